This design comes from an exercise in tuning for small area on the open sky130 flow, not from production work. Where RTL was checked, it was by simulation tests only, not by an equivalence proof against the original. The runs stand in the order in which they began. Some may have run side by side, so a run need not build on the results above it, and the first need not be the original design. Some runs may be left out. An edit can pass the tests and still lose a function that they never use. For run 6, only the layout was checked, not whether the RTL still works. No activity file was given, so power comes from the tool's default toggle rates.

File: flow/constraint.sdc
create_clock -name core_clock -period 10.0 [get_ports {clk}]
set_input_delay 2.0000 -clock core_clock [delete_from_list [all_inputs] [get_ports {clk}]]
set_output_delay 2.0000 -clock core_clock [all_outputs]
set_load 0.01 [all_outputs]
File: flow/run.sh
#!/bin/bash
# synth_recipe.tcl (not shown) runs the flow's synth.tcl, then flattens the netlist and writes it again
# the make line also repeats each setting of config.mk as NAME=value (left out here)
make -C /OpenROAD-flow-scripts/flow DESIGN_CONFIG=/design/flow/config.mk WORK_HOME=/design/flow/orfs CLKGATE_MAP_FILE= SYNTH_SCRIPT=/design/flow/synth_recipe.tcl finish
File: flow/design.v
module srqd_core #(
    parameter PULSE_CYCLES = 4       
) (
    input  wire        clk,
    input  wire        rst,          
    input  wire        cmd_valid,
    output wire        cmd_ready,
    input  wire [15:0] cmd_word,
    output reg         rsp_valid,
    output reg  [2:0]  rsp_status,
    output reg  [1:0]  rsp_info,
    output reg  [31:0] result,
    output reg         fault,
    output wire [1:0]  sr_state,
    output wire [1:0]  qd_state,
    input  wire [5:0]  pin_deny,     
    input  wire        notify_fail,
    input  wire        line_fail,
    output reg         sr_data,
    output reg         sr_shclk,
    output reg         sr_latch,
    output reg         sr_oe,
    input  wire        qd_a,
    input  wire        qd_b,
    input  wire        qd_sw,
    output reg         qd_oe,
    output reg         qd_armed
);
    localparam ST_OK       = 3'd0;
    localparam ST_RESOURCE = 3'd1;
    localparam ST_NOTIFY   = 3'd2;
    localparam ST_LINE     = 3'd3;
    localparam ST_LIFE     = 3'd4;
    localparam ST_ILLEGAL  = 3'd5;
    localparam SR_UNCON = 2'd0;
    localparam SR_READY = 2'd1;
    localparam SR_FAIL  = 2'd2;
    localparam SR_TORN  = 2'd3;
    localparam QD_UNCON = 2'd0;
    localparam QD_LIVE  = 2'd1;
    localparam QD_FAIL  = 2'd2;
    localparam QD_REL   = 2'd3;
    localparam OP_SR_INIT      = 8'h10;
    localparam OP_SR_SERIALIZE = 8'h11;
    localparam OP_SR_LATCH     = 8'h12;
    localparam OP_SR_TEARDOWN  = 8'h13;
    localparam OP_QD_INIT      = 8'h20;
    localparam OP_QD_POLL      = 8'h21;
    localparam OP_QD_READ      = 8'h22;
    localparam OP_QD_RESET     = 8'h23;
    localparam OP_QD_RELEASE   = 8'h24;
    localparam OP_QD_PRESET    = 8'h25;
    localparam PH_DATA = 0;
    localparam PH_RISE = 1;
    localparam PH_FALL = PULSE_CYCLES + 1;
    reg        busy;
    reg        first;        
    reg [15:0] cmd;          
    reg [7:0]  step;         
    reg [2:0]  bitn;         
    reg [3:0]  phase;        
    reg        tail;         
    reg [1:0]  sr_st;
    reg [1:0]  qd_st;
    reg [31:0] count;
    reg        last_a;
    reg        curr_a;
    reg        sw_q;
    assign cmd_ready = ~busy;
    assign sr_state  = sr_st;
    assign qd_state  = qd_st;
    wire [7:0] op  = cmd[15:8];
    wire [7:0] imm = cmd[7:0];
    reg legal;
    always @(*) begin
        case (op)
            OP_SR_SERIALIZE, OP_QD_PRESET:               legal = 1'b1;
            OP_SR_INIT, OP_SR_LATCH, OP_SR_TEARDOWN,
            OP_QD_INIT, OP_QD_POLL, OP_QD_READ,
            OP_QD_RESET, OP_QD_RELEASE:                  legal = (imm == 8'h00);
            default:                                     legal = 1'b0;
        endcase
    end
    reg allowed;
    always @(*) begin
        case (op)
            OP_SR_INIT:      allowed = (sr_st == SR_UNCON);
            OP_SR_SERIALIZE: allowed = (sr_st == SR_READY);
            OP_SR_LATCH:     allowed = (sr_st == SR_READY);
            OP_SR_TEARDOWN:  allowed = (sr_st != SR_UNCON);
            OP_QD_INIT:      allowed = (qd_st == QD_UNCON);
            OP_QD_POLL:      allowed = (qd_st == QD_LIVE);
            default:         allowed = (qd_st != QD_UNCON);
        endcase
    end
    wire ser_bit = imm[3'd7 - bitn];
    wire sw_fall = qd_armed & sw_q & ~qd_sw;
    reg        done;
    reg [2:0]  done_status;
    reg [1:0]  done_info;
    reg        cnt_we;
    reg [31:0] cnt_next;
    always @(posedge clk) begin
        done        = 1'b0;
        done_status = ST_OK;
        done_info   = 2'd0;
        cnt_we      = 1'b0;
        cnt_next    = count;
        if (rst) begin
            busy       <= 1'b0;
            first      <= 1'b0;
            tail       <= 1'b0;
            cmd        <= 16'h0000;
            step       <= 8'd0;
            bitn       <= 3'd0;
            phase      <= 4'd0;
            sr_st      <= SR_UNCON;
            qd_st      <= QD_UNCON;
            count      <= 32'd0;
            last_a     <= 1'b0;
            curr_a     <= 1'b0;
            sw_q       <= 1'b1;
            rsp_valid  <= 1'b0;
            rsp_status <= ST_OK;
            rsp_info   <= 2'd0;
            result     <= 32'd0;
            fault      <= 1'b0;
            sr_data    <= 1'b0;
            sr_shclk   <= 1'b0;
            sr_latch   <= 1'b0;
            sr_oe      <= 1'b0;
            qd_oe      <= 1'b0;
            qd_armed   <= 1'b0;
        end else begin
            rsp_valid <= 1'b0;
            sw_q      <= qd_sw;
            first     <= 1'b0;
            if (!busy) begin
                if (cmd_valid) begin
                    busy  <= 1'b1;
                    first <= 1'b1;
                    tail  <= 1'b0;
                    cmd   <= cmd_word;
                    step  <= 8'd0;
                    bitn  <= 3'd0;
                    phase <= 4'd0;
                end
            end else if (first && !legal) begin
                begin done = 1'b1; done_status = ST_ILLEGAL; done_info = 2'd0; end
            end else if (first && !allowed) begin
                begin done = 1'b1; done_status = ST_LIFE; done_info = 2'd0; end
            end else begin
                case (op)
                OP_SR_INIT: begin
                    case (step)
                        8'd0: begin
                            if (pin_deny[0])      begin done = 1'b1; done_status = ST_RESOURCE; done_info = 2'd0; end
                            else if (pin_deny[1]) begin done = 1'b1; done_status = ST_RESOURCE; done_info = 2'd1; end
                            else if (pin_deny[2]) begin done = 1'b1; done_status = ST_RESOURCE; done_info = 2'd2; end
                            else begin
                                sr_oe <= 1'b1;
                                step  <= 8'd1;
                            end
                        end
                        8'd1, 8'd2, 8'd3: begin
                            if (line_fail) begin
                                fault <= 1'b1;
                                sr_st <= SR_FAIL;
                                begin done = 1'b1; done_status = ST_LINE; done_info = 2'd0; end
                            end else begin
                                if (step == 8'd1) sr_data  <= 1'b0;
                                if (step == 8'd2) sr_shclk <= 1'b0;
                                if (step == 8'd3) sr_latch <= 1'b0;
                                if (step == 8'd3) begin
                                    sr_st <= SR_READY;
                                    begin done = 1'b1; done_status = ST_OK; done_info = 2'd0; end
                                end else begin
                                    step <= step + 8'd1;
                                end
                            end
                        end
                        default: ;
                    endcase
                end
                OP_SR_SERIALIZE: begin
                    if ((phase == PH_DATA || phase == PH_RISE || phase == PH_FALL)
                        && line_fail) begin
                        fault <= 1'b1;
                        sr_st <= SR_FAIL;
                        begin done = 1'b1; done_status = ST_LINE; done_info = 2'd0; end
                    end else begin
                        if (phase == PH_DATA) sr_data  <= ser_bit;
                        if (phase == PH_RISE) sr_shclk <= 1'b1;
                        if (phase == PH_FALL) begin
                            sr_shclk <= 1'b0;
                            phase    <= 4'd0;
                            bitn     <= bitn + 3'd1;
                            if (bitn == 3'd7) begin done = 1'b1; done_status = ST_OK; done_info = 2'd0; end
                        end else begin
                            phase <= phase + 4'd1;
                        end
                    end
                end
                OP_SR_LATCH: begin
                    step <= step + 8'd1;
                    if ((step == 8'd0 || step == PULSE_CYCLES) && line_fail) begin
                        fault <= 1'b1;
                        sr_st <= SR_FAIL;
                        begin done = 1'b1; done_status = ST_LINE; done_info = 2'd0; end
                    end else begin
                        if (step == 8'd0) sr_latch <= 1'b1;
                        if (step == PULSE_CYCLES) begin
                            sr_latch <= 1'b0;
                            begin done = 1'b1; done_status = ST_OK; done_info = 2'd0; end
                        end
                    end
                end
                OP_SR_TEARDOWN: begin
                    if (sr_st == SR_TORN) begin
                        begin done = 1'b1; done_status = ST_OK; done_info = 2'd0; end
                    end else if (!tail) begin
                        if (phase == PH_DATA || phase == PH_RISE || phase == PH_FALL) begin
                            if (line_fail) fault <= 1'b1;
                            else begin
                                if (phase == PH_DATA) sr_data  <= 1'b0;
                                if (phase == PH_RISE) sr_shclk <= 1'b1;
                                if (phase == PH_FALL) sr_shclk <= 1'b0;
                            end
                        end
                        if (phase == PH_FALL) begin
                            phase <= 4'd0;
                            bitn  <= bitn + 3'd1;
                            if (bitn == 3'd7) begin
                                tail <= 1'b1;
                                step <= 8'd0;
                            end
                        end else begin
                            phase <= phase + 4'd1;
                        end
                    end else begin
                        step <= step + 8'd1;
                        if (step == 8'd0 || step == PULSE_CYCLES ||
                            step == PULSE_CYCLES + 1 || step == PULSE_CYCLES + 2 ||
                            step == PULSE_CYCLES + 3) begin
                            if (line_fail) fault <= 1'b1;
                            else begin
                                if (step == 8'd0)             sr_latch <= 1'b1;
                                if (step == PULSE_CYCLES)     sr_latch <= 1'b0;
                                if (step == PULSE_CYCLES + 1) sr_data  <= 1'b0;
                                if (step == PULSE_CYCLES + 2) sr_shclk <= 1'b0;
                                if (step == PULSE_CYCLES + 3) sr_latch <= 1'b0;
                            end
                        end
                        if (step == PULSE_CYCLES + 3) begin
                            sr_oe <= 1'b0;
                            sr_st <= SR_TORN;
                            begin done = 1'b1; done_status = ST_OK; done_info = 2'd0; end
                        end
                    end
                end
                OP_QD_INIT: begin
                    case (step)
                        8'd0: begin
                            if (pin_deny[3])      begin done = 1'b1; done_status = ST_RESOURCE; done_info = 2'd0; end
                            else if (pin_deny[4]) begin done = 1'b1; done_status = ST_RESOURCE; done_info = 2'd1; end
                            else if (pin_deny[5]) begin done = 1'b1; done_status = ST_RESOURCE; done_info = 2'd2; end
                            else begin
                                qd_oe <= 1'b1;
                                step  <= 8'd1;
                            end
                        end
                        8'd1: begin
                            cnt_we   = 1'b1;
                            cnt_next = 32'd0;
                            if (notify_fail) begin
                                qd_oe <= 1'b0;
                                begin done = 1'b1; done_status = ST_NOTIFY; done_info = 2'd0; end
                            end else begin
                                qd_armed <= 1'b1;
                                step     <= 8'd2;
                            end
                        end
                        8'd2: begin
                            if (line_fail) begin
                                fault <= 1'b1;
                                qd_st <= QD_FAIL;
                                begin done = 1'b1; done_status = ST_LINE; done_info = 2'd0; end
                            end else begin
                                last_a <= qd_a;
                                qd_st  <= QD_LIVE;
                                begin done = 1'b1; done_status = ST_OK; done_info = 2'd0; end
                            end
                        end
                        default: ;
                    endcase
                end
                OP_QD_POLL: begin
                    if (step == 8'd0) begin
                        if (line_fail) begin
                            fault <= 1'b1;
                            qd_st <= QD_FAIL;
                            begin done = 1'b1; done_status = ST_LINE; done_info = 2'd0; end
                        end else begin
                            curr_a <= qd_a;
                            step   <= 8'd1;
                        end
                    end else begin
                        if (line_fail) begin
                            fault <= 1'b1;
                            qd_st <= QD_FAIL;
                            begin done = 1'b1; done_status = ST_LINE; done_info = 2'd0; end
                        end else begin
                            if (curr_a != last_a) begin
                                cnt_we = 1'b1;
                                if (qd_b != curr_a) cnt_next = count + 32'd1;
                                else                cnt_next = count - 32'd1;
                            end
                            last_a <= curr_a;
                            begin done = 1'b1; done_status = ST_OK; done_info = 2'd0; end
                        end
                    end
                end
                OP_QD_READ: begin
                    result <= count;
                    begin done = 1'b1; done_status = ST_OK; done_info = 2'd0; end
                end
                OP_QD_RESET: begin
                    cnt_we   = 1'b1;
                    cnt_next = 32'd0;
                    begin done = 1'b1; done_status = ST_OK; done_info = 2'd0; end
                end
                OP_QD_RELEASE: begin
                    qd_armed <= 1'b0;
                    qd_oe    <= 1'b0;
                    qd_st    <= QD_REL;
                    begin done = 1'b1; done_status = ST_OK; done_info = 2'd0; end
                end
                OP_QD_PRESET: begin
                    cnt_we   = 1'b1;
                    cnt_next = {count[23:0], imm};
                    begin done = 1'b1; done_status = ST_OK; done_info = 2'd0; end
                end
                default: begin done = 1'b1; done_status = ST_ILLEGAL; done_info = 2'd0; end
                endcase
            end
            if (sw_fall)     count <= 32'd0;
            else if (cnt_we) count <= cnt_next;
            if (done) begin
                busy       <= 1'b0;
                rsp_valid  <= 1'b1;
                rsp_status <= done_status;
                rsp_info   <= done_info;
            end
        end
    end
endmodule
File: flow/config.mk
export PLATFORM = sky130hd
export DESIGN_NAME = srqd_core
export DESIGN_NICKNAME = srqd_core
export VERILOG_FILES = /design/flow/design.v
export SDC_FILE = /design/flow/constraint.sdc
export NUM_CORES = 4
export LEC_CHECK = 0
export CAP_MARGIN = 20
export CORE_MARGIN = 2
export CORE_UTILIZATION = 40
export PLACE_DENSITY = 0.6
export SLEW_MARGIN = 20
==> results of run 1 <==
==> area by class of cell <==
| type | count | area (µm²) | share of cell area |
|---|---|---|---|
| tap | 270 | 337.8 | 0.03529 |
| inverter | 28 | 105.1 | 0.01098 |
| clock inverter | 14 | 127.6 | 0.01333 |
| multi-input combinational | 858 | 5309 | 0.5546 |
| sequential | 118 | 2362 | 0.2468 |
| clock buffer | 18 | 439.2 | 0.04588 |
| timing repair buffer | 92 | 890.9 | 0.09307 |
==> tightest hold or removal path, stage by stage (launching register included) <==
cell,delay [ns]
dfxtp_1,0.30
nand2_1,0.05
a21oi_1,0.05
==> metal layers <==
layer	vias to the layer above	GRT usage	wire length, µm
met5	-	0	0
met4	0	0.09515	789
met3	57	0.05031	1863
met2	389	0.4195	13090
met1	4140	0.3440	12180
li1	4111	-	-
==> power by group through the flow <==
stage	Combinational [µW]	Sequential, µW	Clock, µW
floorplan	125	497	0
global placement	171	508	0
global route	189	500	632
finish	175	498	602
CTS	172	498	610
detailed placement	171	508	0
==> Yosys cell counts (10+ instances only) <==
| master | instances |
|---|---|
| nor4_1 | 21 |
| and4_1 | 12 |
| and2_1 | 12 |
| or4_1 | 13 |
| buf_2 | 14 |
| mux2i_1 | 16 |
| nor2_1 | 80 |
| a21oi_1 | 100 |
| a221oi_1 | 20 |
| inv_1 | 25 |
| and3_1 | 13 |
| clkbuf_1 | 66 |
| o21a_1 | 10 |
| xnor2_1 | 25 |
| o31ai_1 | 17 |
| nand4_1 | 24 |
| dfxtp_1 | 118 |
| nand3_1 | 44 |
| a211oi_1 | 12 |
| nand2_1 | 177 |
| nor3_1 | 43 |
| ha_1 | 11 |
| o21ai_0 | 36 |
| or3_1 | 15 |
==> flip-flops by register name, summed over array words and instances, names as in the netlist, 2 cells and up <==
| signal | count |
|---|---|
| bitn | 3 |
| sr_st | 2 |
| qd_st | 2 |
| rsp_status | 3 |
| phase | 4 |
| rsp_info | 2 |
| count | 32 |
| cmd | 16 |
| result | 32 |
| step | 8 |
==> kinds of logic after synthesis <==
logic type / Yosys count
and+or+nand+nor: 499
AOI/OAI and AO/OA: 299
buffers and inverters: 120
DFF: 118
xor gates and xnor gates: 28
muxes: 21
adders and majority gates: 11
==> worst max-delay path by stage <==
stage | depth (start not counted) | startpoint | end | slack [ns]
after floorplan | 14 | qd_b | count[30] | 4.49
after global placement | 12 | qd_b | count[30] | 4.53
after detailed placement | 9 | qd_b | count[25] | 4.45
after CTS | 11 | qd_b | count[28] | 4.89
after global routing | 11 | qd_b | count[20] | 4.53
final | 9 | qd_b | count[25] | 4.81
==> layout by cell type, fill, tap and decap left out, types with 13 or more instances in the layout <==
cell type and instances:
inv_1 25, or3_1 15, nand4_1 24, xnor2_1 25, dfxtp_1 118, nor2_1 80, and3_1 13, nor4_1 21
o31ai_1 17, o21ai_0 35, nand3_1 44, mux2i_1 16, a221oi_1 20, or4_1 13, a21oi_1 100, nor3_1 42
clkdlybuf4s50_1 78, nand2_1 177, clkbuf_16 17
==> stage by stage <==
step                      power (µW)  std cells  cell area, µm²    util
after floorplan                622.4       1096            8140       -
after global placement         678.9       1365            8989  0.4471
after detailed placement       679.2       1366            9004  0.4478
after CTS                       1280       1398            9570  0.4760
after global routing            1321       1398            9572  0.4761
final                           1275       1398            9572  0.4761
==> flow_metrics.tcl, run 1 <==
set metrics [dict create \
    fill_cells 2025 \
    port_buffers 79 \
    fp.coreArea_mm2 0.02010 \
    avgViaCountPerCell 6.221 \
    yosysTopAreaCell "dfxtp_1" \
    syn_area_mm2 0.008140 \
    wl_per_cell_um 19.98 \
    grt_overflow 0 \
    synth_compound_area_frac 0.2555 \
    switching_share 0.2977 \
    finalWirelength_um 27930 \
    cp-end-kind "flip-flop" \
    synth_top_area_frac 0.2902 \
    rsz0062_at_grt "no" \
    maxCapViolCount 0 \
    cts-root-buf "clkbuf_16" \
    ctsResizeCount 0 \
    tritoncts "done" \
    dp_hpwl_um 18880 \
    synth.avg_cell_area_um2 7.427 \
    cp.required_ns 10.30 \
    place_ws_ns 4.451 \
    worst_slew_pin_slew_ns 0.9753 \
    syn_nets 1137 \
    synth_simple_gate_area_frac 0.3172 \
    ctsHtreeMaxLevel 4 \
    die_h_um 146.7 \
    hold_path_depth 2 \
    relSlewSlack 0.3481 \
    synth_xor_area_frac 0.03013 \
    clk_latency_ns 0.43 \
    ant_nets 0 \
    drt_iter0_drc 1056 \
    hp-start "result[26]" \
    drive_above_1_share 0.08422 \
    cts.sinks 118 \
    yosysWarnings 1 \
    die_area_mm2 0.02151 \
    fmax_mhz 192.8 \
    cts_max_path_buffers 2 \
    grt_pass1_vias 8094 \
    num_io_pins 80 \
    setup_slack_ns 4.814 \
    timing.critical_path.buf_inv 2 \
    status "finished clean" \
    finalSetupViolations 0 \
    hold_path_class "reg -> reg" \
    vdd_drop_max_mv 0.1198 \
    arrival_ns 5.48 \
    hold_buffers 0 \
    syn2layout_area_growth_pct 17.58 \
    seq_power_share 0.391 \
    synth_edf_count 0 \
    comb_power_share 0.137 \
    period_needed_ns 5.186 \
    async_reset_ff_frac 0 \
    num-nets-final 1156 \
    initial_core_util 0.4049 \
    synth_cells 1096 \
    path_cells "clkdlybuf4s50_1 > xor2_4 > inv_2 > nor3_1 > o21ai_0 > nor4_1 > nor4b_1 > a2111oi_0 > o21ai_1" \
    gp_congestion 0.9563 \
    critPathKind "in -> reg" \
    cts_setup_buffers 0 \
    drt_first_pass_iters 6 \
    synthMuxAreaShare 0.02936 \
    rows 52 \
    grt_pass1_wl_um 45050 \
    leakagePower_uw 0.003251 \
    finalMaxSlewViolations 0 \
    drcViolationCount 0 \
    synth_comb_area_leader "simple AND/OR/NAND/NOR gates" \
    start_kind "input port" \
    r2r-start "cmd[15]" \
    reg2reg_slack_ns 6.18 \
    slowest_delay_ns 0.68 \
    die_w_um 146.7 \
    worst_r2r_path_depth 8 \
    synth_ff_type "dfxtp_1" \
    min_period_over_period 0.5186 \
    synth_seq_area_share 0.2902 \
    p_int_uw 895.2 \
    hold_end "result[26]" \
    cp_top_family "buffers and inverters" \
    crit_path_top_delay_cell "xor2_4" \
    r2r-end "count[1]" \
    diodes 0 \
    grt_antenna_before_repair 0 \
    cp_max_fo 46 \
    clkPwrFrac 0.472 \
    track_usage 0.2594 \
    grt_max_degree 65 \
    cts_buffers 17 \
    synthDistinctLibCells 90 \
    cellPowerDensity_mw_per_mm2 133.2 \
    final_hold_viol_count 0 \
    cts.clk_slew.worst_paths_ns 0.06 \
    fin_tns_setup_ns 0 \
    hold_ws_ns 0.4496 \
    power_switching_uw 379.5 \
    vias 8697 \
    synth.area.top_cells "dfxtp_1 (29%), nand2_1 (8.2%), a21oi_1 (6.1%), nor2_1 (3.7%), clkbuf_1 (3.0%)" \
    synth-adder-area-share 0.01691 \
    fin_worst_skew_ns 0.01139 \
    ys_seq_elements 118 \
]
==> run 2: changes to the inputs <==
==> flow/design.v (replaced) <==
module srqd_core #(
    parameter PULSE_CYCLES = 4       
) (
    input  wire        clk,
    input  wire        rst,          
    input  wire        cmd_valid,
    output wire        cmd_ready,
    input  wire [15:0] cmd_word,
    output wire        rsp_valid,
    output reg  [2:0]  rsp_status,
    output reg  [1:0]  rsp_info,
    output reg  [31:0] result,
    output reg         fault,
    output wire [1:0]  sr_state,
    output wire [1:0]  qd_state,
    input  wire [5:0]  pin_deny,
    input  wire        notify_fail,
    input  wire        line_fail,
    output reg         sr_data,
    output reg         sr_shclk,
    output reg         sr_latch,
    output wire        sr_oe,
    input  wire        qd_a,
    input  wire        qd_b,
    input  wire        qd_sw,
    output wire        qd_oe,
    output wire        qd_armed
);
    localparam ST_OK       = 3'd0;
    localparam ST_RESOURCE = 3'd1;
    localparam ST_NOTIFY   = 3'd2;
    localparam ST_LINE     = 3'd3;
    localparam ST_LIFE     = 3'd4;
    localparam ST_ILLEGAL  = 3'd5;
    localparam SR_UNCON = 2'd0;
    localparam SR_READY = 2'd1;
    localparam SR_FAIL  = 2'd2;
    localparam SR_TORN  = 2'd3;
    localparam QD_UNCON = 2'd0;
    localparam QD_LIVE  = 2'd1;
    localparam QD_FAIL  = 2'd2;
    localparam QD_REL   = 2'd3;
    localparam M_IDLE  = 3'd0;
    localparam M_RESP  = 3'd1;
    localparam M_ONE   = 3'd2;       
    localparam M_SRI   = 3'd3;       
    localparam M_SHIFT = 3'd4;       
    localparam M_LAT   = 3'd5;       
    localparam M_QDI   = 3'd6;       
    localparam M_POLL  = 3'd7;       
    localparam K_NOP   = 3'd0;
    localparam K_READ  = 3'd1;
    localparam K_RESET = 3'd2;
    localparam K_REL   = 3'd3;
    localparam K_PRE   = 3'd4;
    localparam K_LIFE  = 3'd6;
    localparam K_ILL   = 3'd7;
    localparam P_RISE = 3'd0;
    localparam P_FALL = 3'd4;
    localparam P_DATA = 3'd7;
    reg [2:0]  mode;
    reg [2:0]  ph;
    reg [2:0]  bitn;
    reg        td;           
    reg [7:0]  imm;
    reg [1:0]  sr_st;
    reg [1:0]  qd_st;
    reg [31:0] count;
    reg        last_a;
    reg        curr_a;
    reg        sw_q;
    wire idle = (mode[2:1] == 2'b00);
    assign cmd_ready = idle;
    assign rsp_valid = (mode == M_RESP);
    assign sr_state  = sr_st;
    assign qd_state  = qd_st;
    wire sr_up = sr_st[0] ^ sr_st[1];            
    wire qd_up = qd_st[0] ^ qd_st[1];            
    assign sr_oe    = sr_up | (mode == M_SRI && ph != 3'd0);
    assign qd_oe    = qd_up | (mode == M_QDI && ph != 3'd0);
    assign qd_armed = qd_up | (mode == M_QDI && ph == 3'd2);
    wire sw_fall = qd_armed & sw_q & ~qd_sw;
    wire [7:0] op   = cmd_word[15:8];
    wire       imm0 = (cmd_word[7:0] == 8'h00);
    reg [2:0] n_mode;
    reg [2:0] n_ph;
    always @(*) begin
        n_mode = M_ONE;
        n_ph   = K_ILL;
        case (op)
            8'h10: if (imm0) begin
                       if (sr_st == SR_UNCON) begin n_mode = M_SRI; n_ph = 3'd0; end
                       else n_ph = K_LIFE;
                   end
            8'h11: if (sr_st == SR_READY) begin n_mode = M_SHIFT; n_ph = P_DATA; end
                   else n_ph = K_LIFE;
            8'h12: if (imm0) begin
                       if (sr_st == SR_READY) begin n_mode = M_LAT; n_ph = P_RISE; end
                       else n_ph = K_LIFE;
                   end
            8'h13: if (imm0) begin
                       if (sr_st == SR_TORN) n_ph = K_NOP;
                       else if (sr_up) begin n_mode = M_SHIFT; n_ph = P_DATA; end
                       else n_ph = K_LIFE;
                   end
            8'h20: if (imm0) begin
                       if (qd_st == QD_UNCON) begin n_mode = M_QDI; n_ph = 3'd0; end
                       else n_ph = K_LIFE;
                   end
            8'h21: if (imm0) begin
                       if (qd_st == QD_LIVE) begin n_mode = M_POLL; n_ph = 3'd0; end
                       else n_ph = K_LIFE;
                   end
            8'h22: if (imm0) n_ph = (qd_st == QD_UNCON) ? K_LIFE : K_READ;
            8'h23: if (imm0) n_ph = (qd_st == QD_UNCON) ? K_LIFE : K_RESET;
            8'h24: if (imm0) n_ph = (qd_st == QD_UNCON) ? K_LIFE : K_REL;
            8'h25:           n_ph = (qd_st == QD_UNCON) ? K_LIFE : K_PRE;
            default: ;
        endcase
    end
    wire m_one   = (mode == M_ONE);
    wire m_sri   = (mode == M_SRI);
    wire m_shift = (mode == M_SHIFT);
    wire m_lat   = (mode == M_LAT);
    wire m_qdi   = (mode == M_QDI);
    wire m_poll  = (mode == M_POLL);
    wire ph0 = (ph == 3'd0);
    wire ph1 = (ph == 3'd1);
    wire ph2 = (ph == 3'd2);
    wire ph3 = (ph == 3'd3);
    wire ph4 = (ph == 3'd4);
    wire ph5 = (ph == 3'd5);
    wire ph6 = (ph == 3'd6);
    wire ph7 = (ph == 3'd7);
    wire bit7 = (bitn == 3'd7);
    wire sr_ev = (m_sri & ~ph0) | ((m_shift | m_lat) & ~(ph1 | ph2 | ph3));
    wire qd_ev = (m_qdi & ph2) | m_poll;
    wire ev_fail = (sr_ev | qd_ev) & line_fail;
    wire ok = ~line_fail;
    wire sr_deny = pin_deny[0] | pin_deny[1] | pin_deny[2];
    wire qd_deny = pin_deny[3] | pin_deny[4] | pin_deny[5];
    wire stop_fail = ev_fail & ~td;
    wire done = m_one
              | (m_sri & ((ph0 & sr_deny) | ph3))
              | (m_shift & ph4 & bit7 & ~td)
              | (m_lat & ((ph4 & ~td) | ph7))
              | (m_qdi & ((ph0 & qd_deny) | (ph1 & notify_fail) | ph2))
              | (m_poll & ph1)
              | stop_fail;
    reg [2:0] d_status;
    reg [1:0] d_info;
    always @(*) begin
        d_status = ST_OK;
        d_info   = 2'd0;
        if (m_one) begin
            if (ph == K_LIFE) d_status = ST_LIFE;
            if (ph == K_ILL)  d_status = ST_ILLEGAL;
        end else if (stop_fail) begin
            d_status = ST_LINE;
        end else if (m_sri & ph0) begin
            d_status = ST_RESOURCE;
            d_info   = pin_deny[0] ? 2'd0 : pin_deny[1] ? 2'd1 : 2'd2;
        end else if (m_qdi & ph0) begin
            d_status = ST_RESOURCE;
            d_info   = pin_deny[3] ? 2'd0 : pin_deny[4] ? 2'd1 : 2'd2;
        end else if (m_qdi & ph1) begin
            d_status = ST_NOTIFY;
        end
    end
    wire ser_bit = imm[3'd7 - bitn];
    wire        dn = (qd_b == curr_a);
    wire [32:0] tgl;
    assign tgl[0] = m_poll & ph1 & ok & (curr_a != last_a);
    genvar gi;
    generate
        for (gi = 0; gi < 32; gi = gi + 1) begin : g_tgl
            assign tgl[gi+1] = tgl[gi] & (count[gi] ^ dn);
        end
    endgenerate
    wire cnt_zero = rst | sw_fall | (m_qdi & ph1) | (m_one & (ph == K_RESET));
    wire cnt_pre  = m_one & (ph == K_PRE);
    wire rd       = m_one & (ph == K_READ) & ~rst;
    always @(posedge clk) begin
        sw_q <= qd_sw;
        result <= ({32{rd}} & count) | ({32{~rd & ~rst}} & result);
        count  <= ({32{~cnt_zero & cnt_pre}} & {count[23:0], imm})
                | ({32{~cnt_zero & ~cnt_pre}} & (count ^ tgl[31:0]));
        if (idle) begin
            imm  <= cmd_word[7:0];
            td   <= (op == 8'h13);
            bitn <= 3'd0;
        end else if (m_shift & ph4) begin
            bitn <= bitn + 3'd1;
        end
        if (m_poll & ph0) curr_a <= qd_a;
        if ((m_qdi & ph2 & ok) | (m_poll & ph1 & ok)) last_a <= m_qdi ? qd_a : curr_a;
        if (rst) begin
            mode       <= M_IDLE;
            sr_st      <= SR_UNCON;
            qd_st      <= QD_UNCON;
            rsp_status <= ST_OK;
            rsp_info   <= 2'd0;
            fault      <= 1'b0;
            sr_data    <= 1'b0;
            sr_shclk   <= 1'b0;
            sr_latch   <= 1'b0;
        end else begin
            if (idle) begin
                mode <= cmd_valid ? n_mode : M_IDLE;
                ph   <= n_ph;
            end else if (done) begin
                mode <= M_RESP;
            end else begin
                if (m_shift & ph4 & bit7) mode <= M_LAT;
                ph <= (m_shift & ph4) ? {3{~bit7}} : ph + 3'd1;
            end
            if (done) begin
                rsp_status <= d_status;
                rsp_info   <= d_info;
            end
            if (ev_fail) fault <= 1'b1;
            if (ok) begin
                if (m_shift & ph7) sr_data <= ser_bit;
                if (m_lat & ph5)   sr_data <= 1'b0;
                if (m_shift & ph0) sr_shclk <= 1'b1;
                if (m_shift & ph4) sr_shclk <= 1'b0;
                if (m_lat & ph6)   sr_shclk <= 1'b0;
                if (m_lat & ph0)   sr_latch <= 1'b1;
                if (m_lat & (ph4 | ph7)) sr_latch <= 1'b0;
            end
            if (m_sri & ~ph0 & line_fail) sr_st <= SR_FAIL;
            else if (m_sri & ph3)         sr_st <= SR_READY;
            if ((m_shift | m_lat) & stop_fail) sr_st <= SR_FAIL;
            if (m_lat & ph7)              sr_st <= SR_TORN;
            if (m_qdi & ph2)              qd_st <= line_fail ? QD_FAIL : QD_LIVE;
            if (m_poll & line_fail)       qd_st <= QD_FAIL;
            if (m_one & (ph == K_REL))    qd_st <= QD_REL;
        end
    end
endmodule
==> flow_metrics.tcl, run 2 <==
set metrics [dict create \
    clk_latency_ns 0.36 \
    cts.clk_slew.worst_paths_ns 0.07 \
    fill_cells 1278 \
    grt_overflow 0 \
    arrival_ns 2.65 \
    ant_nets 0 \
    final_hold_viol_count 0 \
    finalWirelength_um 13280 \
    drt_iter0_drc 360 \
    cellPowerDensity_mw_per_mm2 129.7 \
    mostFrequentLayoutCells "dfxtp_1 (84), clkdlybuf4s50_1 (79), nand2_1 (61)" \
    gp_congestion 0.8664 \
    cp_top_family "buffers and inverters" \
    ys_seq_elements 98 \
    num-nets-final 696 \
    r2r-end "count[25]" \
    synth_top_area_frac 0.3113 \
    hold_path_depth 2 \
    crit_path_top_delay_cell "dfxtp_1" \
    p_int_uw 635.6 \
    tritoncts "done" \
    worst_r2r_path_depth 8 \
    clkPwrFrac 0.406 \
    slowest_delay_ns 0.70 \
    comb_power_share 0.102 \
    reg2reg_slack_ns 7.14 \
    status "finished clean" \
    cts.sinks 98 \
    drt_first_pass_iters 6 \
    die_h_um 120.2 \
    grt_pass1_vias 4562 \
    wl_per_cell_um 15.92 \
    grt_pass1_wl_um 22470 \
    cts-root-buf "clkbuf_16" \
    fmax_mhz 215.3 \
    synth_cells 604 \
    critPathKind "reg -> out" \
    yosysTopAreaCell "dfxtp_1" \
    synth_most_common_cell "dfxtp_1" \
    dp_hpwl_um 9590 \
    fp.coreArea_mm2 0.01324 \
    min_period_over_period 0.4646 \
    finalMaxSlewViolations 0 \
    port_buffers 79 \
    die_area_mm2 0.01445 \
    synth.area.top_cells "dfxtp_1 (31%), edfxtp_1 (7.8%), xnor2_1 (7.1%), a22o_1 (5.5%), nand2_1 (4.2%)" \
    avgViaCountPerCell 5.501 \
    yosysWarnings 1 \
    num_io_pins 80 \
    largestRegisters "count: 32 flops, result: 32 flops, imm: 8 flops" \
    fin_area_mm2 0.006543 \
    syn_nets 647 \
    r2r-start "ph[1]" \
    fin_tns_setup_ns 0 \
    drive_above_1_share 0.08511 \
    diodes 0 \
    synth_seq_area_share 0.3891 \
    synth.avg_cell_area_um2 8.945 \
    start_kind "flip-flop" \
    hold_buffers 0 \
    grt_antenna_before_repair 0 \
    cp-end-kind "output port" \
    leakagePower_uw 0.002235 \
    worst_slew_pin_slew_ns 1.053 \
    synthDistinctLibCells 68 \
    cts_buffers 9 \
    place_area_mm2 0.006252 \
    fin_worst_skew_ns 0.01090 \
    syn2layout_area_growth_pct 21.10 \
    drcViolationCount 0 \
    synth_ff_type "dfxtp_1" \
    path_cells "or2_2 > clkinv_1 > and2_1 > clkdlybuf4s50_1" \
    timing.critical_path.buf_inv 2 \
    cts_max_path_buffers 2 \
    finalSetupViolations 0 \
    vias 4588 \
    async_reset_ff_frac 0 \
    final_cells 834 \
    track_usage 0.1935 \
    rows 42 \
    cp_max_fo 19 \
    hp-start "rsp_info[1]" \
    relSlewSlack 0.2964 \
    cts_setup_buffers 0 \
    cp.required_ns 8.00 \
    die_w_um 120.2 \
    dp.cells 818 \
    maxCapViolCount 0 \
    grt_max_degree 33 \
    seq_power_share 0.492 \
    hold_path_class "reg -> reg" \
    vdd_drop_max_mv 0.08822 \
    period_needed_ns 4.646 \
    synth_commonest_cells "dfxtp_1 (84), nand2_1 (61), nor2_1 (48), xnor2_1 (44), a22o_1 (34)" \
    synth_edf_count 14 \
    rsz0062_at_grt "no" \
    switching_share 0.2511 \
    hold_end "rsp_info[1]" \
    layout_commonest_cell "dfxtp_1" \
    ctsHtreeMaxLevel 3 \
    initial_core_util 0.4080 \
    power_switching_uw 213.0 \
    ctsResizeCount 0 \
    syn_area_mm2 0.005403 \
]
[run 2: cell families after synthesis]
kind of cell,after synthesis,synth area share
multiplexers,17,0.03960
buffers and inverters,61,0.05211
flip-flops,98,0.3891
AND/OR/NAND/NOR,228,0.2297
AO/OA/AOI/OAI,138,0.1786
adder cells (fa/ha/maj),13,0.03011
XOR/XNOR,49,0.08082
[run 2: worst max-delay path by stage]
stage | slack (ns) | cells past startpoint | from | to
finish | 5.35 | 4 | mode[1] | rsp_valid
global route | 5.13 | 4 | mode[1] | rsp_valid
CTS | 5.34 | 4 | mode[1] | rsp_valid
detailed placement | 5.37 | 8 | qd_b | count[25]
global placement | 5.43 | 8 | qd_b | count[25]
floorplan | 6.31 | 6 | cmd_word[13] | mode[0]
[run 2: power by group through the flow]
stage / clock network [µW] / logic [µW] / registers, µW
after floorplan: 0 / 57.9 / 421
after global placement: 0 / 85.5 / 426
after detailed placement: 0 / 86.3 / 426
after CTS: 351 / 86.7 / 417
after global routing: 366 / 94.9 / 419
final: 344 / 86.5 / 418
[run 2: area by class of cell]
| cell class | instances | area, µm² | share of cell area |
|---|---|---|---|
| multi-input combinational | 445 | 3045 | 0.4655 |
| sequential | 98 | 2102 | 0.3213 |
| timing repair buffer | 84 | 828.3 | 0.1266 |
| clock buffer | 13 | 270.3 | 0.04131 |
| tap | 176 | 220.2 | 0.03366 |
| inverter | 15 | 56.30 | 0.008606 |
| clock inverter | 3 | 20.02 | 0.003060 |
[run 2: metal layers]
| metal | global-route usage | part of all wire |
|---|---|---|
| met3 | 0.04245 | 0.047 |
| met2 | 0.3185 | 0.48 |
| met5 | 0 | 0 |
| met4 | 0.07703 | 0.019 |
| met1 | 0.2474 | 0.46 |
[run 2: metrics by stage]
stage | power (µW) | setup WS, ns | hold slack [ns] | util
floorplan | 478.5 | 6.311 | 0.4378 | -
global placement | 511.5 | 5.432 | 0.4481 | 0.4721
detailed placement | 512.6 | 5.375 | 0.4450 | 0.4721
CTS | 854.7 | 5.345 | 0.4545 | 0.4940
global route | 879.3 | 5.128 | 0.4735 | 0.4940
finish | 848.6 | 5.354 | 0.4519 | 0.4940
[run 2: worst register-to-register path, delay by kind of cell (launching register included)]
family | cells | cell delay (ns)
xor gates and xnor gates | 1 | 0.16
adders and majority gates | 1 | 0.29
AOI/OAI and AO/OA | 2 | 0.50
and+or+nand+nor | 3 | 1.25
DFF | 1 | 0.43
buffers and inverters | 1 | 0.10
==> run 3: changes to the inputs <==
==> flow/flow/run.sh (new file) <==
#!/bin/bash
# Standard layout, run whole.
cd "$(dirname "$0")/.."
bash standard.sh > standard.log 2>&1
==> flow/standard.sh (new file) <==
#!/bin/bash
# synth_recipe.tcl (not shown) runs the flow's synth.tcl, then flattens the netlist and writes it again
# the make line also repeats each setting of config.mk as NAME=value (left out here)
make -C /OpenROAD-flow-scripts/flow DESIGN_CONFIG=/design/flow/config.mk WORK_HOME=/design/flow/orfs CLKGATE_MAP_FILE= SYNTH_SCRIPT=/design/flow/synth_recipe.tcl "${@:-finish}"
removed: flow/run.sh
==> flow_metrics.tcl, run 3 <==
set metrics [dict create \
    ctsResizeCount 0 \
    clk_latency_ns 0.36 \
    power_switching_uw 213.0 \
    start_kind "flip-flop" \
    rows 42 \
    cts_buffers 9 \
    cp.required_ns 8.00 \
    ctsHtreeMaxLevel 3 \
    track_usage 0.1935 \
    worst_slew_pin_slew_ns 1.053 \
    cp-startpoint "mode[1]" \
    timing.critical_path.buf_inv 2 \
    cp_max_fo 19 \
    synth_most_common_cell "dfxtp_1" \
    wl_per_cell_um 15.92 \
    fp.coreArea_mm2 0.01324 \
    mostFrequentLayoutCells "dfxtp_1 (84), clkdlybuf4s50_1 (79), nand2_1 (61)" \
    num-nets-final 696 \
    grt_pass1_wl_um 22470 \
    hold_buffers 0 \
    dp_hpwl_um 9590 \
    grt-busiest-layer "met2" \
    crit_cells 4 \
    fill_cells 1278 \
    critPathKind "reg -> out" \
    synth_cells 604 \
    yosysTopAreaCell "dfxtp_1" \
    synth_ff_type "dfxtp_1" \
    leakagePower_uw 0.002235 \
    drive_above_1_share 0.08511 \
    die_area_mm2 0.01445 \
    final_core_utilization 0.4940 \
    die_h_um 120.2 \
    fin_worst_skew_ns 0.01090 \
    synth_commonest_cells "dfxtp_1 (84), nand2_1 (61), nor2_1 (48), xnor2_1 (44), a22o_1 (34)" \
    cts_max_path_buffers 2 \
    rsz0062_at_grt "no" \
    arrival_ns 2.65 \
    syn2layout_area_growth_pct 21.10 \
    crit_path_top_delay_cell "dfxtp_1" \
    synthDistinctLibCells 68 \
    ant_nets 0 \
    hold_ws_ns 0.4519 \
    vias 4588 \
    slowest_delay_ns 0.70 \
    cts_setup_buffers 0 \
    comb_power_share 0.102 \
    cts.clk_slew.worst_paths_ns 0.07 \
    status "finished clean" \
    drt_first_pass_iters 6 \
    p_int_uw 635.6 \
    port_buffers 79 \
    period_needed_ns 4.646 \
    cp_top_family "buffers and inverters" \
    fin_area_mm2 0.006543 \
    initial_core_util 0.4080 \
    grt_use_met2 0.3185 \
    worst_r2r_path_depth 8 \
    path_cells "or2_2 > clkinv_1 > and2_1 > clkdlybuf4s50_1" \
    cellPowerDensity_mw_per_mm2 129.7 \
    diodes 0 \
    place_area_mm2 0.006252 \
    fmax_mhz 215.3 \
    grtUsageMet1 0.2474 \
    finalWirelength_um 13280 \
    critPathCapture "rsp_valid" \
    finalSetupViolations 0 \
    switching_share 0.2511 \
    die_w_um 120.2 \
    syn_nets 647 \
    cts-root-buf "clkbuf_16" \
    relSlewSlack 0.2964 \
    reg2reg_slack_ns 7.14 \
    hold_path_class "reg -> reg" \
    fin_tns_setup_ns 0 \
    hold_path_depth 2 \
    power_uw 848.6 \
    layout_commonest_cell "dfxtp_1" \
    vdd_drop_max_mv 0.08822 \
    largestRegisters "count: 32 flops, result: 32 flops, imm: 8 flops" \
    seq_power_share 0.492 \
    synth_seq_area_share 0.3891 \
    r2r-start "ph[1]" \
    cts.sinks 98 \
    clkPwrFrac 0.406 \
    final_hold_viol_count 0 \
    gp_congestion 0.8664 \
    min_period_over_period 0.4646 \
    ys_seq_elements 98 \
    yosysWarnings 1 \
    synth.area.top_cells "dfxtp_1 (31%), edfxtp_1 (7.8%), xnor2_1 (7.1%), a22o_1 (5.5%), nand2_1 (4.2%)" \
    synth_top_area_frac 0.3113 \
    syn_area_mm2 0.005403 \
    grt_pass1_vias 4562 \
    grt_overflow 0 \
    r2r-end "count[25]" \
    drcViolationCount 0 \
    async_reset_ff_frac 0 \
    maxCapViolCount 0 \
    drt_iter0_drc 360 \
    grtUsageMet3 0.04245 \
    grt_max_degree 33 \
    grt_antenna_before_repair 0 \
    tritoncts "done" \
    finalMaxSlewViolations 0 \
    num_io_pins 80 \
    cp-end-kind "output port" \
    synth_edf_count 14 \
    synth.avg_cell_area_um2 8.945 \
    avgViaCountPerCell 5.501 \
]
==> run 3: final cells by class <==
type / instances / area [µm²] / share of cell area
Sequential cell: 98 / 2102 / 0.3213
Clock inverter: 3 / 20.02 / 0.003060
Multi-Input combinational cell: 445 / 3045 / 0.4655
Clock buffer: 13 / 270.3 / 0.04131
Timing Repair Buffer: 84 / 828.3 / 0.1266
Inverter: 15 / 56.30 / 0.008606
Tap cell: 176 / 220.2 / 0.03366
==> run 3: worst min-delay path, cell delays in order (launching register included) <==
cell	delay (ns)
dfxtp_1	0.31
nand2_1	0.05
a21oi_1	0.05
==> run 3: power groups by stage <==
stage               Sequential [µW]  Clock (µW)  Combinational [µW]
floorplan                       421           0                57.9
finish                          418         344                86.5
global route                    419         366                94.9
CTS                             417         351                86.7
global placement                426           0                85.5
detailed placement              426           0                86.3
==> run 3: how the worst min path moves through the flow <==
| stage | end | slack [ns] | start |
|---|---|---|---|
| 3_5_place_dp | rsp_info[1] | 0.44 | rsp_info[1] |
| 4_1_cts | rsp_info[1] | 0.45 | rsp_info[1] |
| 5_1_grt | rsp_info[1] | 0.47 | rsp_info[1] |
| 2_1_floorplan | count[1] | 0.44 | imm[1] |
| 6_report | rsp_info[1] | 0.45 | rsp_info[1] |
| 3_3_place_gp | rsp_info[1] | 0.45 | rsp_info[1] |
==> run 3: kinds of logic after synthesis <==
family / share of synthesized area
adders and majority gates: 0.03011
and+or+nand+nor: 0.2297
xor gates and xnor gates: 0.08082
AOI/OAI and AO/OA: 0.1786
muxes: 0.03960
buffers and inverters: 0.05211
DFF: 0.3891
==> run 3: metal layers <==
metal	routed length, µm	share of wire
met1	6051	0.46
met5	0	0
met2	6352	0.48
met3	624	0.047
met4	248	0.019
==> run 3: stage by stage <==
step | worst slack [ns] | std cells
floorplan | 6.311 | 604
global placement | 5.432 | 818
detailed placement | 5.375 | 818
CTS | 5.345 | 834
global route | 5.128 | 834
finish | 5.354 | 834
==> run 4: changes to the inputs <==
==> flow/flow/run.sh (replaced) <==
#!/bin/bash
# The standard layout (standard.sh), with:
#  - synthesis mapped by an area-oriented abc script (flow/synth.tcl),
#  - ports buffered with the smallest buffer,
#  - a clock tree of mid-size buffers without dummy loads.
# make's output goes to standard.log; each ORFS step logs to orfs/logs.
set -euo pipefail
W=$PWD
bash standard.sh \
  SYNTH_SCRIPT=$W/flow/synth.tcl MY_ABC_SCRIPT=$W/flow/area.abc \
  "BUFFER_PORTS_ARGS=-buffer_cell sky130_fd_sc_hd__buf_1" \
  "CTS_ARGS=-sink_clustering_enable -repair_clock_nets -dont_use_dummy_load -buf_list sky130_fd_sc_hd__clkbuf_8 -sink_clustering_size 16" \
  finish > standard.log 2>&1
==> flow/flow/area.abc (new file) <==
strash; &get -n; &st; &dch -f; &nf -a -R 1000; &put
==> flow/flow/synth.tcl (new file) <==
# The standard flow's synthesis (synth_recipe.tcl) with one change: abc maps with the
# area-oriented script in MY_ABC_SCRIPT instead of ORFS's speed script.
proc synth {args} { yosys synth -nofsm -noshare {*}$args }
proc abc {args} {
  set i [lsearch -exact $args -script]
  if { $i >= 0 } { set args [lreplace $args $i [expr {$i + 1}] -script $::env(MY_ABC_SCRIPT)] }
  yosys abc {*}$args
}
source $::env(SCRIPTS_DIR)/synth.tcl
# left out here: clear keep_hierarchy, flatten, clean up, hide names made inside functions, write 1_2_yosys.v
==> flow_metrics.tcl, run 4 <==
set metrics [dict create \
    tritoncts "done" \
    ctsResizeCount 0 \
    clkPwrFrac 0.289 \
    synth_commonest_cells "dfxtp_1 (84), a22o_1 (64), nor2_1 (52), nand2_1 (47), xnor2_1 (34)" \
    rows 39 \
    diodes 0 \
    die_h_um 112.3 \
    gp_congestion 0.8648 \
    grt_overflow 0 \
    ctsHtreeMaxLevel 3 \
    relSlewSlack 0.2693 \
    drcViolationCount 0 \
    cts.sinks 98 \
    critPathKind "in -> reg" \
    cp_max_fo 31 \
    finalSetupViolations 0 \
    min_period_over_period 0.7348 \
    slowest_delay_ns 0.42 \
    crit_path_top_delay_cell "buf_4" \
    seq_power_share 0.604 \
    dp_hpwl_um 8399 \
    avgViaCountPerCell 5.426 \
    cp-end-kind "flip-flop" \
    grt_pass1_wl_um 18660 \
    clk_latency_ns 0.37 \
    cts-root-buf "clkbuf_8" \
    async_reset_ff_frac 0 \
    syn_nets 532 \
    mostFrequentLayoutCells "dfxtp_1 (84), buf_1 (79), a22o_1 (64)" \
    leakagePower_uw 0.002011 \
    fin_worst_skew_ns 0.03673 \
    period_needed_ns 7.348 \
    status "finished clean" \
    vdd_drop_max_mv 0.05541 \
    grt_pass1_vias 3861 \
    comb_power_share 0.107 \
    track_usage 0.1803 \
    synth.area.top_cells "dfxtp_1 (36%), a22o_1 (12%), edfxtp_1 (9.0%), xnor2_1 (6.4%), xor2_1 (6.0%)" \
    syn_area_mm2 0.004689 \
    synthDistinctLibCells 38 \
    drive_above_1_share 0.04103 \
    maxCapViolCount 0 \
    synth_cells 489 \
    synth.avg_cell_area_um2 9.590 \
    grt_max_degree 33 \
    rsz0062_at_grt "no" \
    fmax_mhz 136.1 \
    finalMaxSlewViolations 0 \
    hold_path_class "reg -> reg" \
    yosysWarnings 1 \
    vias 3950 \
    switching_share 0.2560 \
    synth_most_common_cell "dfxtp_1" \
    grt_antenna_before_repair 0 \
    finalWirelength_um 11170 \
    yosysTopAreaCell "dfxtp_1" \
    die_w_um 112.3 \
    start_kind "input port" \
    layout_commonest_cell "dfxtp_1" \
    wl_per_cell_um 15.34 \
    fp.coreArea_mm2 0.01142 \
    port_buffers 79 \
    arrival_ns 7.62 \
    synth_ff_type "dfxtp_1" \
    p_int_uw 518.7 \
    num-nets-final 630 \
    initial_core_util 0.4107 \
    cts_setup_buffers 0 \
    cts_max_path_buffers 2 \
    cts_buffers 9 \
    ys_seq_elements 98 \
    cp.required_ns 10.27 \
    syn2layout_area_growth_pct 14.78 \
    drt_iter0_drc 302 \
    final_hold_viol_count 0 \
    place_ws_ns 2.259 \
    setup_slack_ns 2.652 \
    die_area_mm2 0.01261 \
    cts.clk_slew.worst_paths_ns 0.10 \
    synth_seq_area_share 0.4482 \
    fin_tns_setup_ns 0 \
    largestRegisters "count: 32 flops, result: 32 flops, imm: 8 flops" \
    drt_first_pass_iters 5 \
    synth_top_area_frac 0.3586 \
    num_io_pins 80 \
    power_switching_uw 178.5 \
    cellPowerDensity_mw_per_mm2 129.5 \
    worst_slew_pin_slew_ns 1.094 \
    hold_buffers 0 \
    synth_edf_count 14 \
    ant_nets 0 \
]
run 4: cell count changes after synthesis, moves of 14 or more:
cell / before / now
xor2_1: 4 / 32
inv_1: 14 / 0
o21ai_1: 19 / 0
nand2_1: 61 / 47
a22o_1: 34 / 64
clkbuf_1: 29 / 0
run 4: final timing paths:
check / startpoint / end / slack, ns / depth (start not counted)
hold reg to reg: fault / fault / 0.45 / 2
hold / removal: fault / fault / 0.45 / 2
setup / recovery: qd_b / count[31] / 2.65 / 32
setup reg to reg: ph[1] / count[31] / 3.78 / 33
run 4: cells by family (layout without fill, tap and decap cells):
kind of cell	after synthesis	in the layout	share of synthesized area
multiplexers	6	6	0.01814
AND/OR/NAND/NOR	164	164	0.1612
flip-flops	98	98	0.4482
buffers and inverters	14	110	0.01121
XOR/XNOR	66	66	0.1233
adder cells (fa/ha/maj)	13	13	0.03469
AO/OA/AOI/OAI	128	128	0.2033
run 4: layer usage:
| metal | vias up | GRT usage | part of all wire |
|---|---|---|---|
| met4 | 0 | 0.05854 | 0.014 |
| met2 | 89 | 0.3036 | 0.48 |
| met3 | 13 | 0.03510 | 0.039 |
| met5 | - | 0 | 0 |
| met1 | 1870 | 0.2339 | 0.47 |
| li1 | 1978 | - | - |
run 4: worst max-delay path: cells and delay by family:
kind | cells | cell delay, ns
simple gates | 26 | 4.39
buf+inv | 2 | 0.59
xor+xnor | 3 | 0.41
compound gates | 1 | 0.19
run 4: power by group through the flow:
stage,Sequential (µW),Combinational (µW),Clock [µW]
CTS,421,74.9,207
floorplan,427,47.5,0
global placement,429,73.4,0
global route,423,83.9,224
finish,421,74.8,202
detailed placement,430,74.4,0
run 4: metrics by stage:
step | total power, µW | hold slack [ns] | cell area [µm²] | std cells | utilization
2_1_floorplan | 474.9 | 0.4574 | 4690 | 489 | -
3_3_place_gp | 502.9 | 0.4343 | 5248 | 718 | 0.4596
3_5_place_dp | 504.3 | 0.4409 | 5259 | 719 | 0.4606
4_1_cts | 702.9 | 0.4517 | 5383 | 728 | 0.4714
5_1_grt | 730.5 | 0.4850 | 5383 | 728 | 0.4714
6_report | 697.2 | 0.4460 | 5383 | 728 | 0.4714
run 4: area by class of cell:
cell class / instances / area (µm²)
clock buffers: 9 / 123.9
fillers: 1140 / 6036
inverters: 14 / 52.55
multi-input cells: 377 / 2565
flip-flops and latches: 98 / 2102
well taps: 143 / 178.9
repair buffers: 87 / 360.3
==> run 5: changes to the inputs <==
--- a/flow/design.v
+++ b/flow/design.v
@@ -7,8 +7,8 @@
     output wire        cmd_ready,
     input  wire [15:0] cmd_word,
     output wire        rsp_valid,
-    output reg  [2:0]  rsp_status,
-    output reg  [1:0]  rsp_info,
+    output wire [2:0]  rsp_status,
+    output wire [1:0]  rsp_info,
     output reg  [31:0] result,
     output reg         fault,
     output wire [1:0]  sr_state,
@@ -49,10 +49,10 @@
     localparam M_QDI   = 3'd6;       
     localparam M_POLL  = 3'd7;       
     localparam K_NOP   = 3'd0;
-    localparam K_READ  = 3'd1;
-    localparam K_RESET = 3'd2;
-    localparam K_REL   = 3'd3;
-    localparam K_PRE   = 3'd4;
+    localparam K_READ  = 3'd2;
+    localparam K_RESET = 3'd3;
+    localparam K_REL   = 3'd4;
+    localparam K_PRE   = 3'd5;
     localparam K_LIFE  = 3'd6;
     localparam K_ILL   = 3'd7;
     localparam P_RISE = 3'd0;
@@ -79,7 +79,7 @@
     assign sr_oe    = sr_up | (mode == M_SRI && ph != 3'd0);
     assign qd_oe    = qd_up | (mode == M_QDI && ph != 3'd0);
     assign qd_armed = qd_up | (mode == M_QDI && ph == 3'd2);
-    wire sw_fall = qd_armed & sw_q & ~qd_sw;
+    wire sw_fall = qd_up & sw_q & ~qd_sw;
     wire [7:0] op   = cmd_word[15:8];
     wire       imm0 = (cmd_word[7:0] == 8'h00);
     reg [2:0] n_mode;
@@ -147,24 +147,25 @@
               | (m_qdi & ((ph0 & qd_deny) | (ph1 & notify_fail) | ph2))
               | (m_poll & ph1)
               | stop_fail;
-    reg [2:0] d_status;
-    reg [1:0] d_info;
+    localparam C_RES1 = 3'd6;
+    localparam C_RES2 = 3'd7;
+    reg [2:0] rc;
+    assign rsp_status = {rc[2] & ~rc[1], rc[1] & ~rc[2], rc[0] | (rc[2] & rc[1])};
+    assign rsp_info   = {rc[2] & rc[1] & rc[0], rc[2] & rc[1] & ~rc[0]};
+    reg [2:0] d_code;
     always @(*) begin
-        d_status = ST_OK;
-        d_info   = 2'd0;
+        d_code = ST_OK;
         if (m_one) begin
-            if (ph == K_LIFE) d_status = ST_LIFE;
-            if (ph == K_ILL)  d_status = ST_ILLEGAL;
+            if (ph == K_LIFE) d_code = ST_LIFE;
+            if (ph == K_ILL)  d_code = ST_ILLEGAL;
         end else if (stop_fail) begin
-            d_status = ST_LINE;
+            d_code = ST_LINE;
         end else if (m_sri & ph0) begin
-            d_status = ST_RESOURCE;
-            d_info   = pin_deny[0] ? 2'd0 : pin_deny[1] ? 2'd1 : 2'd2;
+            d_code = pin_deny[0] ? ST_RESOURCE : pin_deny[1] ? C_RES1 : C_RES2;
         end else if (m_qdi & ph0) begin
-            d_status = ST_RESOURCE;
-            d_info   = pin_deny[3] ? 2'd0 : pin_deny[4] ? 2'd1 : 2'd2;
+            d_code = pin_deny[3] ? ST_RESOURCE : pin_deny[4] ? C_RES1 : C_RES2;
         end else if (m_qdi & ph1) begin
-            d_status = ST_NOTIFY;
+            d_code = ST_NOTIFY;
         end
     end
     wire ser_bit = imm[3'd7 - bitn];
@@ -192,14 +193,13 @@
         end else if (m_shift & ph4) begin
             bitn <= bitn + 3'd1;
         end
-        if (m_poll & ph0) curr_a <= qd_a;
+        curr_a <= qd_a;      
         if ((m_qdi & ph2 & ok) | (m_poll & ph1 & ok)) last_a <= m_qdi ? qd_a : curr_a;
         if (rst) begin
             mode       <= M_IDLE;
             sr_st      <= SR_UNCON;
             qd_st      <= QD_UNCON;
-            rsp_status <= ST_OK;
-            rsp_info   <= 2'd0;
+            rc         <= ST_OK;
             fault      <= 1'b0;
             sr_data    <= 1'b0;
             sr_shclk   <= 1'b0;
@@ -208,16 +208,12 @@
             if (idle) begin
                 mode <= cmd_valid ? n_mode : M_IDLE;
                 ph   <= n_ph;
-            end else if (done) begin
-                mode <= M_RESP;
             end else begin
-                if (m_shift & ph4 & bit7) mode <= M_LAT;
+                if (done) mode <= M_RESP;
+                else if (m_shift & ph4 & bit7) mode <= M_LAT;
                 ph <= (m_shift & ph4) ? {3{~bit7}} : ph + 3'd1;
             end
-            if (done) begin
-                rsp_status <= d_status;
-                rsp_info   <= d_info;
-            end
+            if (done) rc <= d_code;
             if (ev_fail) fault <= 1'b1;
             if (ok) begin
                 if (m_shift & ph7) sr_data <= ser_bit;
==> flow_metrics.tcl, run 5 <==
set metrics [dict create \
    syn2layout_area_growth_pct 14.46 \
    synthDistinctLibCells 44 \
    drt_first_pass_iters 4 \
    diodes 0 \
    status "finished clean" \
    clk_latency_ns 0.38 \
    num_io_pins 80 \
    track_usage 0.1787 \
    syn_area_mm2 0.004613 \
    min_period_over_period 0.7243 \
    fmax_mhz 138.1 \
    die_h_um 111.4 \
    worst_path_most_repeated_cell "nor2_1" \
    avgViaCountPerCell 5.319 \
    die_area_mm2 0.01241 \
    period_needed_ns 7.243 \
    cts_max_path_buffers 2 \
    final_core_utilization 0.4664 \
    synth_commonest_cells "dfxtp_1 (83), nand2_1 (76), nor2_1 (46), o21ai_0 (39), xnor2_1 (34)" \
    fin_tns_setup_ns 0 \
    grt_max_degree 33 \
    fin_worst_skew_ns 0.02921 \
    fp.coreArea_mm2 0.01132 \
    hp-start "fault" \
    yosysWarnings 1 \
    vias 3952 \
    power_uw 702.5 \
    cts_setup_buffers 0 \
    place_area_mm2 0.005156 \
    r2r-start "ph[1]" \
    vdd_drop_max_mv 0.06827 \
    finalWirelength_um 10900 \
    synth_edf_count 13 \
    finalSetupViolations 0 \
    synth_most_common_cell "dfxtp_1" \
    cp-startpoint "qd_b" \
    die_w_um 111.4 \
    cts-root-buf "clkbuf_8" \
    synth.area.top_cells "dfxtp_1 (36%), edfxtp_1 (8.5%), xnor2_1 (6.5%), a22o_1 (6.3%), nand2_1 (6.2%)" \
    arrival_ns 7.45 \
    ctsResizeCount 0 \
    gp_congestion 0.9125 \
    start_kind "input port" \
    cts.clk_slew.worst_paths_ns 0.08 \
    drcViolationCount 0 \
    drt_iter0_drc 259 \
    rsz0062_at_grt "no" \
    slowest_delay_ns 0.42 \
    grt_overflow 0 \
    dp_hpwl_um 8054 \
    synth_cells 507 \
    synth_seq_area_share 0.4448 \
    rows 39 \
    critPathKind "in -> reg" \
    worst_slew_pin_slew_ns 1.017 \
    mostFrequentLayoutCells "dfxtp_1 (83), buf_1 (79), nand2_1 (76)" \
    synth_ff_type "dfxtp_1" \
    ctsHtreeMaxLevel 3 \
    maxCapViolCount 0 \
    yosysTopAreaCell "dfxtp_1" \
    ys_seq_elements 96 \
    wl_per_cell_um 14.68 \
    ant_nets 0 \
    hold_ws_ns 0.4394 \
    port_buffers 79 \
    grt_pass1_vias 3809 \
    cts.sinks 96 \
    grt_pass1_wl_um 18340 \
    num-nets-final 645 \
    drive_above_1_share 0.03333 \
    syn_nets 550 \
    initial_core_util 0.4075 \
    largestRegisters "count: 32 flops, result: 32 flops, imm: 8 flops" \
    relSlewSlack 0.3217 \
    cts_buffers 9 \
    final_hold_viol_count 0 \
    finalMaxSlewViolations 0 \
    cp-end-kind "flip-flop" \
    grt_antenna_before_repair 0 \
    leakagePower_uw 0.001800 \
    synth_top_area_frac 0.3602 \
    crit_path_top_delay_cell "buf_4" \
    layout_commonest_cell "dfxtp_1" \
    cellPowerDensity_mw_per_mm2 133.0 \
    async_reset_ff_frac 0 \
    cp_max_fo 31 \
    fin_area_mm2 0.005280 \
    cp.required_ns 10.21 \
    tritoncts "done" \
    hold_path_class "reg -> reg" \
    hold_buffers 0 \
    synth.avg_cell_area_um2 9.099 \
]
[run 5: cell count changes after synthesis, moves of 3 or more]
cell,previous run,this run
a21oi_1,23,20
a22o_1,64,33
and2_0,4,0
nand2_1,47,76
nand3b_1,1,4
nor2_1,52,46
nor2b_1,6,9
nor3_1,12,16
nor3b_1,4,1
nor4_1,4,1
o21ai_0,13,39
or2_0,5,2
[run 5: path summary, 6_finish.rpt]
path / cells after the start / end / slack (ns)
worst max-delay path: 33 / count[31] / 2.76
worst min-delay path: 2 / fault / 0.44
worst max register to register: 34 / count[31] / 3.76
worst min register to register: 2 / fault / 0.44
[run 5: layer usage]
metal  vias up  GRT usage  routed length, µm
li1       1999          -                  -
met1      1846     0.2380               5253
met2        87     0.2931               5083
met3        20    0.03103                358
met4         0    0.06584                209
met5         -          0                  0
[run 5: kinds of logic (layout without fill, tap and decap cells)]
group	Yosys count	count (layout)	share of synthesized area
buf+inv	15	108	0.01220
flops	96	96	0.4448
compound gates	126	126	0.1834
fa+ha+maj	13	13	0.03526
simple gates	185	185	0.1804
xor+xnor	66	66	0.1253
mux	6	6	0.01871
[run 5: power by group]
group / internal (µW) / total (µW) / switching (µW)
clock: 80.9 / 202 / 121
combinational: 31.9 / 85.2 / 53.3
sequential: 403 / 415 / 12.3
total: 516 / 702 / 187
[run 5: stage by stage]
| step | instances | worst slack [ns] |
|---|---|---|
| floorplan | 507 | 1.536 |
| global placement | 734 | 2.607 |
| detailed placement | 734 | 2.361 |
| CTS | 743 | 2.715 |
| global route | 743 | 1.990 |
| finish | 743 | 2.757 |
[run 5: layout make-up]
type / instances / area, µm²
Fill cell: 1132 / 6041
Tap cell: 143 / 178.9
Sequential cell: 96 / 2052
Clock buffer: 9 / 123.9
Multi-Input combinational cell: 396 / 2535
Inverter: 15 / 56.30
Timing Repair Buffer: 84 / 334.1
[run 5: critical path, delay by kind of cell]
| family | cells | cell delay (ns) |
|---|---|---|
| simple gates | 27 | 4.31 |
| xor+xnor | 3 | 0.45 |
| compound gates | 1 | 0.08 |
| buf+inv | 2 | 0.59 |
==> run 6: changes to the inputs <==
--- a/flow/design.v
+++ b/flow/design.v
@@ -40,14 +40,14 @@
     localparam QD_LIVE  = 2'd1;
     localparam QD_FAIL  = 2'd2;
     localparam QD_REL   = 2'd3;
-    localparam M_IDLE  = 3'd0;
-    localparam M_RESP  = 3'd1;
-    localparam M_ONE   = 3'd2;       
-    localparam M_SRI   = 3'd3;       
-    localparam M_SHIFT = 3'd4;       
-    localparam M_LAT   = 3'd5;       
-    localparam M_QDI   = 3'd6;       
-    localparam M_POLL  = 3'd7;       
+    localparam M_SRI   = 3'd0;       
+    localparam M_SHIFT = 3'd1;       
+    localparam M_LAT   = 3'd2;       
+    localparam M_IDLE  = 3'd3;
+    localparam M_QDI   = 3'd4;       
+    localparam M_POLL  = 3'd5;       
+    localparam M_ONE   = 3'd6;       
+    localparam M_RESP  = 3'd7;
     localparam K_NOP   = 3'd0;
     localparam K_READ  = 3'd2;
     localparam K_RESET = 3'd3;
@@ -69,7 +69,7 @@
     reg        last_a;
     reg        curr_a;
     reg        sw_q;
-    wire idle = (mode[2:1] == 2'b00);
+    wire idle = mode[1] & mode[0];
     assign cmd_ready = idle;
     assign rsp_valid = (mode == M_RESP);
     assign sr_state  = sr_st;
@@ -82,42 +82,24 @@
     wire sw_fall = qd_up & sw_q & ~qd_sw;
     wire [7:0] op   = cmd_word[15:8];
     wire       imm0 = (cmd_word[7:0] == 8'h00);
-    reg [2:0] n_mode;
-    reg [2:0] n_ph;
-    always @(*) begin
-        n_mode = M_ONE;
-        n_ph   = K_ILL;
-        case (op)
-            8'h10: if (imm0) begin
-                       if (sr_st == SR_UNCON) begin n_mode = M_SRI; n_ph = 3'd0; end
-                       else n_ph = K_LIFE;
-                   end
-            8'h11: if (sr_st == SR_READY) begin n_mode = M_SHIFT; n_ph = P_DATA; end
-                   else n_ph = K_LIFE;
-            8'h12: if (imm0) begin
-                       if (sr_st == SR_READY) begin n_mode = M_LAT; n_ph = P_RISE; end
-                       else n_ph = K_LIFE;
-                   end
-            8'h13: if (imm0) begin
-                       if (sr_st == SR_TORN) n_ph = K_NOP;
-                       else if (sr_up) begin n_mode = M_SHIFT; n_ph = P_DATA; end
-                       else n_ph = K_LIFE;
-                   end
-            8'h20: if (imm0) begin
-                       if (qd_st == QD_UNCON) begin n_mode = M_QDI; n_ph = 3'd0; end
-                       else n_ph = K_LIFE;
-                   end
-            8'h21: if (imm0) begin
-                       if (qd_st == QD_LIVE) begin n_mode = M_POLL; n_ph = 3'd0; end
-                       else n_ph = K_LIFE;
-                   end
-            8'h22: if (imm0) n_ph = (qd_st == QD_UNCON) ? K_LIFE : K_READ;
-            8'h23: if (imm0) n_ph = (qd_st == QD_UNCON) ? K_LIFE : K_RESET;
-            8'h24: if (imm0) n_ph = (qd_st == QD_UNCON) ? K_LIFE : K_REL;
-            8'h25:           n_ph = (qd_st == QD_UNCON) ? K_LIFE : K_PRE;
-            default: ;
-        endcase
-    end
+    wire op_hi = (op[7:6] == 2'b00) & ~op[3];
+    wire g_sr  = op_hi & (op[5:4] == 2'b01) & ~op[2];             
+    wire g_qd  = op_hi & (op[5:4] == 2'b10) & ~(op[2] & op[1]);   
+    wire legal = (g_sr & (imm0 | (~op[1] & op[0])))
+               | (g_qd & (imm0 | (op[2] & op[0])));
+    wire sr_uncon = (sr_st == SR_UNCON);
+    wire qd_uncon = (qd_st == QD_UNCON);
+    wire sr_allow = (op[1:0] == 2'b00) ? sr_uncon :
+                    (op[1:0] == 2'b11) ? ~sr_uncon : (sr_st == SR_READY);
+    wire qd_allow = (op[2:0] == 3'b000) ? qd_uncon :
+                    (op[2:0] == 3'b001) ? (qd_st == QD_LIVE) : ~qd_uncon;
+    wire allow = op[5] ? qd_allow : sr_allow;
+    wire one   = ~legal | ~allow
+               | (~op[5] & op[1] & op[0] & (sr_st == SR_TORN))
+               | (op[5] & (op[2] | op[1]));
+    wire [2:0] n_mode = one ? M_ONE : {op[5], ~op[5] & op[1] & ~op[0], op[0]};
+    wire [2:0] n_ph   = one ? ((~legal | ~allow) ? {2'b11, ~legal} : {3{op[5]}} & op[2:0])
+                            : {3{op[0] & ~op[5]}};
     wire m_one   = (mode == M_ONE);
     wire m_sri   = (mode == M_SRI);
     wire m_shift = (mode == M_SHIFT);
@@ -188,7 +170,7 @@
                 | ({32{~cnt_zero & ~cnt_pre}} & (count ^ tgl[31:0]));
         if (idle) begin
             imm  <= cmd_word[7:0];
-            td   <= (op == 8'h13);
+            td   <= op[1] & op[0];      
             bitn <= 3'd0;
         end else if (m_shift & ph4) begin
             bitn <= bitn + 3'd1;
==> flow/flow/run.sh (replaced) <==
#!/bin/bash
# The standard layout (standard.sh), with:
#  - synthesis mapped by an area-oriented abc script (flow/synth.tcl), without
#    the half/full-adder extraction step,
#  - ports buffered with the smallest buffer,
#  - a clock tree of small buffers without dummy loads.
# make's output goes to standard.log; each ORFS step logs to orfs/logs.
set -euo pipefail
W=$PWD
bash standard.sh \
  SYNTH_SCRIPT=$W/flow/synth.tcl MY_ABC_SCRIPT=$W/flow/area.abc ADDER_MAP_FILE= \
  "BUFFER_PORTS_ARGS=-buffer_cell sky130_fd_sc_hd__buf_1" \
  "CTS_ARGS=-sink_clustering_enable -repair_clock_nets -dont_use_dummy_load -buf_list sky130_fd_sc_hd__clkbuf_8 -sink_clustering_size 24" \
  finish > standard.log 2>&1
==> flow_metrics.tcl, run 6 <==
set metrics [dict create \
    arrival_ns 7.42 \
    comb_power_share 0.239 \
    fmax_mhz 139.2 \
    cellPowerDensity_mw_per_mm2 178.2 \
    fin_worst_skew_ns 0.03177 \
    vdd_drop_max_mv 0.1431 \
    synth_edf_count 13 \
    grt_overflow 0 \
    clkPwrFrac 0.223 \
    worst_slew_pin_slew_ns 0.7337 \
    track_usage 0.1784 \
    cp.required_ns 10.24 \
    cts_buffers 9 \
    regArea_mm2 0.002052 \
    cts.clk_slew.worst_paths_ns 0.10 \
    maxCapViolCount 0 \
    cp_max_fo 10 \
    synth.area.top_cells "dfxtp_1 (38%), edfxtp_1 (9.0%), xnor2_1 (7.4%), a22o_1 (6.4%), xor2_1 (6.4%)" \
    synth_most_common_cell "dfxtp_1" \
    die_area_mm2 0.01176 \
    ant_nets 0 \
    cts_max_path_buffers 2 \
    avgViaCountPerCell 5.296 \
    drt_first_pass_iters 4 \
    slowest_delay_ns 0.38 \
    finalMaxSlewViolations 0 \
    num_io_pins 80 \
    rows 38 \
    die_w_um 108.4 \
    multi_input_area_mm2 0.002320 \
    synth_ff_type "dfxtp_1" \
    fin_area_mm2 0.005024 \
    finalWirelength_um 10290 \
    wl_per_cell_um 14.60 \
    cp_top_family "simple AND/OR/NAND/NOR gates" \
    cts.sinks 96 \
    hold_path_class "reg -> reg" \
    place_area_mm2 0.004896 \
    grt_max_degree 33 \
    drcViolationCount 0 \
    switching_share 0.3298 \
    grt_pass1_wl_um 16660 \
    gp_congestion 0.8982 \
    cp-end-kind "flip-flop" \
    fill_cells 1066 \
    fp.coreArea_mm2 0.01075 \
    reg2reg_slack_ns 3.59 \
    synth_commonest_cells "dfxtp_1 (83), nand2_1 (65), o21ai_0 (46), xnor2_1 (37), nor2_1 (35)" \
    drt_iter0_drc 274 \
    yosysWarnings 1 \
    async_reset_ff_frac 0 \
    syn2layout_area_growth_pct 15.18 \
    ctsHtreeMaxLevel 3 \
    synth.avg_cell_area_um2 9.241 \
    critPathKind "in -> reg" \
    syn_nets 502 \
    hold_buffers 0 \
    dp_hpwl_um 7411 \
    synthDistinctLibCells 37 \
    p_int_uw 600.0 \
    final_hold_viol_count 0 \
    period_needed_ns 7.182 \
    final_cells 705 \
    layout_commonest_cell "dfxtp_1" \
    min_period_over_period 0.7182 \
    initial_core_util 0.4059 \
    fin_tns_setup_ns 0 \
    finalSetupViolations 0 \
    ys_seq_elements 96 \
    dp.cells 696 \
    synth_cells 472 \
    ctsResizeCount 0 \
    tritoncts "done" \
    seq_power_share 0.537 \
    setup_slack_ns 2.818 \
    worst_path_most_repeated_cell "nor2_1" \
    diodes 0 \
    mostFrequentLayoutCells "dfxtp_1 (83), buf_1 (79), nand2_1 (65)" \
    leakagePower_uw 0.001664 \
    yosysTopAreaCell "dfxtp_1" \
    crit_path_top_delay_cell "xor2_4" \
    place_ws_ns 2.406 \
    cts-root-buf "clkbuf_8" \
    power_uw 895.2 \
    syn_area_mm2 0.004362 \
    timing.critical_path.buf_inv 1 \
    vias 3734 \
    grt_pass1_vias 3421 \
    rsz0062_at_grt "no" \
    status "finished clean" \
    port_buffers 79 \
    drive_above_1_share 0.03717 \
    clk_latency_ns 0.37 \
    relSlewSlack 0.5109 \
    grt_antenna_before_repair 0 \
    die_h_um 108.4 \
    start_kind "input port" \
    cts_setup_buffers 0 \
    largestRegisters "count: 32 flops, result: 32 flops, imm: 8 flops" \
    power_switching_uw 295.2 \
    num-nets-final 597 \
    synth_seq_area_share 0.4705 \
    synth_top_area_frac 0.3810 \
]
[run 6: cells by family (layout without fill, tap and decap cells)]
| family | Yosys count | after routing | synth area share |
|---|---|---|---|
| AO/OA/AOI/OAI | 127 | 127 | 0.1870 |
| XOR/XNOR | 69 | 69 | 0.1386 |
| buffers and inverters | 5 | 98 | 0.004303 |
| flip-flops | 96 | 96 | 0.4705 |
| multiplexers | 3 | 3 | 0.01262 |
| AND/OR/NAND/NOR | 172 | 172 | 0.1870 |
[run 6: cell type report]
cell class,count,share of cell area
Clock buffer,9,0.02466
Inverter,5,0.003736
Multi-Input combinational cell,371,0.4618
Sequential cell,96,0.4085
Tap cell,140,0.03487
Timing Repair Buffer,84,0.06650
[run 6: through the flow]
stage	hold WS [ns]	util
CTS	0.4678	0.4672
global route	0.5021	0.4675
global placement	0.4557	0.4556
finish	0.4630	0.4675
detailed placement	0.4579	0.4556
floorplan	0.4378	-
[run 6: path summary, 6_finish.rpt]
kind | startpoint | to | cells after the start
worst max-delay path | qd_b | count[31] | 34
worst min-delay path | imm[4] | count[4] | 2
worst max register to register | ph[0] | count[31] | 35
worst min register to register | imm[4] | count[4] | 2
[run 6: power groups by stage]
| stage | logic (µW) | registers [µW] | clock network [µW] |
|---|---|---|---|
| 2_1_floorplan | 148 | 476 | 0 |
| 3_3_place_gp | 213 | 487 | 0 |
| 3_5_place_dp | 213 | 489 | 0 |
| 4_1_cts | 215 | 480 | 206 |
| 5_1_grt | 239 | 490 | 219 |
| 6_report | 214 | 481 | 200 |
[run 6: per-layer routing]
| layer | global-route usage | wire length, µm |
|---|---|---|
| met3 | 0.03556 | 497 |
| met2 | 0.2795 | 4824 |
| met5 | 0 | 0 |
| met4 | 0.06044 | 111 |
| met1 | 0.2455 | 4856 |
[run 6: tightest hold or removal path, stage by stage (launching register included)]
cell      delay, ns
edfxtp_1       0.35
nand2_1        0.05
o21ai_0        0.06
==> run 7: changes to the inputs <==
--- a/flow/design.v
+++ b/flow/design.v
@@ -169,12 +169,11 @@
         count  <= ({32{~cnt_zero & cnt_pre}} & {count[23:0], imm})
                 | ({32{~cnt_zero & ~cnt_pre}} & (count ^ tgl[31:0]));
         if (idle) begin
-            imm  <= cmd_word[7:0];
-            td   <= op[1] & op[0];      
-            bitn <= 3'd0;
-        end else if (m_shift & ph4) begin
-            bitn <= bitn + 3'd1;
-        end
+            imm <= cmd_word[7:0];
+            td  <= op[1] & op[0];       
+        end
+        bitn <= {3{~idle}} & (bitn + {2'b00, m_shift & ph4});
+        ph <= idle ? n_ph : (m_shift & ph4) ? {3{~bit7}} : ph + 3'd1;
         curr_a <= qd_a;      
         if ((m_qdi & ph2 & ok) | (m_poll & ph1 & ok)) last_a <= m_qdi ? qd_a : curr_a;
         if (rst) begin
@@ -187,14 +186,12 @@
             sr_shclk   <= 1'b0;
             sr_latch   <= 1'b0;
         end else begin
-            if (idle) begin
+            if (idle)
                 mode <= cmd_valid ? n_mode : M_IDLE;
-                ph   <= n_ph;
-            end else begin
-                if (done) mode <= M_RESP;
-                else if (m_shift & ph4 & bit7) mode <= M_LAT;
-                ph <= (m_shift & ph4) ? {3{~bit7}} : ph + 3'd1;
-            end
+            else if (done)
+                mode <= M_RESP;
+            else if (m_shift & ph4 & bit7)
+                mode <= M_LAT;
             if (done) rc <= d_code;
             if (ev_fail) fault <= 1'b1;
             if (ok) begin
==> flow_metrics.tcl, run 7 <==
set metrics [dict create \
    critPathCapture "count[31]" \
    cts_max_path_buffers 2 \
    fp.coreArea_mm2 0.01042 \
    r2r-end "count[31]" \
    port_buffers 79 \
    yosysTopAreaCell "dfxtp_1" \
    drt_first_pass_iters 4 \
    cts.clk_slew.worst_paths_ns 0.09 \
    wl_per_cell_um 14.20 \
    crit_cells 34 \
    vdd_drop_max_mv 0.07836 \
    cts-root-buf "clkbuf_8" \
    cts_buffers 9 \
    cts_setup_buffers 0 \
    tritoncts "done" \
    clk_latency_ns 0.36 \
    synth_commonest_cells "dfxtp_1 (86), nand2_1 (73), o21ai_0 (46), nor2_1 (42), xnor2_1 (37)" \
    syn_nets 506 \
    finalMaxSlewViolations 0 \
    fill_cells 1017 \
    final_hold_viol_count 0 \
    reg2reg_slack_ns 3.75 \
    finalWirelength_um 9996 \
    die_area_mm2 0.01165 \
    avgViaCountPerCell 5.278 \
    die_w_um 107.9 \
    status "finished clean" \
    arrival_ns 7.46 \
    diodes 0 \
    synth_most_common_cell "dfxtp_1" \
    yosysWarnings 1 \
    grt_max_degree 33 \
    num-nets-final 600 \
    critPathKind "in -> reg" \
    hold_ws_ns 0.4518 \
    grt_overflow 0 \
    num_io_pins 80 \
    ys_seq_elements 96 \
    synth_seq_area_share 0.4679 \
    timing.critical_path.buf_inv 2 \
    start_kind "input port" \
    drcViolationCount 0 \
    synth_cells 476 \
    grt_pass1_vias 3488 \
    grt_pass1_wl_um 16780 \
    synthDistinctLibCells 40 \
    cp_max_fo 31 \
    maxCapViolCount 0 \
    r2r-start "ph[0]" \
    min_period_over_period 0.7245 \
    worst_slew_pin_slew_ns 1.004 \
    fin_tns_setup_ns 0 \
    fin_worst_skew_ns 0.02898 \
    crit_path_top_delay_cell "buf_4" \
    hold_path_class "reg -> reg" \
    ant_nets 0 \
    ctsResizeCount 0 \
    drive_above_1_share 0.03345 \
    rows 37 \
    synth.area.top_cells "dfxtp_1 (40%), xnor2_1 (7.5%), edfxtp_1 (6.9%), a22o_1 (6.5%), xor2_1 (6.5%)" \
    leakagePower_uw 0.001673 \
    track_usage 0.1790 \
    grt_antenna_before_repair 0 \
    syn2layout_area_growth_pct 15.00 \
    hold_path_depth 2 \
    synth.avg_cell_area_um2 9.079 \
    ctsHtreeMaxLevel 3 \
    cts.sinks 96 \
    relSlewSlack 0.3309 \
    largestRegisters "count: 32 flops, result: 32 flops, imm: 8 flops" \
    cellPowerDensity_mw_per_mm2 179.4 \
    vias 3716 \
    rsz0062_at_grt "no" \
    final_core_utilization 0.4771 \
    gp_congestion 0.8700 \
    cp_top_family "simple AND/OR/NAND/NOR gates" \
    fmax_mhz 138.0 \
    syn_area_mm2 0.004322 \
    worst_path_most_repeated_cell "nor2_1" \
    cp-startpoint "qd_b" \
    synth_edf_count 10 \
    synth_top_area_frac 0.3984 \
    mostFrequentLayoutCells "dfxtp_1 (86), buf_1 (79), nand2_1 (73)" \
    async_reset_ff_frac 0 \
    cp.required_ns 10.22 \
    initial_core_util 0.4149 \
    die_h_um 107.9 \
    worst_r2r_path_depth 34 \
    period_needed_ns 7.245 \
    synth_ff_type "dfxtp_1" \
    slowest_delay_ns 0.43 \
    cp-end-kind "flip-flop" \
    layout_commonest_cell "dfxtp_1" \
    drt_iter0_drc 251 \
    dp_hpwl_um 7288 \
    finalSetupViolations 0 \
    hold_buffers 0 \
]
-- run 7: worst min-delay path by stage --
stage / startpoint / slack, ns / to
CTS: fault / 0.46 / fault
global placement: fault / 0.44 / fault
global route: fault / 0.49 / fault
finish: fault / 0.45 / fault
detailed placement: fault / 0.45 / fault
floorplan: imm[1] / 0.44 / count[1]
-- run 7: through the flow --
stage               worst slack (ns)  power, µW  area [µm²]  instances
CTS                            2.790      900.2        4970        704
global route                   1.951      950.0        4970        704
floorplan                      1.608      627.8        4322        476
detailed placement             2.418      702.3        4846        695
global placement               2.629      700.7        4846        695
finish                         2.755      891.8        4970        704
-- run 7: cells by family after synthesis --
kind of cell | count (synthesis) | synth area share
xor gates and xnor gates | 69 | 0.1398
DFF | 96 | 0.4679
buffers and inverters | 5 | 0.004343
muxes | 3 | 0.01274
and+or+nand+nor | 183 | 0.1951
AOI/OAI and AO/OA | 120 | 0.1801
-- run 7: tightest hold or removal path, cell delays in order (launching register included) --
cell      delay (ns)
dfxtp_1         0.31
clkinv_1        0.04
a21oi_1         0.05
-- run 7: cell type report --
cell class,count,area [µm²],share of cell area
multi-input combinational,375,2308,0.4645
sequential,96,2022,0.4068
timing repair buffer,83,326.6,0.06571
tap,136,170.2,0.03424
clock buffer,9,123.9,0.02492
inverter,5,18.77,0.003776
-- run 7: per-layer routing --
layer / routed length, µm / up-vias / global-route usage
met5: 0 / - / 0
met4: 116 / 0 / 0.05861
met3: 482 / 8 / 0.03436
met2: 4469 / 103 / 0.2704
met1: 4927 / 1719 / 0.2575
li1: - / 1886 / -
-- run 7: power breakdown --
part / switching [µW] / internal (µW)
registers: 52.3 / 434
clock network: 116 / 80.9
logic: 129 / 79.3
total: 297 / 594
==> run 8: changes to the inputs <==
--- a/flow/flow/run.sh
+++ b/flow/flow/run.sh
@@ -10,5 +10,5 @@
 bash standard.sh \
   SYNTH_SCRIPT=$W/flow/synth.tcl MY_ABC_SCRIPT=$W/flow/area.abc ADDER_MAP_FILE= \
   "BUFFER_PORTS_ARGS=-buffer_cell sky130_fd_sc_hd__buf_1" \
-  "CTS_ARGS=-sink_clustering_enable -repair_clock_nets -dont_use_dummy_load -buf_list sky130_fd_sc_hd__clkbuf_8 -sink_clustering_size 24" \
+  "CTS_ARGS=-sink_clustering_enable -repair_clock_nets -dont_use_dummy_load -buf_list sky130_fd_sc_hd__clkbuf_8 -sink_clustering_size 32 -sink_clustering_max_diameter 300 -sink_buffer_max_cap_derate 1.0" \
   finish > standard.log 2>&1
==> flow_metrics.tcl, run 8 <==
set metrics [dict create \
    syn2layout_area_growth_pct 15.00 \
    die_h_um 107.9 \
    synth_commonest_cells "dfxtp_1 (86), nand2_1 (73), o21ai_0 (46), nor2_1 (42), xnor2_1 (37)" \
    final_hold_viol_count 0 \
    clkPwrFrac 0.221 \
    relSlewSlack 0.3309 \
    fp.coreArea_mm2 0.01042 \
    synth_top_area_frac 0.3984 \
    gp_congestion 0.8700 \
    finalMaxSlewViolations 0 \
    port_buffers 79 \
    switching_share 0.3335 \
    vdd_drop_max_mv 0.07836 \
    crit_cells 34 \
    synth_most_common_cell "dfxtp_1" \
    worst_slew_pin_slew_ns 1.004 \
    syn_nets 506 \
    rows 37 \
    avgViaCountPerCell 5.278 \
    slowest_delay_ns 0.43 \
    async_reset_ff_frac 0 \
    diodes 0 \
    synth_edf_count 10 \
    arrival_ns 7.46 \
    cp-startpoint "qd_b" \
    cp_top_family "simple AND/OR/NAND/NOR gates" \
    cellPowerDensity_mw_per_mm2 179.4 \
    cts_max_path_buffers 2 \
    cts.clk_slew.worst_paths_ns 0.09 \
    min_period_over_period 0.7245 \
    die_w_um 107.9 \
    cp.required_ns 10.22 \
    grt_pass1_vias 3488 \
    critPathKind "in -> reg" \
    yosysWarnings 1 \
    dp_hpwl_um 7288 \
    cts.sinks 96 \
    die_area_mm2 0.01165 \
    critPathCapture "count[31]" \
    leakagePower_uw 0.001673 \
    drt_first_pass_iters 4 \
    grt_pass1_wl_um 16780 \
    status "finished clean" \
    syn_area_mm2 0.004322 \
    ant_nets 0 \
    synth.area.top_cells "dfxtp_1 (40%), xnor2_1 (7.5%), edfxtp_1 (6.9%), a22o_1 (6.5%), xor2_1 (6.5%)" \
    num_io_pins 80 \
    mostFrequentLayoutCells "dfxtp_1 (86), buf_1 (79), nand2_1 (73)" \
    synth_cells 476 \
    yosysTopAreaCell "dfxtp_1" \
    tritoncts "done" \
    synth_ff_type "dfxtp_1" \
    r2r-start "ph[0]" \
    grt_antenna_before_repair 0 \
    layout_commonest_cell "dfxtp_1" \
    seq_power_share 0.546 \
    multi_input_area_mm2 0.002308 \
    synthDistinctLibCells 40 \
    grt_overflow 0 \
    drive_above_1_share 0.03345 \
    synth_seq_area_share 0.4679 \
    start_kind "input port" \
    final_core_utilization 0.4771 \
    drcViolationCount 0 \
    cts_setup_buffers 0 \
    crit_path_top_delay_cell "buf_4" \
    p_int_uw 594.4 \
    clk_latency_ns 0.36 \
    track_usage 0.1790 \
    regArea_mm2 0.002022 \
    cts_buffers 9 \
    cp-end-kind "flip-flop" \
    initial_core_util 0.4149 \
    drt_iter0_drc 251 \
    grt_max_degree 33 \
    ctsResizeCount 0 \
    r2r-end "count[31]" \
    final_cells 704 \
    comb_power_share 0.234 \
    worst_path_most_repeated_cell "nor2_1" \
    timing.critical_path.buf_inv 2 \
    vias 3716 \
    hold_path_class "reg -> reg" \
    dp.cells 695 \
    rsz0062_at_grt "no" \
    period_needed_ns 7.245 \
    fin_tns_setup_ns 0 \
    maxCapViolCount 0 \
    ys_seq_elements 96 \
    reg2reg_slack_ns 3.75 \
    finalSetupViolations 0 \
    hold_buffers 0 \
    power_switching_uw 297.4 \
    synth.avg_cell_area_um2 9.079 \
    cp_max_fo 31 \
    fmax_mhz 138.0 \
    fill_cells 1017 \
    ctsHtreeMaxLevel 3 \
    cts-root-buf "clkbuf_8" \
    finalWirelength_um 9996 \
    largestRegisters "count: 32 flops, result: 32 flops, imm: 8 flops" \
    fin_worst_skew_ns 0.02898 \
    num-nets-final 600 \
    worst_r2r_path_depth 34 \
    wl_per_cell_um 14.20 \
]
run 8: final cells by class:
type / instances / area share
flip-flops and latches: 96 / 0.4068
well taps: 136 / 0.03424
repair buffers: 83 / 0.06571
clock buffers: 9 / 0.02492
multi-input cells: 375 / 0.4645
inverters: 5 / 0.003776
run 8: routing by layer:
| layer | GRT usage | share of wire |
|---|---|---|
| met1 | 0.2575 | 0.49 |
| met2 | 0.2704 | 0.45 |
| met3 | 0.03436 | 0.048 |
| met4 | 0.05861 | 0.012 |
| met5 | 0 | 0 |
run 8: kinds of logic after synthesis:
logic type / count (synthesis) / synth area share
AOI/OAI and AO/OA: 120 / 0.1801
xor gates and xnor gates: 69 / 0.1398
and+or+nand+nor: 183 / 0.1951
buffers and inverters: 5 / 0.004343
muxes: 3 / 0.01274
DFF: 96 / 0.4679
run 8: worst min-delay path by stage:
stage | startpoint | to | slack (ns) | cells past startpoint
floorplan | imm[1] | count[1] | 0.44 | 2
global placement | fault | fault | 0.44 | 2
detailed placement | fault | fault | 0.45 | 2
CTS | fault | fault | 0.46 | 2
global route | fault | fault | 0.49 | 2
finish | fault | fault | 0.45 | 2
run 8: power groups by stage:
stage          sequential [µW]  combinational, µW  clock [µW]
6_report                   487                208         197
5_1_grt                    495                234         221
4_1_cts                    486                209         206
3_5_place_dp               495                208           0
3_3_place_gp               493                207           0
2_1_floorplan              478                150           0
run 8: metrics by stage:
stage	instance area [µm²]	total power, µW	setup WS (ns)	hold WS (ns)
3_5_place_dp	4846	702.3	2.418	0.4519
4_1_cts	4970	900.2	2.790	0.4612
2_1_floorplan	4322	627.8	1.608	0.4378
6_report	4970	891.8	2.755	0.4518
3_3_place_gp	4846	700.7	2.629	0.4441
5_1_grt	4970	950.0	1.951	0.4873
run 8: tightest hold or removal path, stage by stage (launching register included):
cell and delay (ns):
dfxtp_1 0.31, clkinv_1 0.04, a21oi_1 0.05
==> run 9: changes to the inputs <==
--- a/flow/flow/run.sh
+++ b/flow/flow/run.sh
@@ -10,5 +10,5 @@
 bash standard.sh \
   SYNTH_SCRIPT=$W/flow/synth.tcl MY_ABC_SCRIPT=$W/flow/area.abc ADDER_MAP_FILE= \
   "BUFFER_PORTS_ARGS=-buffer_cell sky130_fd_sc_hd__buf_1" \
-  "CTS_ARGS=-sink_clustering_enable -repair_clock_nets -dont_use_dummy_load -buf_list sky130_fd_sc_hd__clkbuf_8 -sink_clustering_size 32 -sink_clustering_max_diameter 300 -sink_buffer_max_cap_derate 1.0" \
+  "CTS_ARGS=-sink_clustering_enable -repair_clock_nets -dont_use_dummy_load -buf_list {sky130_fd_sc_hd__clkbuf_4 sky130_fd_sc_hd__clkbuf_8} -sink_clustering_size 24" \
   finish > standard.log 2>&1
==> flow_metrics.tcl, run 9 <==
set metrics [dict create \
    status "finished clean" \
    cp.required_ns 10.22 \
    fill_cells 1017 \
    cts_max_path_buffers 2 \
    cts.clk_slew.worst_paths_ns 0.09 \
    hold_ws_ns 0.4518 \
    synth_seq_area_share 0.4679 \
    min_period_over_period 0.7245 \
    largestRegisters "count: 32 flops, result: 32 flops, imm: 8 flops" \
    period_needed_ns 7.245 \
    die_w_um 107.9 \
    final_hold_viol_count 0 \
    num_io_pins 80 \
    synth.avg_cell_area_um2 9.079 \
    clk_latency_ns 0.36 \
    finalSetupViolations 0 \
    dp_hpwl_um 7288 \
    synth_commonest_cells "dfxtp_1 (86), nand2_1 (73), o21ai_0 (46), nor2_1 (42), xnor2_1 (37)" \
    fin_area_mm2 0.004970 \
    initial_core_util 0.4149 \
    leakagePower_uw 0.001673 \
    grt_pass1_wl_um 16780 \
    syn_nets 506 \
    async_reset_ff_frac 0 \
    drive_above_1_share 0.03345 \
    worst_path_most_repeated_cell "nor2_1" \
    synth_top_area_frac 0.3984 \
    fmax_mhz 138.0 \
    ctsResizeCount 0 \
    seq_power_share 0.546 \
    power_uw 891.8 \
    regArea_mm2 0.002022 \
    num-nets-final 600 \
    syn2layout_area_growth_pct 15.00 \
    rsz0062_at_grt "no" \
    yosysTopAreaCell "dfxtp_1" \
    synth_edf_count 10 \
    synthDistinctLibCells 40 \
    worst_slew_pin_slew_ns 1.004 \
    ant_nets 0 \
    slowest_delay_ns 0.43 \
    hold_path_class "reg -> reg" \
    final_core_utilization 0.4771 \
    p_int_uw 594.4 \
    fin_worst_skew_ns 0.02898 \
    drt_iter0_drc 251 \
    mostFrequentLayoutCells "dfxtp_1 (86), buf_1 (79), nand2_1 (73)" \
    die_h_um 107.9 \
    avgViaCountPerCell 5.278 \
    yosysWarnings 1 \
    track_usage 0.1790 \
    cts_buffers 9 \
    ys_seq_elements 96 \
    die_area_mm2 0.01165 \
    synth_ff_type "dfxtp_1" \
    tritoncts "done" \
    clkPwrFrac 0.221 \
    critPathKind "in -> reg" \
    synth_cells 476 \
    rows 37 \
    drt_first_pass_iters 4 \
    grt_max_degree 33 \
    maxCapViolCount 0 \
    crit_path_top_delay_cell "buf_4" \
    vias 3716 \
    arrival_ns 7.46 \
    finalMaxSlewViolations 0 \
    grt_antenna_before_repair 0 \
    cts_setup_buffers 0 \
    power_switching_uw 297.4 \
    port_buffers 79 \
    layout_commonest_cell "dfxtp_1" \
    cts-root-buf "clkbuf_8" \
    synth.area.top_cells "dfxtp_1 (40%), xnor2_1 (7.5%), edfxtp_1 (6.9%), a22o_1 (6.5%), xor2_1 (6.5%)" \
    switching_share 0.3335 \
    drcViolationCount 0 \
    vdd_drop_max_mv 0.07836 \
    wl_per_cell_um 14.20 \
    syn_area_mm2 0.004322 \
    grt_overflow 0 \
    grt_pass1_vias 3488 \
    cp_max_fo 31 \
    ctsHtreeMaxLevel 3 \
    multi_input_area_mm2 0.002308 \
    start_kind "input port" \
    gp_congestion 0.8700 \
    relSlewSlack 0.3309 \
    cp-end-kind "flip-flop" \
    finalWirelength_um 9996 \
    synth_most_common_cell "dfxtp_1" \
    place_area_mm2 0.004846 \
    diodes 0 \
    hold_buffers 0 \
    cts.sinks 96 \
    fin_tns_setup_ns 0 \
    fp.coreArea_mm2 0.01042 \
    comb_power_share 0.234 \
    cellPowerDensity_mw_per_mm2 179.4 \
]
[run 9: cell counts after synthesis]
No cell type changed its count.
[run 9: per-layer routing]
layer / track usage / part of all wire / vias to the layer above / routed length, µm
met5: 0 / 0 / - / 0
met4: 0.05861 / 0.012 / 0 / 116
met3: 0.03436 / 0.048 / 8 / 482
met2: 0.2704 / 0.45 / 103 / 4469
met1: 0.2575 / 0.49 / 1719 / 4927
li1: - / - / 1886 / -
[run 9: logic make-up after synthesis]
group / count (synthesis) / share of synthesized area
muxes: 3 / 0.01274
xor gates and xnor gates: 69 / 0.1398
AOI/OAI and AO/OA: 120 / 0.1801
buffers and inverters: 5 / 0.004343
DFF: 96 / 0.4679
and+or+nand+nor: 183 / 0.1951
[run 9: layout make-up]
| type | instances | share of cell area |
|---|---|---|
| Sequential cell | 96 | 0.4068 |
| Inverter | 5 | 0.003776 |
| Timing Repair Buffer | 83 | 0.06571 |
| Tap cell | 136 | 0.03424 |
| Multi-Input combinational cell | 375 | 0.4645 |
| Clock buffer | 9 | 0.02492 |
[run 9: critical path: cells and delay by family]
kind / cells / cell delay, ns
and+or+nand+nor: 28 / 4.28
buffers and inverters: 2 / 0.62
xor gates and xnor gates: 3 / 0.45
AOI/OAI and AO/OA: 1 / 0.08
[run 9: worst paths after layout]
check	endpoint	slack, ns	startpoint	cells after the start
hold / removal	fault	0.45	fault	2
setup / recovery	count[31]	2.76	qd_b	34
hold reg to reg	fault	0.45	fault	2
setup reg to reg	count[31]	3.75	ph[0]	34
[run 9: power groups by stage]
stage	clock (µW)	combinational (µW)	sequential, µW
6_report	197	208	487
5_1_grt	221	234	495
4_1_cts	206	209	486
3_5_place_dp	0	208	495
3_3_place_gp	0	207	493
2_1_floorplan	0	150	478
[run 9: through the flow]
stage	worst slack [ns]	instances
after floorplan	1.608	476
after global placement	2.629	695
final	2.755	704
after global routing	1.951	704
after CTS	2.790	704
after detailed placement	2.418	695
==> run 10: changes to the inputs <==
--- a/flow/design.v
+++ b/flow/design.v
@@ -61,13 +61,12 @@
     reg [2:0]  mode;
     reg [2:0]  ph;
     reg [2:0]  bitn;
-    reg        td;           
+    reg        aux;          
     reg [7:0]  imm;
     reg [1:0]  sr_st;
     reg [1:0]  qd_st;
     reg [31:0] count;
     reg        last_a;
-    reg        curr_a;
     reg        sw_q;
     wire idle = mode[1] & mode[0];
     assign cmd_ready = idle;
@@ -121,39 +120,37 @@
     wire ok = ~line_fail;
     wire sr_deny = pin_deny[0] | pin_deny[1] | pin_deny[2];
     wire qd_deny = pin_deny[3] | pin_deny[4] | pin_deny[5];
-    wire stop_fail = ev_fail & ~td;
+    wire stop_fail = ev_fail & ~(aux & ~mode[2]);
     wire done = m_one
               | (m_sri & ((ph0 & sr_deny) | ph3))
-              | (m_shift & ph4 & bit7 & ~td)
-              | (m_lat & ((ph4 & ~td) | ph7))
+              | (m_shift & ph4 & bit7 & ~aux)
+              | (m_lat & ((ph4 & ~aux) | ph7))
               | (m_qdi & ((ph0 & qd_deny) | (ph1 & notify_fail) | ph2))
               | (m_poll & ph1)
               | stop_fail;
-    localparam C_RES1 = 3'd6;
-    localparam C_RES2 = 3'd7;
+    localparam C_OK    = 3'd0;
+    localparam C_RES0  = 3'd1;
+    localparam C_NOTE  = 3'd2;
+    localparam C_LINE  = 3'd3;
+    localparam C_RES1  = 3'd4;
+    localparam C_RES2  = 3'd5;
+    localparam C_LIFE  = 3'd6;
+    localparam C_ILL   = 3'd7;
     reg [2:0] rc;
-    assign rsp_status = {rc[2] & ~rc[1], rc[1] & ~rc[2], rc[0] | (rc[2] & rc[1])};
-    assign rsp_info   = {rc[2] & rc[1] & rc[0], rc[2] & rc[1] & ~rc[0]};
-    reg [2:0] d_code;
-    always @(*) begin
-        d_code = ST_OK;
-        if (m_one) begin
-            if (ph == K_LIFE) d_code = ST_LIFE;
-            if (ph == K_ILL)  d_code = ST_ILLEGAL;
-        end else if (stop_fail) begin
-            d_code = ST_LINE;
-        end else if (m_sri & ph0) begin
-            d_code = pin_deny[0] ? ST_RESOURCE : pin_deny[1] ? C_RES1 : C_RES2;
-        end else if (m_qdi & ph0) begin
-            d_code = pin_deny[3] ? ST_RESOURCE : pin_deny[4] ? C_RES1 : C_RES2;
-        end else if (m_qdi & ph1) begin
-            d_code = ST_NOTIFY;
-        end
-    end
+    assign rsp_status = {rc[2] & rc[1], rc[1] & ~rc[2], rc[0] | (rc[2] & ~rc[1])};
+    assign rsp_info   = {rc[2] & ~rc[1] & rc[0], rc[2] & ~rc[1] & ~rc[0]};
+    wire       acq    = (m_sri | m_qdi) & ph0;
+    wire       den0   = m_qdi ? pin_deny[3] : pin_deny[0];
+    wire       den1   = m_qdi ? pin_deny[4] : pin_deny[1];
+    wire       k_err  = ph[2] & ph[1];                  
+    wire [2:0] d_code = acq       ? (den0 ? C_RES0 : den1 ? C_RES1 : C_RES2) :
+                        m_one     ? {k_err, k_err, k_err & ph[0]} :
+                        stop_fail ? C_LINE :
+                        (m_qdi & ph1) ? C_NOTE : C_OK;
     wire ser_bit = imm[3'd7 - bitn];
-    wire        dn = (qd_b == curr_a);
+    wire        dn = (qd_b == aux);
     wire [32:0] tgl;
-    assign tgl[0] = m_poll & ph1 & ok & (curr_a != last_a);
+    assign tgl[0] = m_poll & ph1 & ok & (aux != last_a);
     genvar gi;
     generate
         for (gi = 0; gi < 32; gi = gi + 1) begin : g_tgl
@@ -170,17 +167,18 @@
                 | ({32{~cnt_zero & ~cnt_pre}} & (count ^ tgl[31:0]));
         if (idle) begin
             imm <= cmd_word[7:0];
-            td  <= op[1] & op[0];       
+            aux  <= op[1] & op[0];       
+        end else if (m_poll) begin
+            aux  <= qd_a;                
         end
         bitn <= {3{~idle}} & (bitn + {2'b00, m_shift & ph4});
         ph <= idle ? n_ph : (m_shift & ph4) ? {3{~bit7}} : ph + 3'd1;
-        curr_a <= qd_a;      
-        if ((m_qdi & ph2 & ok) | (m_poll & ph1 & ok)) last_a <= m_qdi ? qd_a : curr_a;
+        if ((m_qdi & ph2 & ok) | (m_poll & ph1 & ok)) last_a <= m_qdi ? qd_a : aux;
         if (rst) begin
             mode       <= M_IDLE;
             sr_st      <= SR_UNCON;
             qd_st      <= QD_UNCON;
-            rc         <= ST_OK;
+            rc         <= C_OK;
             fault      <= 1'b0;
             sr_data    <= 1'b0;
             sr_shclk   <= 1'b0;
--- a/flow/flow/run.sh
+++ b/flow/flow/run.sh
@@ -10,5 +10,5 @@
 bash standard.sh \
   SYNTH_SCRIPT=$W/flow/synth.tcl MY_ABC_SCRIPT=$W/flow/area.abc ADDER_MAP_FILE= \
   "BUFFER_PORTS_ARGS=-buffer_cell sky130_fd_sc_hd__buf_1" \
-  "CTS_ARGS=-sink_clustering_enable -repair_clock_nets -dont_use_dummy_load -buf_list {sky130_fd_sc_hd__clkbuf_4 sky130_fd_sc_hd__clkbuf_8} -sink_clustering_size 24" \
+  "CTS_ARGS=-sink_clustering_enable -repair_clock_nets -dont_use_dummy_load -buf_list sky130_fd_sc_hd__clkbuf_8 -sink_clustering_size 24" \
   finish > standard.log 2>&1
==> flow_metrics.tcl, run 10 <==
set metrics [dict create \
    gp_congestion 0.8333 \
    cp-startpoint "qd_b" \
    relSlewSlack 0.3059 \
    synth_edf_count 10 \
    tritoncts "done" \
    avgViaCountPerCell 5.302 \
    maxCapViolCount 0 \
    cts_max_path_buffers 2 \
    start_kind "input port" \
    fin_area_mm2 0.004927 \
    crit_cells 31 \
    ys_seq_elements 95 \
    syn2layout_area_growth_pct 15.35 \
    cts_buffers 9 \
    fmax_mhz 134.0 \
    cts-root-buf "clkbuf_8" \
    initial_core_util 0.4119 \
    cp_max_fo 31 \
    synth_commonest_cells "dfxtp_1 (85), nand2_1 (76), o21ai_0 (47), nor2_1 (41), xnor2_1 (35)" \
    worst_r2r_path_depth 31 \
    synthDistinctLibCells 37 \
    syn_nets 502 \
    place_area_mm2 0.004803 \
    mostFrequentLayoutCells "dfxtp_1 (85), buf_1 (79), nand2_1 (76)" \
    vias 3717 \
    hp-start "imm[3]" \
    hold_buffers 0 \
    grt_pass1_vias 3547 \
    critPathKind "in -> reg" \
    fp.coreArea_mm2 0.01037 \
    yosysTopAreaCell "dfxtp_1" \
    fin_tns_setup_ns 0 \
    yosysWarnings 1 \
    timing.critical_path.buf_inv 2 \
    final_hold_viol_count 0 \
    drt_first_pass_iters 4 \
    status "finished clean" \
    die_h_um 107.3 \
    syn_area_mm2 0.004272 \
    finalWirelength_um 10120 \
    track_usage 0.1818 \
    ctsResizeCount 0 \
    worst_slew_pin_slew_ns 1.038 \
    synth_seq_area_share 0.4687 \
    cts_setup_buffers 0 \
    synth_top_area_frac 0.3984 \
    clk_latency_ns 0.37 \
    period_needed_ns 7.464 \
    wl_per_cell_um 14.44 \
    leakagePower_uw 0.001687 \
    num_io_pins 80 \
    arrival_ns 7.67 \
    ctsHtreeMaxLevel 3 \
    largestRegisters "count: 32 flops, result: 32 flops, imm: 8 flops" \
    cp-end-kind "flip-flop" \
    cp_top_family "simple AND/OR/NAND/NOR gates" \
    crit_path_top_delay_cell "buf_4" \
    place_ws_ns 2.257 \
    setup_slack_ns 2.536 \
    rsz0062_at_grt "no" \
    hold_path_depth 2 \
    grt_pass1_wl_um 16800 \
    r2r-start "ph[0]" \
    synth.area.top_cells "dfxtp_1 (40%), xnor2_1 (7.2%), edfxtp_1 (7.0%), nand2_1 (6.7%), a22o_1 (6.6%)" \
    vdd_drop_max_mv 0.08377 \
    layout_commonest_cell "dfxtp_1" \
    synth_ff_type "dfxtp_1" \
    cts.clk_slew.worst_paths_ns 0.10 \
    min_period_over_period 0.7464 \
    cp.required_ns 10.21 \
    dp_hpwl_um 7348 \
    num-nets-final 597 \
    synth_cells 472 \
    grt_max_degree 33 \
    diodes 0 \
    die_area_mm2 0.01152 \
    cts.sinks 95 \
    drive_above_1_share 0.03540 \
    slowest_delay_ns 0.43 \
    drcViolationCount 0 \
    hold_path_class "reg -> reg" \
    ant_nets 0 \
    cellPowerDensity_mw_per_mm2 202.4 \
    async_reset_ff_frac 0 \
    hold_ws_ns 0.4795 \
    grt_antenna_before_repair 0 \
    grt_overflow 0 \
    port_buffers 79 \
    die_w_um 107.3 \
    finalMaxSlewViolations 0 \
    synth_most_common_cell "dfxtp_1" \
    drt_iter0_drc 218 \
    fin_worst_skew_ns 0.02615 \
    rows 37 \
    finalSetupViolations 0 \
    synth.avg_cell_area_um2 9.050 \
]
## run 10: cell types whose count changed after synthesis, moves of 3 or more
cell / previous run / this run
or2_0: 5 / 2
a31oi_1: 6 / 9
nor3_1: 13 / 10
or3_1: 4 / 1
nand2_1: 73 / 76
nand3_1: 11 / 15
nor2b_1: 10 / 6
## run 10: kinds of logic (layout without fill, tap and decap cells)
logic type / after synthesis / count (layout) / synth area share
AND/OR/NAND/NOR: 172 / 172 / 0.1790
AO/OA/AOI/OAI: 126 / 126 / 0.1913
flip-flops: 95 / 95 / 0.4687
XOR/XNOR: 67 / 67 / 0.1374
buffers and inverters: 7 / 100 / 0.006152
multiplexers: 5 / 5 / 0.01757
## run 10: worst register-to-register path, delay by kind of cell (launching register included)
family | cells | cell delay, ns
and+or+nand+nor | 29 | 5.79
DFF | 1 | 0.46
xor gates and xnor gates | 1 | 0.13
AOI/OAI and AO/OA | 1 | 0.08
## run 10: metal layers
metal  GRT usage  part of all wire  wire length [µm]
met2      0.2934              0.46              4638
met5           0                 0                 0
met1      0.2462              0.49              4926
met3     0.03208             0.040               401
met4     0.06136             0.015               154
## run 10: area by class of cell
type,count,area [µm²]
Sequential cell,95,2002
Inverter,7,26.28
Clock buffer,9,123.9
Tap cell,136,170.2
Multi-Input combinational cell,370,2271
Timing Repair Buffer,84,334.1
Fill cell,1026,5443
## run 10: where the power goes
group	switching, µW	total, µW	internal [µW]	leakage (µW)
clock network	119	200	80.9	0.0000647
logic	200	320	119	0.000835
registers	46.7	478	431	0.000788
## run 10: final timing paths
kind,end,slack (ns)
worst max-delay path,count[31],2.54
worst min-delay path,count[3],0.48
worst max register to register,count[31],3.39
worst min register to register,count[3],0.48
## run 10: metrics by stage
| stage | power (µW) | std cells | util |
|---|---|---|---|
| 2_1_floorplan | 708.6 | 472 | - |
| 3_3_place_gp | 796.3 | 692 | 0.4632 |
| 3_5_place_dp | 803.6 | 692 | 0.4632 |
| 4_1_cts | 1001 | 701 | 0.4751 |
| 5_1_grt | 1061 | 701 | 0.4751 |
| 6_report | 997.4 | 701 | 0.4751 |
==> run 11: changes to the inputs <==
--- a/flow/flow/run.sh
+++ b/flow/flow/run.sh
@@ -8,7 +8,7 @@
 set -euo pipefail
 W=$PWD
 bash standard.sh \
-  SYNTH_SCRIPT=$W/flow/synth.tcl MY_ABC_SCRIPT=$W/flow/area.abc ADDER_MAP_FILE= \
+  SYNTH_SCRIPT=$W/flow/synth.tcl MY_ABC_SCRIPT=$W/flow/area.abc ADDER_MAP_FILE= SLEW_MARGIN=0 CAP_MARGIN=0 \
   "BUFFER_PORTS_ARGS=-buffer_cell sky130_fd_sc_hd__buf_1" \
   "CTS_ARGS=-sink_clustering_enable -repair_clock_nets -dont_use_dummy_load -buf_list sky130_fd_sc_hd__clkbuf_8 -sink_clustering_size 24" \
   finish > standard.log 2>&1
==> flow_metrics.tcl, run 11 <==
set metrics [dict create \
    status "finished clean" \
    arrival_ns 7.67 \
    highest_layer "met4" \
    avgViaCountPerCell 5.302 \
    synth_ff_type "dfxtp_1" \
    yosysWarnings 1 \
    fill_cells 1026 \
    num-nets-final 597 \
    ys_seq_elements 95 \
    clk_latency_ns 0.37 \
    final_cells 701 \
    slowest_delay_ns 0.43 \
    start_kind "input port" \
    crit_path_top_delay_cell "buf_4" \
    gp_congestion 0.8333 \
    p_int_uw 631.4 \
    worst_slew_pin_slew_ns 1.038 \
    rsz0062_at_grt "no" \
    rows 37 \
    diodes 0 \
    leakagePower_uw 0.001687 \
    cts.sinks 95 \
    fin_area_mm2 0.004927 \
    tritoncts "done" \
    drt_iter0_drc 218 \
    synth_commonest_cells "dfxtp_1 (85), nand2_1 (76), o21ai_0 (47), nor2_1 (41), xnor2_1 (35)" \
    syn_nets 502 \
    finalWirelength_um 10120 \
    vdd_drop_max_mv 0.08377 \
    clkPwrFrac 0.200 \
    synth_edf_count 10 \
    switching_share 0.3669 \
    power_switching_uw 366.0 \
    synth.area.top_cells "dfxtp_1 (40%), xnor2_1 (7.2%), edfxtp_1 (7.0%), nand2_1 (6.7%), a22o_1 (6.6%)" \
    syn2layout_area_growth_pct 15.35 \
    yosysTopAreaCell "dfxtp_1" \
    hold_path_class "reg -> reg" \
    cp_max_fo 31 \
    drt_first_pass_iters 4 \
    vias 3717 \
    drive_above_1_share 0.03540 \
    mostFrequentLayoutCells "dfxtp_1 (85), buf_1 (79), nand2_1 (76)" \
    place_area_mm2 0.004803 \
    fin_tns_setup_ns 0 \
    hold_end "count[3]" \
    hp-start "imm[3]" \
    maxCapViolCount 0 \
    relSlewSlack 0.3059 \
    synth.avg_cell_area_um2 9.050 \
    drcViolationCount 0 \
    synth_cells 472 \
    r2r-end "count[31]" \
    layout_commonest_cell "dfxtp_1" \
    cts_setup_buffers 0 \
    track_usage 0.1818 \
    grt_antenna_before_repair 0 \
    synth_most_common_cell "dfxtp_1" \
    cts.clk_slew.worst_paths_ns 0.10 \
    fp.coreArea_mm2 0.01037 \
    grt_pass1_vias 3547 \
    die_area_mm2 0.01152 \
    die_h_um 107.3 \
    dp.cells 692 \
    wirelength_met1_um 4926 \
    power_uw 997.4 \
    ant_nets 0 \
    synth_top_area_frac 0.3984 \
    critPathKind "in -> reg" \
    cp.required_ns 10.21 \
    async_reset_ff_frac 0 \
    hold_path_depth 2 \
    finalSetupViolations 0 \
    fin_worst_skew_ns 0.02615 \
    port_buffers 79 \
    ctsHtreeMaxLevel 3 \
    synthDistinctLibCells 37 \
    wl_per_cell_um 14.44 \
    period_needed_ns 7.464 \
    largestRegisters "count: 32 flops, result: 32 flops, imm: 8 flops" \
    comb_power_share 0.320 \
    synth_seq_area_share 0.4687 \
    num_io_pins 80 \
    grt_pass1_wl_um 16800 \
    worst_r2r_path_depth 31 \
    syn_area_mm2 0.004272 \
    cp-end-kind "flip-flop" \
    dp_hpwl_um 7348 \
    multi_input_area_mm2 0.002271 \
    finalMaxSlewViolations 0 \
    cts-root-buf "clkbuf_8" \
    regArea_mm2 0.002002 \
    met2_length_um 4638 \
    grt_overflow 0 \
    hold_buffers 0 \
    ctsResizeCount 0 \
    fmax_mhz 134.0 \
    cts_max_path_buffers 2 \
    cellPowerDensity_mw_per_mm2 202.4 \
    initial_core_util 0.4119 \
    cts_buffers 9 \
    final_hold_viol_count 0 \
    wl_met3_um 401 \
    die_w_um 107.3 \
    min_period_over_period 0.7464 \
    reg2reg_slack_ns 3.39 \
    grt_max_degree 33 \
    r2r-start "ph[0]" \
    seq_power_share 0.479 \
]
[run 11: cell counts after synthesis]
Identical to the previous run, type by type.
[run 11: worst max path at each step]
stage,slack [ns],endpoint,from,cells after the start
finish,2.54,count[31],qd_b,31
global route,1.86,count[31],qd_b,31
CTS,2.57,count[31],qd_b,31
detailed placement,2.26,count[31],qd_b,31
global placement,2.56,count[31],qd_b,31
floorplan,1.58,count[31],qd_b,29
[run 11: layout make-up]
type / instances / area share
sequential: 95 / 0.4063
multi-input combinational: 370 / 0.4609
timing repair buffer: 84 / 0.06780
tap: 136 / 0.03454
inverter: 7 / 0.005333
clock buffer: 9 / 0.02514
[run 11: worst max-delay path: cells and delay by family]
kind	cells	cell delay (ns)
compound gates	1	0.08
simple gates	25	4.45
buf+inv	2	0.63
xor+xnor	3	0.47
[run 11: logic make-up after synthesis]
kind of cell              synth area share
and+or+nand+nor                     0.1790
AOI/OAI and AO/OA                   0.1913
DFF                                 0.4687
xor gates and xnor gates            0.1374
buffers and inverters             0.006152
muxes                              0.01757
[run 11: metrics by stage]
stage | utilization | hold WS (ns) | worst slack, ns
2_1_floorplan | - | 0.4378 | 1.577
4_1_cts | 0.4751 | 0.4836 | 2.567
3_5_place_dp | 0.4632 | 0.4611 | 2.257
6_report | 0.4751 | 0.4795 | 2.536
3_3_place_gp | 0.4632 | 0.4567 | 2.559
5_1_grt | 0.4751 | 0.4926 | 1.863
[run 11: power groups by stage]
stage	Clock (µW)	Combinational (µW)	Sequential (µW)
4_1_cts	204	320	477
2_1_floorplan	0	236	472
5_1_grt	222	354	485
3_3_place_gp	0	312	485
3_5_place_dp	0	318	486
6_report	200	320	478
[run 11: metal layers]
| metal | GRT usage | up-vias |
|---|---|---|
| met5 | 0 | - |
| met2 | 0.2934 | 81 |
| met1 | 0.2462 | 1734 |
| met3 | 0.03208 | 17 |
| li1 | - | 1885 |
| met4 | 0.06136 | 0 |
==> run 12: changes to the inputs <==
--- a/flow/flow/run.sh
+++ b/flow/flow/run.sh
@@ -8,7 +8,7 @@
 set -euo pipefail
 W=$PWD
 bash standard.sh \
-  SYNTH_SCRIPT=$W/flow/synth.tcl MY_ABC_SCRIPT=$W/flow/area.abc ADDER_MAP_FILE= SLEW_MARGIN=0 CAP_MARGIN=0 \
+  SYNTH_SCRIPT=$W/flow/synth.tcl MY_ABC_SCRIPT=$W/flow/area.abc ADDER_MAP_FILE= \
   "BUFFER_PORTS_ARGS=-buffer_cell sky130_fd_sc_hd__buf_1" \
-  "CTS_ARGS=-sink_clustering_enable -repair_clock_nets -dont_use_dummy_load -buf_list sky130_fd_sc_hd__clkbuf_8 -sink_clustering_size 24" \
+  "CTS_ARGS=-repair_clock_nets -dont_use_dummy_load -buf_list sky130_fd_sc_hd__clkbuf_16 -root_buf sky130_fd_sc_hd__clkbuf_16" \
   finish > standard.log 2>&1
==> flow_metrics.tcl, run 12 <==
set metrics [dict create \
    final_cells 701 \
    drt_first_pass_iters 4 \
    gp_congestion 0.8333 \
    synth_top_area_frac 0.3984 \
    seq_power_share 0.442 \
    vias 3740 \
    slowest_delay_ns 0.42 \
    leakagePower_uw 0.001734 \
    comb_power_share 0.294 \
    grt_pass1_wl_um 16770 \
    synth_ff_type "dfxtp_1" \
    start_kind "input port" \
    critPathCapture "count[31]" \
    largestRegisters "count: 32 flops, result: 32 flops, imm: 8 flops" \
    ctsHtreeMaxLevel 3 \
    fill_cells 1013 \
    multi_input_area_mm2 0.002271 \
    grt_max_degree 33 \
    grt_overflow 0 \
    arrival_ns 7.60 \
    crit_cells 31 \
    cp-end-kind "flip-flop" \
    final_core_utilization 0.4849 \
    syn_area_mm2 0.004272 \
    relSlewSlack 0.3080 \
    synth_commonest_cells "dfxtp_1 (85), nand2_1 (76), o21ai_0 (47), nor2_1 (41), xnor2_1 (35)" \
    syn2layout_area_growth_pct 17.72 \
    dp.cells 692 \
    cellPowerDensity_mw_per_mm2 215.3 \
    wl_per_cell_um 14.41 \
    drcViolationCount 0 \
    switching_share 0.3444 \
    worst_r2r_path_depth 31 \
    syn_nets 502 \
    cts-root-buf "clkbuf_16" \
    drive_above_1_share 0.03540 \
    yosysTopAreaCell "dfxtp_1" \
    synth_cells 472 \
    cp.required_ns 10.18 \
    cts_max_path_buffers 2 \
    port_buffers 79 \
    die_w_um 107.3 \
    vdd_drop_max_mv 0.09043 \
    final_hold_viol_count 0 \
    initial_core_util 0.4119 \
    ant_nets 0 \
    dp_hpwl_um 7348 \
    min_period_over_period 0.7427 \
    cts_setup_buffers 0 \
    worst_slew_pin_slew_ns 1.035 \
    reg2reg_slack_ns 3.43 \
    rows 37 \
    mostFrequentLayoutCells "dfxtp_1 (85), buf_1 (79), nand2_1 (76)" \
    synth_seq_area_share 0.4687 \
    ctsResizeCount 0 \
    synthDistinctLibCells 37 \
    grt_pass1_vias 3540 \
    avgViaCountPerCell 5.335 \
    cts.clk_slew.worst_paths_ns 0.07 \
    ys_seq_elements 95 \
    synth.avg_cell_area_um2 9.050 \
    track_usage 0.1824 \
    async_reset_ff_frac 0 \
    layout_commonest_cell "dfxtp_1" \
    finalSetupViolations 0 \
    die_area_mm2 0.01152 \
    critPathKind "in -> reg" \
    clk_latency_ns 0.34 \
    regArea_mm2 0.002002 \
    grt_antenna_before_repair 0 \
    p_int_uw 709.7 \
    r2r-start "ph[0]" \
    tritoncts "done" \
    drt_iter0_drc 220 \
    fin_tns_setup_ns 0 \
    num-nets-final 597 \
    yosysWarnings 1 \
    synth_edf_count 10 \
    period_needed_ns 7.427 \
    maxCapViolCount 0 \
    fin_worst_skew_ns 0.01529 \
    num_io_pins 80 \
    finalWirelength_um 10100 \
    cp_max_fo 31 \
    cp_top_family "simple AND/OR/NAND/NOR gates" \
    timing.critical_path.buf_inv 2 \
    status "finished clean" \
    r2r-end "count[31]" \
    synth.area.top_cells "dfxtp_1 (40%), xnor2_1 (7.2%), edfxtp_1 (7.0%), nand2_1 (6.7%), a22o_1 (6.6%)" \
    synth_most_common_cell "dfxtp_1" \
    fmax_mhz 134.7 \
    die_h_um 107.3 \
    clkPwrFrac 0.264 \
    cp-startpoint "qd_b" \
    power_switching_uw 372.8 \
    cts_buffers 9 \
    rsz0062_at_grt "no" \
    hold_path_class "reg -> reg" \
    diodes 0 \
    hold_buffers 0 \
    finalMaxSlewViolations 0 \
    cts.sinks 95 \
    crit_path_top_delay_cell "buf_4" \
    fp.coreArea_mm2 0.01037 \
]
-- run 12: worst min-delay path by stage --
stage | from | to | slack [ns] | cells after the start
2_1_floorplan | imm[1] | count[1] | 0.44 | 2
3_3_place_gp | imm[3] | count[3] | 0.46 | 2
3_5_place_dp | imm[3] | count[3] | 0.46 | 2
4_1_cts | imm[3] | count[3] | 0.48 | 2
5_1_grt | result[14] | result[14] | 0.49 | 1
6_report | imm[3] | count[3] | 0.47 | 2
-- run 12: cell families (layout without fill, tap and decap cells) --
family | Yosys count | count (layout) | share of synthesized area
buffers and inverters | 7 | 100 | 0.006152
flip-flops | 95 | 95 | 0.4687
XOR/XNOR | 67 | 67 | 0.1374
AND/OR/NAND/NOR | 172 | 172 | 0.1790
multiplexers | 5 | 5 | 0.01757
AO/OA/AOI/OAI | 126 | 126 | 0.1913
-- run 12: power groups by stage --
stage	Clock [µW]	Sequential (µW)	Combinational, µW
after CTS	292	478	320
after detailed placement	0	486	318
after global placement	0	485	312
final	286	478	318
after floorplan	0	472	236
after global routing	310	485	354
-- run 12: final cells by class --
class	count	area share
clock buffers	9	0.04479
inverters	7	0.005225
multi-input cells	370	0.4516
flip-flops and latches	95	0.3981
well taps	136	0.03384
repair buffers	84	0.06643
-- run 12: through the flow --
stage	hold WS [ns]	setup slack [ns]	power, µW	cell area [µm²]
2_1_floorplan	0.4378	1.577	708.6	4272
3_3_place_gp	0.4567	2.559	796.3	4803
3_5_place_dp	0.4611	2.257	803.6	4803
4_1_cts	0.4782	2.601	1089	5029
5_1_grt	0.4864	1.895	1148	5029
6_report	0.4732	2.573	1082	5029
-- run 12: layer usage --
layer,vias up,share of wire,track usage
met4,0,0.018,0.06868
met2,95,0.46,0.2970
met5,-,0,0
li1,1888,-,-
met1,1743,0.48,0.2412
met3,14,0.039,0.03329
-- run 12: worst register-to-register path: cells and delay by family (launching register included) --
family                    cells  cell delay, ns
and+or+nand+nor              29            5.77
DFF                           1            0.45
AOI/OAI and AO/OA             1            0.08
xor gates and xnor gates      1            0.12
==> run 13: changes to the inputs <==
--- a/flow/flow/run.sh
+++ b/flow/flow/run.sh
@@ -8,7 +8,7 @@
 set -euo pipefail
 W=$PWD
 bash standard.sh \
-  SYNTH_SCRIPT=$W/flow/synth.tcl MY_ABC_SCRIPT=$W/flow/area.abc ADDER_MAP_FILE= \
+  SYNTH_SCRIPT=$W/flow/synth.tcl MY_ABC_SCRIPT=$W/flow/area.abc ADDER_MAP_FILE= SLEW_MARGIN=0 CAP_MARGIN=0 CORE_UTILIZATION=80 PLACE_DENSITY=0.88 \
   "BUFFER_PORTS_ARGS=-buffer_cell sky130_fd_sc_hd__buf_1" \
-  "CTS_ARGS=-repair_clock_nets -dont_use_dummy_load -buf_list sky130_fd_sc_hd__clkbuf_16 -root_buf sky130_fd_sc_hd__clkbuf_16" \
+  "CTS_ARGS=-sink_clustering_enable -repair_clock_nets -dont_use_dummy_load -buf_list sky130_fd_sc_hd__clkbuf_8 -sink_clustering_size 24" \
   finish > standard.log 2>&1
==> flow_metrics.tcl, run 13 <==
set metrics [dict create \
    status "finished clean" \
    maxCapViolCount 0 \
    synth_edf_count 10 \
    vias 4265 \
    ant_nets 0 \
    synth_compound_area_frac 0.1913 \
    cp-end-kind "flip-flop" \
    hold_path_class "reg -> reg" \
    r2r-end "count[31]" \
    fmax_mhz 121.6 \
    synth_simple_gate_area_frac 0.1790 \
    grt_pass1_vias 3978 \
    initial_core_util 0.8311 \
    gp_congestion 0.9178 \
    slowest_delay_ns 0.43 \
    ys_seq_elements 95 \
    syn2layout_area_growth_pct 12.89 \
    synth_ff_type "dfxtp_1" \
    seq_power_share 0.472 \
    grt-busiest-layer "met2" \
    synth_seq_area_share 0.4687 \
    critPathKind "in -> reg" \
    layout_commonest_cell "dfxtp_1" \
    finalMaxSlewViolations 0 \
    drive_above_1_share 0.03025 \
    yosysTopAreaCell "dfxtp_1" \
    hp-start "result[18]" \
    cts.sinks 95 \
    dp_hpwl_um 7467 \
    ctsHtreeMaxLevel 3 \
    relSlewSlack 0.08800 \
    worst_slew_pin_slew_ns 1.367 \
    rows 26 \
    dp.cells 623 \
    worst_r2r_path_depth 31 \
    syn_nets 502 \
    synthMuxAreaShare 0.01757 \
    r2r-start "ph[0]" \
    drt_first_pass_iters 5 \
    die_area_mm2 0.005940 \
    grt_max_degree 33 \
    num-nets-final 594 \
    p_int_uw 629.5 \
    start_kind "input port" \
    fp.coreArea_mm2 0.005140 \
    final_cells 632 \
    min_period_over_period 0.8227 \
    synth.avg_cell_area_um2 9.050 \
    fill_cells 173 \
    leakagePower_uw 0.001671 \
    synth_most_common_cell "dfxtp_1" \
    mostFrequentLayoutCells "dfxtp_1 (85), buf_1 (79), nand2_1 (76)" \
    grt_pass1_wl_um 18930 \
    tritoncts "done" \
    grt_use_met2 0.6842 \
    yosysWarnings 1 \
    cellPowerDensity_mw_per_mm2 211.3 \
    track_usage 0.4026 \
    period_needed_ns 8.227 \
    cp_top_family "simple AND/OR/NAND/NOR gates" \
    vdd_drop_max_mv 0.1810 \
    syn_area_mm2 0.004272 \
    timing.critical_path.buf_inv 2 \
    port_buffers 79 \
    synth_cells 472 \
    final_hold_viol_count 0 \
    largestRegisters "count: 32 flops, result: 32 flops, imm: 8 flops" \
    cts_buffers 9 \
    finalWirelength_um 11790 \
    grtUsageMet3 0.07529 \
    num_io_pins 80 \
    cp.required_ns 10.21 \
    ctsResizeCount 0 \
    die_h_um 77.07 \
    cts_setup_buffers 0 \
    avgViaCountPerCell 6.748 \
    hold_end "result[18]" \
    switching_share 0.3821 \
    grt_overflow 0 \
    async_reset_ff_frac 0 \
    synth_commonest_cells "dfxtp_1 (85), nand2_1 (76), o21ai_0 (47), nor2_1 (41), xnor2_1 (35)" \
    crit_path_top_delay_cell "buf_4" \
    reg2reg_slack_ns 2.54 \
    synthDistinctLibCells 37 \
    clk_latency_ns 0.37 \
    hold_ws_ns 0.4778 \
    finalSetupViolations 0 \
    cts-root-buf "clkbuf_8" \
    comb_power_share 0.332 \
    final_core_utilization 0.9382 \
    synth-adder-area-share 0 \
    drcViolationCount 0 \
    diodes 0 \
    hold_buffers 0 \
    wl_per_cell_um 18.66 \
    synth_top_area_frac 0.3984 \
    power_switching_uw 389.2 \
    synth.area.top_cells "dfxtp_1 (40%), xnor2_1 (7.2%), edfxtp_1 (7.0%), nand2_1 (6.7%), a22o_1 (6.6%)" \
    synth_comb_area_leader "compound AO/OA/AOI/OAI gates" \
    clkPwrFrac 0.196 \
    grt_antenna_before_repair 0 \
    fin_tns_setup_ns 0 \
    rsz0062_at_grt "no" \
    die_w_um 77.07 \
    grtUsageMet1 0.4755 \
    synth_xor_area_frac 0.1374 \
    fin_worst_skew_ns 0.02906 \
    cp_max_fo 31 \
    cts_max_path_buffers 2 \
    cts.clk_slew.worst_paths_ns 0.09 \
    arrival_ns 8.44 \
    hold_path_depth 1 \
    drt_iter0_drc 538 \
]
==> run 13: cell types whose count changed in the layout (fill, tap and decap cells not counted) <==
cell and change:
clkbuf_8 +9, clkbuf_16 -9, buf_4 -3
==> run 13: stage by stage <==
step	area (µm²)	worst slack (ns)	power (µW)
2_1_floorplan	4272	1.577	708.6
3_3_place_gp	4698	2.740	775.4
3_5_place_dp	4698	2.101	795.4
4_1_cts	4822	2.037	1000
5_1_grt	4822	1.451	1058
6_report	4822	1.773	1019
==> run 13: per-layer routing <==
metal	share of wire	up-vias
met5	0	-
met3	0.089	84
met1	0.37	1971
met4	0.058	0
li1	-	1869
met2	0.48	341
==> run 13: how the worst max path moves through the flow <==
stage	to	slack, ns	startpoint	cells after the start
3_3_place_gp	count[31]	2.74	qd_b	31
2_1_floorplan	count[31]	1.58	qd_b	29
6_report	count[31]	1.77	qd_b	31
3_5_place_dp	count[31]	2.10	qd_b	31
5_1_grt	count[31]	1.45	qd_b	31
4_1_cts	count[31]	2.04	qd_b	31
==> run 13: area by class of cell <==
| class | count | area (µm²) | area share |
|---|---|---|---|
| timing repair buffer | 81 | 311.5 | 0.06461 |
| multi-input combinational | 370 | 2271 | 0.4709 |
| inverter | 7 | 26.28 | 0.005449 |
| tap | 70 | 87.58 | 0.01816 |
| clock buffer | 9 | 123.9 | 0.02569 |
| sequential | 95 | 2002 | 0.4152 |
==> run 13: cell families after synthesis <==
group / Yosys count
simple gates: 172
compound gates: 126
flops: 95
xor+xnor: 67
buf+inv: 7
mux: 5
==> run 13: power groups by stage <==
stage | combinational, µW | sequential (µW) | clock (µW)
floorplan | 236 | 472 | 0
global placement | 295 | 481 | 0
detailed placement | 312 | 483 | 0
CTS | 326 | 478 | 197
global route | 362 | 486 | 210
finish | 339 | 481 | 199
==> run 14: changes to the inputs <==
--- a/flow/flow/run.sh
+++ b/flow/flow/run.sh
@@ -8,7 +8,7 @@
 set -euo pipefail
 W=$PWD
 bash standard.sh \
-  SYNTH_SCRIPT=$W/flow/synth.tcl MY_ABC_SCRIPT=$W/flow/area.abc ADDER_MAP_FILE= SLEW_MARGIN=0 CAP_MARGIN=0 CORE_UTILIZATION=80 PLACE_DENSITY=0.88 \
+  SYNTH_SCRIPT=$W/flow/synth.tcl MY_ABC_SCRIPT=$W/flow/area.abc ADDER_MAP_FILE= SLEW_MARGIN=0 CAP_MARGIN=0 CORE_UTILIZATION=65 PLACE_DENSITY=0.75 \
   "BUFFER_PORTS_ARGS=-buffer_cell sky130_fd_sc_hd__buf_1" \
   "CTS_ARGS=-sink_clustering_enable -repair_clock_nets -dont_use_dummy_load -buf_list sky130_fd_sc_hd__clkbuf_8 -sink_clustering_size 24" \
   finish > standard.log 2>&1
==> flow_metrics.tcl, run 14 <==
set metrics [dict create \
    start_kind "input port" \
    synth_commonest_cells "dfxtp_1 (85), nand2_1 (76), o21ai_0 (47), nor2_1 (41), xnor2_1 (35)" \
    synth_seq_area_share 0.4687 \
    period_needed_ns 7.418 \
    gp_congestion 0.9249 \
    grt_antenna_before_repair 0 \
    die_area_mm2 0.007236 \
    finalSetupViolations 0 \
    drt_first_pass_iters 5 \
    worst_r2r_path_depth 31 \
    fin_area_mm2 0.004838 \
    largestRegisters "count: 32 flops, result: 32 flops, imm: 8 flops" \
    place_area_mm2 0.004715 \
    hp-start "fault" \
    cts_setup_buffers 0 \
    reg2reg_slack_ns 3.44 \
    critPathKind "in -> reg" \
    track_usage 0.2702 \
    relSlewSlack 0.1886 \
    cts_max_path_buffers 2 \
    finalWirelength_um 9436 \
    mostFrequentLayoutCells "dfxtp_1 (85), buf_1 (79), nand2_1 (76)" \
    layout_commonest_cell "dfxtp_1" \
    drcViolationCount 0 \
    avgViaCountPerCell 5.850 \
    ys_seq_elements 95 \
    hold_end "fault" \
    hold_path_class "reg -> reg" \
    drive_above_1_share 0.03197 \
    cp-end-kind "flip-flop" \
    leakagePower_uw 0.001677 \
    cp.required_ns 10.22 \
    hold_ws_ns 0.4709 \
    min_period_over_period 0.7418 \
    synth.avg_cell_area_um2 9.050 \
    cts.sinks 95 \
    arrival_ns 7.64 \
    rsz0062_at_grt "no" \
    crit_path_top_delay_cell "buf_4" \
    slowest_delay_ns 0.42 \
    r2r-start "ph[0]" \
    dp_hpwl_um 6759 \
    ant_nets 0 \
    hold_path_depth 2 \
    fin_worst_skew_ns 0.02361 \
    synthDistinctLibCells 37 \
    synth_top_area_frac 0.3984 \
    fin_tns_setup_ns 0 \
    final_hold_viol_count 0 \
    async_reset_ff_frac 0 \
    grt_max_degree 33 \
    vdd_drop_max_mv 0.1528 \
    r2r-end "count[31]" \
    worst_slew_pin_slew_ns 1.216 \
    rows 29 \
    grt_overflow 0 \
    port_buffers 79 \
    cellPowerDensity_mw_per_mm2 203.7 \
    grt_pass1_vias 3518 \
    vias 3744 \
    cp_max_fo 31 \
    die_h_um 85.07 \
    grt_pass1_wl_um 15790 \
    drt_iter0_drc 162 \
    diodes 0 \
    cts.clk_slew.worst_paths_ns 0.09 \
    die_w_um 85.07 \
    yosysTopAreaCell "dfxtp_1" \
    status "finished clean" \
    synth_most_common_cell "dfxtp_1" \
    cts-root-buf "clkbuf_8" \
    num-nets-final 595 \
    num_io_pins 80 \
    finalMaxSlewViolations 0 \
    wl_per_cell_um 14.74 \
    maxCapViolCount 0 \
    synth_ff_type "dfxtp_1" \
    clk_latency_ns 0.37 \
    fp.coreArea_mm2 0.006350 \
    syn_area_mm2 0.004272 \
    synth.area.top_cells "dfxtp_1 (40%), xnor2_1 (7.2%), edfxtp_1 (7.0%), nand2_1 (6.7%), a22o_1 (6.6%)" \
    hold_buffers 0 \
    final_core_utilization 0.7620 \
    cts_buffers 9 \
    syn_nets 502 \
    syn2layout_area_growth_pct 13.27 \
    initial_core_util 0.6727 \
    ctsHtreeMaxLevel 3 \
    synth_edf_count 10 \
    yosysWarnings 1 \
    synth_cells 472 \
    fmax_mhz 134.8 \
    tritoncts "done" \
    ctsResizeCount 0 \
]
## run 14: cell counts after synthesis
Identical to the previous run, type by type.
## run 14: where the power goes
part	internal (µW)	switching (µW)
clock	80.8	116
combinational	117	195
sequential	431	45.7
total	629	357
## run 14: routing by layer
layer  routed length (µm)  track usage  vias to the layer above
li1                     -            -                     1865
met1                 4178       0.3333                     1747
met2                 4699       0.4666                      113
met3                  369      0.03696                       19
met4                  188       0.1270                        0
met5                    0            0                        -
## run 14: worst max-delay path by stage
stage | start | endpoint | slack, ns | cells after the start
after floorplan | qd_b | count[31] | 1.58 | 29
after global placement | qd_b | count[31] | 2.69 | 31
after detailed placement | qd_b | count[31] | 2.30 | 31
after CTS | qd_b | count[31] | 2.62 | 31
after global routing | qd_b | count[31] | 1.97 | 31
final | qd_b | count[31] | 2.58 | 31
## run 14: worst max-delay path, delay by kind of cell
| family | cells | cell delay (ns) |
|---|---|---|
| AOI/OAI and AO/OA | 1 | 0.08 |
| xor gates and xnor gates | 3 | 0.47 |
| buffers and inverters | 2 | 0.63 |
| and+or+nand+nor | 25 | 4.43 |
## run 14: final cells by class
cell class                 count  area, µm²
clock buffer                   9      123.9
fill                         474       1511
inverter                       7      26.28
multi-input combinational    370       2271
sequential                    95       2002
tap                           77      96.34
timing repair buffer          82      319.1
## run 14: per-stage QoR
stage               worst slack (ns)  total power (µW)  std cells
floorplan                      1.577             708.6        472
global placement               2.689             782.8        631
detailed placement             2.302             791.3        631
CTS                            2.619             984.7        640
global route                   1.975              1044        640
finish                         2.582             985.7        640
## run 14: cells by family (layout without fill, tap and decap cells)
kind of cell    Yosys count  after routing  share of synthesized area
compound gates          126            126                     0.1913
mux                       5              5                    0.01757
flops                    95             95                     0.4687
buf+inv                   7             98                   0.006152
simple gates            172            172                     0.1790
xor+xnor                 67             67                     0.1374

==> what the ideal ports hide <==
In the flow no input, the clock included, has a driving cell. The finished layouts below were timed again as built, in two steps.
Step 1 (the two cells are an assumption about what drives the block):
set clk [get_ports {clk}]
set_driving_cell -lib_cell sky130_fd_sc_hd__clkbuf_16 $clk
set_driving_cell -lib_cell sky130_fd_sc_hd__buf_2 [delete_from_list [all_inputs] $clk]
Step 2 adds t to the input delays and takes it off the output delays; t is the mean of the earliest and latest rising clock arrival at the registers after step 1. Input paths then give back, and output paths get back, about the clock's delay inside the block.
Slacks: ideal / step 1 / step 2; pairs: ideal / step 1.
| run | shift t [ns] | setup slack, ns | worst hold slack (ns) |
|---|---|---|---|
| run 1 | 0.470 | 4.814 / 4.840 / 4.370 | 0.450 / 0.450 / 0.450 |
| run 2 | 0.393 | 5.354 / 5.313 / 5.365 | 0.452 / 0.452 / 0.452 |
| run 3 | 0.393 | 5.354 / 5.313 / 5.365 | 0.452 / 0.452 / 0.452 |
| run 4 | 0.385 | 2.652 / 2.662 / 2.278 | 0.446 / 0.446 / 0.446 |
| run 5 | 0.396 | 2.757 / 2.750 / 2.354 | 0.439 / 0.439 / 0.439 |
| run 6 | 0.387 | 2.818 / 2.804 / 2.417 | 0.463 / 0.463 / 0.463 |
| run 7 | 0.378 | 2.755 / 2.766 / 2.388 | 0.452 / 0.452 / 0.452 |
| run 8 | 0.378 | 2.755 / 2.766 / 2.388 | 0.452 / 0.452 / 0.452 |
| run 9 | 0.378 | 2.755 / 2.766 / 2.388 | 0.452 / 0.452 / 0.452 |
| run 10 | 0.385 | 2.536 / 2.539 / 2.154 | 0.480 / 0.480 / 0.480 |
| run 11 | 0.385 | 2.536 / 2.539 / 2.154 | 0.480 / 0.480 / 0.480 |
| run 12 | 0.371 | 2.573 / 2.587 / 2.215 | 0.473 / 0.473 / 0.473 |
| run 13 | 0.383 | 1.773 / 1.779 / 1.396 | 0.478 / 0.478 / 0.478 |
| run 14 | 0.386 | 2.582 / 2.592 / 2.206 | 0.471 / 0.471 / 0.471 |
After both steps setup and hold are still met in every run listed. For run 1, which loses most, drivers alone change the setup slack by +0.026 ns; drivers and shift together by -0.444 ns.
